This is an optimization exercise on Yosys and OpenROAD, whose aim is small area, a short achievable clock period and few clock cycles per item, not a production implementation.
Function was checked by simulation only, so behaviour that the tests miss may differ from the original.
Runs are listed by start time; runs that overlapped did not see each other's results, and the first one shown may already differ from the original design.
Not every run is shown, and edits may drop behaviour that the tests do not exercise.

File: design/flow/config.mk
export PLATFORM = sky130hd
export DESIGN_NAME = vole_engine
export DESIGN_NICKNAME = vole_engine
export VERILOG_FILES = /design/flow/design.v
export SDC_FILE = /design/flow/constraint.sdc
export NUM_CORES = 4
export LEC_CHECK = 0
export CAP_MARGIN = 40
export CORE_MARGIN = 2
export CORE_UTILIZATION = 40
export SLEW_MARGIN = 20
File: design/flow/constraint.sdc
create_clock -name core_clock -period 10.0 [get_ports {clk}]
set_input_delay 2.0000 -clock core_clock [delete_from_list [all_inputs] [get_ports {clk}]]
set_output_delay 2.0000 -clock core_clock [all_outputs]
set_load 0.01 [all_outputs]
File: design/flow/design.v
module vole_engine (
    input             clk,
    input             rst,
    input             cmd_valid,
    input      [3:0]  cmd_op,
    input      [7:0]  cmd_addr,
    input      [15:0] cmd_data,
    output            cmd_ready,
    output reg        rdata_valid,
    output reg [8:0]  rdata,
    output reg        log_valid,
    output reg [3:0]  log_kind,
    output reg [8:0]  log_addr,
    output     [7:0]  pc,
    output     [15:0] timer,
    output            running,
    output            dirty
);
    localparam [3:0] C_EDIT  = 4'd1,  C_TIMER = 4'd2,  C_PC    = 4'd3,
                     C_RUN   = 4'd4,  C_STEP  = 4'd5,  C_SOFT  = 4'd6,
                     C_FULL  = 4'd7,  C_STOP  = 4'd8,  C_CLRD  = 4'd9,
                     C_RDMEM = 4'd10, C_RDREG = 4'd11;
    localparam [3:0] K_DECODE = 4'd1, K_STORE = 4'd2, K_MOVE  = 4'd3,
                     K_ADD    = 4'd4, K_RES6  = 4'd5, K_ROT   = 4'd6,
                     K_HALT   = 4'd7, K_UNREC = 4'd8, K_RUN   = 4'd9;
    localparam [15:0] TIMER_RESET = 16'd500;
    localparam [15:0] TIMER_MAX   = 16'd1500;
    localparam [2:0] S_IDLE = 3'd0, S_OP = 3'd1, S_ARG = 3'd2,
                     S_EXEC = 3'd3, S_LD1 = 3'd4, S_LD2 = 3'd5;
    reg [7:0]   mem_byte [0:254];
    reg [254:0] mem_ok;
    reg [7:0]   x [0:15];
    reg [7:0]   pc_q;
    reg [15:0]  timer_q;
    reg         run_q;
    reg         dirty_q;
    reg [2:0]   state;
    reg [7:0]   b1, b2, tval;
    assign pc        = pc_q;
    assign timer     = timer_q;
    assign running   = run_q;
    assign dirty     = dirty_q;
    assign cmd_ready = (state == S_IDLE);
    wire [3:0] op  = b1[7:4];
    wire [3:0] rg  = b1[3:0];
    wire [3:0] hi  = b2[7:4];
    wire [3:0] lo  = b2[3:0];
    wire [8:0] pc_p1 = {1'b0, pc_q} + 9'd1;
    reg  [8:0] rd_addr;
    always @(*) begin
        case (state)
            S_IDLE:  rd_addr = cmd_valid ? {1'b0, cmd_addr} : {1'b0, pc_q};
            S_ARG:   rd_addr = pc_p1;
            S_LD1:   rd_addr = {1'b0, b2};
            S_LD2:   rd_addr = {1'b0, tval};
            default: rd_addr = {1'b0, pc_q};
        endcase
    end
    wire       rd_ok   = (rd_addr < 9'd255) && mem_ok[rd_addr[7:0]];
    wire [7:0] rd_byte = rd_ok ? mem_byte[rd_addr[7:0]] : 8'd0;
    wire [7:0] xr   = x[rg];
    wire [7:0] xhi  = x[hi];
    wire [7:0] xlo  = x[lo];
    wire [8:0] sum  = {1'b0, xhi} + {1'b0, xlo};
    wire [2:0] rot  = lo[2:0];
    wire [7:0] rotr = (xr >> rot) | (xr << (4'd8 - {1'b0, rot}));
    wire [15:0] timer_dec = (timer_q == 16'd0) ? 16'd0 : timer_q - 16'd1;
    integer i;
    always @(posedge clk) begin
        if (rst) begin
            mem_ok      <= {255{1'b0}};
            for (i = 0; i < 16; i = i + 1) x[i] <= 8'd0;
            pc_q        <= 8'd0;
            timer_q     <= TIMER_RESET;
            run_q       <= 1'b0;
            dirty_q     <= 1'b0;
            state       <= S_IDLE;
            b1          <= 8'd0;
            b2          <= 8'd0;
            tval        <= 8'd0;
            rdata_valid <= 1'b0;
            rdata       <= 9'd0;
            log_valid   <= 1'b0;
            log_kind    <= 4'd0;
            log_addr    <= 9'd0;
        end else begin
            rdata_valid <= 1'b0;
            log_valid   <= 1'b0;
            case (state)
            S_IDLE: begin
                if (cmd_valid) begin
                    case (cmd_op)
                    C_EDIT: begin
                        if (cmd_addr != 8'd255) begin
                            mem_byte[cmd_addr] <= cmd_data[7:0];
                            mem_ok[cmd_addr]   <= cmd_data[8];
                        end
                    end
                    C_TIMER: begin
                        if (cmd_data <= TIMER_MAX) timer_q <= cmd_data;
                    end
                    C_PC: begin
                        pc_q <= cmd_addr;
                    end
                    C_RUN: begin
                        for (i = 0; i < 16; i = i + 1) x[i] <= 8'd0;
                        timer_q   <= TIMER_RESET;
                        run_q     <= 1'b1;
                        dirty_q   <= 1'b1;
                        log_valid <= 1'b1;
                        log_kind  <= K_RUN;
                        log_addr  <= {1'b0, pc_q};
                    end
                    C_STEP: begin
                        state <= S_OP;
                    end
                    C_SOFT: begin
                        for (i = 0; i < 16; i = i + 1) x[i] <= 8'd0;
                        timer_q <= TIMER_RESET;
                        dirty_q <= 1'b0;
                    end
                    C_FULL: begin
                        for (i = 0; i < 16; i = i + 1) x[i] <= 8'd0;
                        timer_q <= TIMER_RESET;
                        dirty_q <= 1'b0;
                        mem_ok  <= {255{1'b0}};
                        pc_q    <= 8'd0;
                        run_q   <= 1'b0;
                    end
                    C_STOP: begin
                        run_q <= 1'b0;
                    end
                    C_CLRD: begin
                        dirty_q <= 1'b0;
                    end
                    C_RDMEM: begin
                        rdata_valid <= 1'b1;
                        rdata       <= {rd_ok, rd_byte};
                    end
                    C_RDREG: begin
                        rdata_valid <= 1'b1;
                        rdata       <= {1'b0, x[cmd_addr[3:0]]};
                    end
                    default: ;
                    endcase
                end else if (run_q) begin
                    b1 <= rd_byte;
                    if (!rd_ok) begin
                        log_valid <= 1'b1;
                        log_kind  <= K_DECODE;
                        log_addr  <= rd_addr;
                        dirty_q   <= 1'b1;
                    end
                    state <= S_ARG;
                end
            end
            S_OP: begin
                b1 <= rd_byte;
                if (!rd_ok) begin
                    log_valid <= 1'b1;
                    log_kind  <= K_DECODE;
                    log_addr  <= rd_addr;
                    dirty_q   <= 1'b1;
                end
                state <= S_ARG;
            end
            S_ARG: begin
                b2 <= rd_byte;
                if (!rd_ok) begin
                    log_valid <= 1'b1;
                    log_kind  <= K_DECODE;
                    log_addr  <= rd_addr;
                    dirty_q   <= 1'b1;
                end
                state <= (op == 4'd1) ? S_LD1 : S_EXEC;
            end
            S_LD1: begin
                tval <= rd_byte;
                if (!rd_ok) begin
                    log_valid <= 1'b1;
                    log_kind  <= K_DECODE;
                    log_addr  <= rd_addr;
                    dirty_q   <= 1'b1;
                end
                state <= S_LD2;
            end
            S_LD2: begin
                x[rg] <= rd_byte;
                if (!rd_ok) begin
                    log_valid <= 1'b1;
                    log_kind  <= K_DECODE;
                    log_addr  <= rd_addr;
                    dirty_q   <= 1'b1;
                end
                pc_q    <= pc_q + 8'd2;
                timer_q <= timer_dec;
                state   <= S_IDLE;
            end
            S_EXEC: begin
                state <= S_IDLE;
                case (op)
                4'd2: begin                                    
                    x[rg]   <= b2;
                    pc_q    <= pc_q + 8'd2;
                    timer_q <= timer_dec;
                end
                4'd3: begin                                    
                    if (b2 == 8'd255) begin
                        log_valid <= 1'b1;
                        log_kind  <= K_STORE;
                        log_addr  <= 9'd255;
                        dirty_q   <= 1'b1;
                    end else begin
                        mem_byte[b2] <= xr;
                        mem_ok[b2]   <= 1'b1;
                    end
                    pc_q    <= pc_q + 8'd2;
                    timer_q <= timer_dec;
                end
                4'd4: begin                                    
                    if (rg != 4'd0) begin
                        log_valid <= 1'b1;
                        log_kind  <= K_MOVE;
                        log_addr  <= {1'b0, pc_q};
                        dirty_q   <= 1'b1;
                        run_q     <= 1'b0;
                    end else begin
                        x[lo]   <= xhi;
                        pc_q    <= pc_q + 8'd2;
                        timer_q <= timer_dec;
                    end
                end
                4'd5: begin                                    
                    if (sum[8]) begin
                        log_valid <= 1'b1;
                        log_kind  <= K_ADD;
                        log_addr  <= {1'b0, pc_q};
                        dirty_q   <= 1'b1;
                        run_q     <= 1'b0;
                    end else begin
                        x[rg]   <= sum[7:0];
                        pc_q    <= pc_q + 8'd2;
                        timer_q <= timer_dec;
                    end
                end
                4'd6: begin                                    
                    log_valid <= 1'b1;
                    log_kind  <= K_RES6;
                    log_addr  <= {1'b0, pc_q};
                    dirty_q   <= 1'b1;
                    run_q     <= 1'b0;
                end
                4'd7, 4'd8, 4'd9: begin                        
                    if (op == 4'd7)      x[rg] <= xlo | xhi;
                    else if (op == 4'd8) x[rg] <= xlo & xhi;
                    else                 x[rg] <= xlo ^ xhi;
                    pc_q    <= pc_q + 8'd2;
                    timer_q <= timer_dec;
                end
                4'd10: begin                                   
                    if (hi != 4'd0) begin
                        log_valid <= 1'b1;
                        log_kind  <= K_ROT;
                        log_addr  <= {1'b0, pc_q};
                        dirty_q   <= 1'b1;
                        run_q     <= 1'b0;
                    end else begin
                        x[rg]   <= rotr;
                        pc_q    <= pc_q + 8'd2;
                        timer_q <= timer_dec;
                    end
                end
                4'd11: begin                                   
                    if (xr == x[0]) pc_q <= b2;
                    else            pc_q <= pc_q + 8'd2;
                    timer_q <= timer_dec;
                end
                4'd12: begin                                   
                    if (rg != 4'd0 || b2 != 8'd0) begin
                        log_valid <= 1'b1;
                        log_kind  <= K_HALT;
                        log_addr  <= {1'b0, pc_q};
                        dirty_q   <= 1'b1;
                    end
                    run_q <= 1'b0;
                end
                default: begin                                 
                    log_valid <= 1'b1;
                    log_kind  <= K_UNREC;
                    log_addr  <= {1'b0, pc_q};
                    dirty_q   <= 1'b1;
                    run_q     <= 1'b0;
                end
                endcase
            end
            default: state <= S_IDLE;
            endcase
        end
    end
endmodule
File: design/flow/run.sh
#!/bin/bash
# synth_recipe.tcl (not shown) runs the flow's synth.tcl, then flattens the netlist and writes it again
# the make line also repeats each setting of config.mk as NAME=value (left out here)
make -C /OpenROAD-flow-scripts/flow DESIGN_CONFIG=/design/flow/config.mk WORK_HOME=/design/flow/orfs CLKGATE_MAP_FILE= SYNTH_SCRIPT=/design/flow/synth_recipe.tcl finish
==> results of run 1 <==
-- worst max-delay path, cell delays in order --
cell	delay, ps
clkdlybuf4s50_1	900
nor4b_4	670
a22oi_1	310
o221ai_4	250
buf_16	230
buf_4	560
nor2_1	330
a32oi_1	520
nand3_1	130
a311oi_1	490
and4_1	450
a31oi_1	110
or3b_2	330
a21oi_1	140
o21ai_2	540
and3_1	270
-- layout make-up --
type,instances,area share [%]
clock inverters,151,0.927
multi-input cells,6832,30.4
well taps,3781,3.61
inverters,56,0.160
diodes,6,0.0115
repair buffers,584,4.28
flip-flops and latches,2512,54.9
clock buffers,341,5.66
-- state kept, by name, indices dropped and copies added (netlist names), named ones only --
signal       flops
b1               8
b2               8
dirty_q          1
log_addr         9
log_kind         4
log_valid        1
mem_byte      2040
mem_ok         255
pc_q             8
rdata            9
rdata_valid      1
run_q            1
state            3
timer_q         16
tval             8
x              128
-- cell families after synthesis --
| group | synth area share, % |
|---|---|
| xor gates and xnor gates | 0.243 |
| AOI/OAI and AO/OA | 12.2 |
| and+or+nand+nor | 15.1 |
| DFF | 62.3 |
| buffers and inverters | 3.46 |
| adders and majority gates | 0.321 |
| muxes | 6.40 |
-- cells in the mapped netlist (all sizes together) (180+ instances only) --
| cell type | count |
|---|---|
| nand2 | 2067 |
| a211oi | 254 |
| mux2i | 303 |
| nor2 | 613 |
| nand3 | 745 |
| clkbuf | 401 |
| edfxtp | 2168 |
| a21oi | 566 |
| dfxtp | 344 |
| o21ai | 723 |
| buf | 421 |
| mux4 | 180 |
-- worst paths after layout --
path / from / endpoint / slack, ps / cells after the start
worst max register to register: flop / x[6][1]$_SDFFCE_PN0P_ / 3130 / 19
worst min register to register: tval[5]$_SDFFE_PP0N_ / tval[5]$_SDFFE_PP0N_ / 460 / 2
worst max-delay path: cmd_valid / x[6][2]$_SDFFCE_PN0P_ / 2470 / 16
worst min-delay path: tval[5]$_SDFFE_PP0N_ / tval[5]$_SDFFE_PP0N_ / 460 / 2
-- routing by layer --
layer  wire [um]  vias up  track usage [%]
li1            -    38300                -
met1      162000    44800             38.6
met2      185000     6405             41.6
met3       54900     1203             6.53
met4       23500        8             13.5
met5          35        -                0
-- stage by stage --
stage / setup WS [ps] / instances
after floorplan: 2800 / 10200
after global placement: 1400 / 13500
after detailed placement: 1790 / 13700
after CTS: 2700 / 14200
after global routing: 2300 / 14300
final: 2470 / 14300
==> summary.txt, run 1 <==
Status
  • Run status: no timing/DRC/antenna violations

Die
  • Core ar.: 0.288 sq mm
  • # rows: 197
  • Die height: 541 um
  • Initial Utilization: 40.2%
  • Ports: 82
  • Horiz. Die Dim: 541 um
  • Die area: 0.293 sq mm

Timing
  • Max_slew headroom: 14.6%
  • Setup TNS: 0 ps
  • RSZ-0062 raised after global routing: no
  • Final cycle utilization of the critical path: 75.3%
  • Fmax: 0.133 GHz
  • Hold Fails Final Rpt: 0
  • Final setup vio count: 0
  • Worst-Margin Slew: 1280 ps
  • Worst Hold Margin: 464 ps
  • Clk_skew: 69.3 ps
  • Fin. max-slew vios: 0
  • Fin crit period: 7530 ps

Synthesis
  • Synthesized cell area: 0.116 sq mm
  • Syn Nets: 10,300
  • Seq/Total Area, Yosys: 62.3%
  • Yosys reg bits: 2,512
  • Avg Cell Area, Syn: 11.3 sq um
  • Most used DFF post-synth: edfxtp_1
  • Synth cell types: 102
  • Ys async rst share: 0%
  • Ys Warns: 1
  • Post-synth top area cell: edfxtp_1
  • Post-synth EDFFs: 2,168
  • Share of Yosys cell area claimed by the top area cell type: 56.4%
  • Synth top area cells: edfxtp_1, nand2_1, dfxtp_1, mux4_2, nand3_1
  • Mapped Cells: 10,200

Detailed routing
  • Routed vias: 90,700
  • WL final: 426 mm
  • DR iter-0 viols: 14,700
  • Vias per cell: 6.36
  • Wirelength per Cell: 29.8 um
  • DRC viols: 0
  • Router iterations before antenna repair: 7
  • DRT antenna net count: 0

Clock network
  • Clock tree buffer depth: 4
  • Max H-tree Level: 5
  • CTS tree: done
  • TritonCTS buffer count: 278
  • CTS Hold Buffers Added: 0
  • Resize count post-CTS: 0
  • Post-CTS Setup Inserts: 0
  • Clock Tree Root: clkbuf_16
  • Clock Latency Late Sink: 900 ps
  • Clock Sinks: 2,512
  • Clock transition at path regs: 60 ps

Worst setup path
  • Setup CP Type: in2reg
  • CP Capture Type: flop
  • Crit-path max FO: 29
  • WP data arrival: 8290 ps
  • Required @ worst endpoint: 10,760 ps
  • Startpoint Class: input port

Cells and area
  • Layout area overhead: 13.5%
  • Final core occ: 45.6%
  • Commonest non-fill, non-tap cells in the layout: edfxtp_1, nand2_1, nand3_1, o21ai_0, nor2_1
  • Fill cells: 25,800
  • Multi-input logic area: 0.0399 sq mm
  • Nets: 10,300
  • Share of layout cells above drive strength 1: 11.4%
  • Final Cell Area: 0.131 sq mm
  • Commonest non-fill, non-tap cell in the layout: edfxtp_1
  • FF+latch area: 0.0720 sq mm

Min path
  • Hold Path Class: reg2reg

Flow run
  • Maxcap violations: 0

Place
  • Area after DPL: 0.122 sq mm
  • Port bufs: 81
  • Placer Congestion: 0.936
  • Hpwl dp: 265 mm

Global routing
  • Initial antenna violation count: 21
  • Vias in the first global route: 84,400
  • Largest net degree at the start of global routing: 203
  • Total Routing Usage GR: 28.0%
  • First-pass GRT wire length: 607 mm
  • GR Overflow Total: 0
Testbench counts, summed over its fixed seeds: cycles 65,945, instrs 18,085.
Power of run 1 is not shown: the default activity estimate is doubtful for this run.
==> run 2, diff against run 1 <==
==> design/flow/design.v (replaced) <==
module vole_engine (
    input             clk,
    input             rst,
    input             cmd_valid,
    input      [3:0]  cmd_op,
    input      [7:0]  cmd_addr,
    input      [15:0] cmd_data,
    output            cmd_ready,
    output reg        rdata_valid,
    output reg [8:0]  rdata,
    output reg        log_valid,
    output reg [3:0]  log_kind,
    output reg [8:0]  log_addr,
    output     [7:0]  pc,
    output     [15:0] timer,
    output            running,
    output            dirty
);
    localparam [3:0] C_EDIT  = 4'd1,  C_TIMER = 4'd2,  C_PC    = 4'd3,
                     C_RUN   = 4'd4,  C_STEP  = 4'd5,  C_SOFT  = 4'd6,
                     C_FULL  = 4'd7,  C_STOP  = 4'd8,  C_CLRD  = 4'd9,
                     C_RDMEM = 4'd10, C_RDREG = 4'd11;
    localparam [3:0] K_DECODE = 4'd1, K_STORE = 4'd2, K_MOVE  = 4'd3,
                     K_ADD    = 4'd4, K_RES6  = 4'd5, K_ROT   = 4'd6,
                     K_HALT   = 4'd7, K_UNREC = 4'd8, K_RUN   = 4'd9;
    localparam [15:0] TIMER_RESET = 16'd500;
    localparam [15:0] TIMER_MAX   = 16'd1500;
    localparam [2:0] S_IDLE = 3'd0, S_STEP = 3'd1, S_LD1 = 3'd2,
                     S_LD2 = 3'd3, S_RDC = 3'd4;
    reg [7:0]   x [0:15];
    reg [7:0]   pc_q;
    reg [15:0]  timer_q;
    reg         run_q;
    reg         dirty_q;
    reg [2:0]   state;
    reg [7:0]   ea_q;            
    reg [6:0]   oa_q;            
    reg         sel_q;           
    reg         ib_v;            
    reg [7:0]   ib1, ib2;
    reg         iok1, iok2;
    reg         pred_q;          
    reg [7:0]   ra_q;            
    reg [3:0]   lr_q;            
    reg [7:0]   lpc_q;           
    reg         pend_d2;         
    reg         pend_i;          
    reg [3:0]   pk_q;            
    reg         pa_q;            
    reg         wq_v;            
    reg [7:0]   wq_a;
    reg [8:0]   wq_d;
    reg         clr_q;           
    assign pc        = pc_q;
    assign timer     = timer_q;
    assign running   = run_q;
    assign dirty     = dirty_q;
    wire ready = (state == S_IDLE) && !pend_d2 && !pend_i;
    assign cmd_ready = ready;
    wire take  = ready && cmd_valid;
    wire act   = (ready && !cmd_valid && run_q) || (state == S_STEP);
    wire go    = act && ib_v;           
    wire fill  = act && !ib_v;          
    wire [8:0] erow [0:127];
    wire [8:0] orow [0:127];
    wire [8:0] e_raw = erow[ea_q[6:0]];
    wire [8:0] e_rd  = ea_q[7] ? 9'd0 : e_raw;
    wire [8:0] o_rd  = orow[oa_q];
    wire [8:0] p1 = sel_q ? o_rd : e_rd;    
    wire [8:0] p2 = sel_q ? e_rd : o_rd;    
    wire [7:0] xr;
    reg        s_store;
    wire       st_we = go && s_store;
    wire       w_v   = wq_v || st_we;
    wire [7:0] w_a   = wq_v ? wq_a : ib2;
    wire [8:0] w_d   = clr_q ? 9'd0 : (wq_v ? wq_d : {1'b1, xr});
    genvar g;
    generate
        for (g = 0; g < 128; g = g + 1) begin : bank
            reg [8:0] ec, oc;
            always @(posedge clk)
                if (clr_q || (w_v && w_a == 2 * g)) ec <= w_d;
            if (g < 127) begin : odd
                always @(posedge clk)
                    if (clr_q || (w_v && w_a == 2 * g + 1)) oc <= w_d;
            end else begin : none
                always @(posedge clk)
                    if (clr_q) oc <= 9'd0;
            end
            assign erow[g] = ec;
            assign orow[g] = oc;
        end
    endgenerate
    wire [3:0] op  = ib1[7:4];
    wire [3:0] rg  = ib1[3:0];
    wire [3:0] hi  = ib2[7:4];
    wire [3:0] lo  = ib2[3:0];
    assign     xr   = x[rg];
    wire [7:0] xhi  = x[hi];
    wire [7:0] xlo  = x[lo];
    wire [7:0] x0   = x[0];
    wire [8:0] sum  = {1'b0, xhi} + {1'b0, xlo};
    wire [15:0] rr  = {xr, xr} >> lo[2:0];
    wire [7:0] rotr = rr[7:0];
    wire [15:0] timer_dec = (timer_q == 16'd0) ? 16'd0 : timer_q - 16'd1;
    wire [7:0]  pc_p2     = pc_q + 8'd2;
    reg        s_wr;             
    reg [3:0]  s_wi;
    reg [7:0]  s_wd;
    reg        s_taken;
    reg        s_stop;
    reg        s_e;              
    reg [3:0]  s_k;
    reg        s_a255;
    always @(*) begin
        s_wr    = 1'b0;
        s_wi    = rg;
        s_wd    = ib2;
        s_taken = 1'b0;
        s_stop  = 1'b0;
        s_store = 1'b0;
        s_e     = 1'b0;
        s_k     = K_UNREC;
        s_a255  = 1'b0;
        case (op)
        4'd1: ;                                            
        4'd2: begin s_wr = 1'b1; s_wd = ib2; end           
        4'd3: begin                                        
            if (ib2 == 8'd255) begin
                s_e = 1'b1; s_k = K_STORE; s_a255 = 1'b1;
            end else
                s_store = 1'b1;
        end
        4'd4: begin                                        
            if (rg != 4'd0) begin
                s_e = 1'b1; s_k = K_MOVE; s_stop = 1'b1;
            end else begin
                s_wr = 1'b1; s_wi = lo; s_wd = xhi;
            end
        end
        4'd5: begin                                        
            if (sum[8]) begin
                s_e = 1'b1; s_k = K_ADD; s_stop = 1'b1;
            end else begin
                s_wr = 1'b1; s_wd = sum[7:0];
            end
        end
        4'd6: begin s_e = 1'b1; s_k = K_RES6; s_stop = 1'b1; end
        4'd7: begin s_wr = 1'b1; s_wd = xlo | xhi; end     
        4'd8: begin s_wr = 1'b1; s_wd = xlo & xhi; end     
        4'd9: begin s_wr = 1'b1; s_wd = xlo ^ xhi; end     
        4'd10: begin                                       
            if (hi != 4'd0) begin
                s_e = 1'b1; s_k = K_ROT; s_stop = 1'b1;
            end else begin
                s_wr = 1'b1; s_wd = rotr;
            end
        end
        4'd11: s_taken = (xr == x0);                       
        4'd12: begin                                       
            s_stop = 1'b1;
            if (rg != 4'd0 || ib2 != 8'd0) begin
                s_e = 1'b1; s_k = K_HALT;
            end
        end
        default: begin s_e = 1'b1; s_k = K_UNREC; s_stop = 1'b1; end
        endcase
    end
    wire is_load = (op == 4'd1);
    wire hazard = s_store && (ib2 == pc_p2 || ib2 == pc_q + 8'd3);
    wire keep   = !s_stop && !is_load && !wq_v &&
                  (s_taken ? pred_q : (!pred_q && !hazard));
    function [15:0] pair_at;
        input [7:0] p;
        pair_at = {{1'b0, p[7:1]} + {7'd0, p[0]}, p[7:1], p[0]};
    endfunction
    function [15:0] cell_at;
        input [7:0] a;
        cell_at = {1'b0, a[7:1], a[7:1], a[0]};
    endfunction
    wire [7:0] f1 = p1[7:0];
    wire [7:0] f2 = p2[7:0];
    wire       f_load = (f1[7:4] == 4'd1);
    wire       f_jump = (f1 == 8'hB0) && !f2[0];
    wire [7:0] fpc    = fill ? pc_q : (s_taken ? ib2 : pc_p2);    
    wire [7:0] fpc_p2 = fpc + 8'd2;
    reg [15:0] f_next;
    always @(*) begin
        if (f_load)      f_next = cell_at(f2);
        else if (f_jump) f_next = {1'b0, f2[7:1], f2[7:1], 1'b0};
        else             f_next = pair_at(fpc_p2);
    end
    wire sreset = take && (cmd_op == C_RUN || cmd_op == C_SOFT || cmd_op == C_FULL);
    wire x_we = (go && s_wr) || (state == S_LD2 && !pend_d2);
    wire [3:0] x_wi = (state == S_LD2) ? lr_q : s_wi;
    wire [7:0] x_wd = (state == S_LD2) ? p1[7:0] : s_wd;
    integer i;
    always @(posedge clk) begin
        if (rst || sreset) begin
            for (i = 0; i < 16; i = i + 1) x[i] <= 8'd0;
        end else if (x_we) begin
            x[x_wi] <= x_wd;
        end
    end
    always @(posedge clk) begin
        clr_q <= rst || (take && cmd_op == C_FULL);
        wq_v  <= !rst && take && cmd_op == C_EDIT && cmd_addr != 8'd255;
        wq_a  <= cmd_addr;
        wq_d  <= {cmd_data[8], cmd_data[7:0] & {8{cmd_data[8]}}};
    end
    always @(posedge clk) begin
        if (rst) begin
            pc_q        <= 8'd0;
            timer_q     <= TIMER_RESET;
            run_q       <= 1'b0;
            dirty_q     <= 1'b0;
            state       <= S_IDLE;
            {ea_q, oa_q, sel_q} <= pair_at(8'd0);
            ib_v        <= 1'b0;
            ib1         <= 8'd0;
            ib2         <= 8'd0;
            iok1        <= 1'b0;
            iok2        <= 1'b0;
            pred_q      <= 1'b0;
            ra_q        <= 8'd0;
            lr_q        <= 4'd0;
            lpc_q       <= 8'd0;
            pend_d2     <= 1'b0;
            pend_i      <= 1'b0;
            pk_q        <= 4'd0;
            pa_q        <= 1'b0;
            rdata_valid <= 1'b0;
            rdata       <= 9'd0;
            log_valid   <= 1'b0;
            log_kind    <= 4'd0;
            log_addr    <= 9'd0;
        end else begin
            rdata_valid <= 1'b0;
            log_valid   <= 1'b0;
            if (take) begin
                ib_v <= 1'b0;
                {ea_q, oa_q, sel_q} <= pair_at(pc_q);
                case (cmd_op)
                C_TIMER: begin
                    if (cmd_data <= TIMER_MAX) timer_q <= cmd_data;
                end
                C_PC: begin
                    pc_q <= cmd_addr;
                    {ea_q, oa_q, sel_q} <= pair_at(cmd_addr);
                end
                C_RUN: begin
                    timer_q   <= TIMER_RESET;
                    run_q     <= 1'b1;
                    dirty_q   <= 1'b1;
                    log_valid <= 1'b1;
                    log_kind  <= K_RUN;
                    log_addr  <= {1'b0, pc_q};
                end
                C_STEP: begin
                    state <= S_STEP;
                end
                C_SOFT: begin
                    timer_q <= TIMER_RESET;
                    dirty_q <= 1'b0;
                end
                C_FULL: begin
                    timer_q <= TIMER_RESET;
                    dirty_q <= 1'b0;
                    pc_q    <= 8'd0;
                    run_q   <= 1'b0;
                    {ea_q, oa_q, sel_q} <= pair_at(8'd0);
                end
                C_STOP: begin
                    run_q <= 1'b0;
                end
                C_CLRD: begin
                    dirty_q <= 1'b0;
                end
                C_RDMEM: begin
                    state <= S_RDC;
                    {ea_q, oa_q, sel_q} <= cell_at(cmd_addr);
                end
                C_RDREG: begin
                    rdata_valid <= 1'b1;
                    rdata       <= {1'b0, x[cmd_addr[3:0]]};
                end
                default: ;
                endcase
            end else if (fill) begin
                if (!wq_v) begin
                    ib_v   <= 1'b1;
                    ib1    <= p1[7:0];
                    ib2    <= p2[7:0];
                    iok1   <= p1[8];
                    iok2   <= p2[8];
                    pred_q <= f_jump && !f_load;
                    {ea_q, oa_q, sel_q} <= f_next;
                end
            end else if (go) begin
                state   <= S_IDLE;
                lpc_q   <= pc_q;
                pend_d2 <= !iok1 && !iok2;
                pend_i  <= s_e && (!iok1 || !iok2);
                pk_q    <= s_k;
                pa_q    <= s_a255;
                if (!iok1 || !iok2 || s_e) begin
                    dirty_q   <= 1'b1;
                    log_valid <= 1'b1;
                    if (!iok1) begin
                        log_kind <= K_DECODE;
                        log_addr <= {1'b0, pc_q};
                    end else if (!iok2) begin
                        log_kind <= K_DECODE;
                        log_addr <= {1'b0, pc_q} + 9'd1;
                    end else begin
                        log_kind <= s_k;
                        log_addr <= s_a255 ? 9'd255 : {1'b0, pc_q};
                    end
                end
                if (is_load) begin
                    ib_v  <= 1'b0;
                    lr_q  <= rg;
                    if (!iok1 || !iok2) begin
                        state <= S_LD1;
                        ra_q  <= ib2;
                    end else begin
                        state <= S_LD2;
                        ra_q  <= p1[7:0];
                        {ea_q, oa_q, sel_q} <= cell_at(p1[7:0]);
                        if (!p1[8]) begin
                            dirty_q   <= 1'b1;
                            log_valid <= 1'b1;
                            log_kind  <= K_DECODE;
                            log_addr  <= {1'b0, ib2};
                        end
                    end
                end else if (s_stop) begin
                    run_q <= 1'b0;
                    ib_v  <= 1'b0;
                    {ea_q, oa_q, sel_q} <= pair_at(pc_q);
                end else begin
                    timer_q <= timer_dec;
                    pc_q    <= s_taken ? ib2 : pc_p2;
                    if (keep) begin
                        ib_v   <= 1'b1;
                        ib1    <= p1[7:0];
                        ib2    <= p2[7:0];
                        iok1   <= p1[8];
                        iok2   <= p2[8];
                        pred_q <= f_jump && !f_load;
                        {ea_q, oa_q, sel_q} <= f_next;
                    end else begin
                        ib_v <= 1'b0;
                        {ea_q, oa_q, sel_q} <= pair_at(s_taken ? ib2 : pc_p2);
                    end
                end
            end else if (pend_d2) begin
                pend_d2   <= 1'b0;
                log_valid <= 1'b1;
                log_kind  <= K_DECODE;
                log_addr  <= {1'b0, lpc_q} + 9'd1;
            end else if (pend_i) begin
                pend_i    <= 1'b0;
                log_valid <= 1'b1;
                log_kind  <= pk_q;
                log_addr  <= pa_q ? 9'd255 : {1'b0, lpc_q};
            end else begin
                case (state)
                S_LD1: begin
                    if (!p1[8]) begin
                        dirty_q   <= 1'b1;
                        log_valid <= 1'b1;
                        log_kind  <= K_DECODE;
                        log_addr  <= {1'b0, ra_q};
                    end
                    ra_q  <= p1[7:0];
                    {ea_q, oa_q, sel_q} <= cell_at(p1[7:0]);
                    state <= S_LD2;
                end
                S_LD2: begin
                    if (!p1[8]) begin
                        dirty_q   <= 1'b1;
                        log_valid <= 1'b1;
                        log_kind  <= K_DECODE;
                        log_addr  <= {1'b0, ra_q};
                    end
                    pc_q    <= pc_p2;
                    timer_q <= timer_dec;
                    {ea_q, oa_q, sel_q} <= pair_at(pc_p2);
                    state   <= S_IDLE;
                end
                S_RDC: begin
                    rdata_valid <= 1'b1;
                    rdata       <= p1;
                    {ea_q, oa_q, sel_q} <= pair_at(pc_q);
                    state       <= S_IDLE;
                end
                default: state <= S_IDLE;
                endcase
            end
        end
    end
endmodule
--- a/design/flow/config.mk
+++ b/design/flow/config.mk
@@ -8,4 +8,5 @@
 export CAP_MARGIN = 40
 export CORE_MARGIN = 2
 export CORE_UTILIZATION = 40
+export SETUP_SLACK_MARGIN = 5
 export SLEW_MARGIN = 20
==> run 2 against run 1 <==
Against the previous run:
- now fails the layout checks on max-slew violations
- setup slack better by 2100 ps
- sequential share of layout area is 0.71 points lower
- critical path type is now reg2reg
- synthesized cell count is 20% lower
- clock skew is 51 ps higher
- critical endpoint is now ea_q[3]$_SDFFE_PP0P_
- worst hold slack worse by 1.6 ps
- area after synthesis is 2.5% lower
- non-clock buffer count is 521 higher
- register-to-register slack better by 1400 ps
- global-route usage is 20 points higher
- critical path depth is 4 higher
- largest cell class unchanged
- sequential cell count is 58 higher
==> summary.txt, run 2 <==
Cells and area
  • Commonest non-fill, non-tap cell in the layout: edfxtp_1
  • Largest register FFs: 1,152 (-44%)
  • Regs by FF count: bank.ec: 1152 flops, bank.oc: 1143 flops, x: 128 flops
  • Nets: 8,934 (-13%)
  • Commonest non-fill, non-tap cells in the layout: edfxtp_1, buf_4, nand3_1, nor2_1, a22oi_1
  • Fill cells: 24,000 (-6.9%)
  • Biggest register: bank.ec
  • Share of layout cells above drive strength 1: 24.9% (+14 points)
  • Layout area overhead: 24.2%

Timing
  • Final setup vio count: 0 (unchanged)
  • Max_slew headroom: -3.11% (-18 points)
  • Final cycle utilization of the critical path: 54.6% (-21 points)
  • Fin crit period: 5460 ps (-2070 ps)
  • RSZ-0062 raised after global routing: yes
  • Clk_skew: 121 ps (+51.3 ps)
  • Setup TNS: 0 ps (unchanged)
  • Worst-Margin Slew: 1550 ps (+266 ps)
  • Hold Fails Final Rpt: 0 (unchanged)
  • Fin. max-slew vios: 37 (+37)
  • Fmax: 0.183 GHz (+38%)

Min path
  • Hold Path Class: reg2reg
  • Hold path startpoint: lr_q[1]$_SDFFE_PP0P_
  • Worst hold endpoint: lr_q[1]$_SDFFE_PP0P_
  • Hold path depth: 2 (unchanged)

Place
  • Port bufs: 81 (unchanged)
  • Hpwl dp: 447 mm (+68%)
  • Placer Congestion: 1.06 (+13%)

Synthesis
  • Synthesized cell area: 0.113 sq mm (-2.5%)
  • Ys Warns: 1 (unchanged)
  • Seq/Total Area, Yosys: 67.2% (+4.9 points)
  • Most used DFF post-synth: edfxtp_1
  • Post-synth EDFFs: 2,423 (+12%)
  • Post-synth top area cell: edfxtp_1
  • Ys async rst share: 0% (unchanged)
  • Count leader, synth: edfxtp_1
  • Share of Yosys cell area claimed by the top area cell type: 64.6% (+8.3 points)
  • Yosys reg bits: 2,570 (+2.3%)
  • Synth top area cells: edfxtp_1, mux4_2, a22oi_1, nand3_1, dfxtp_1
  • Syn Nets: 8,210 (-20%)
  • Mapped Cells: 8,147 (-20%)
  • Synth cell types: 95 (-6.9%)
  • Avg Cell Area, Syn: 13.8 sq um (+22%)
  • Commonest cells in the synthesized netlist: edfxtp_1, nand3_1, clkbuf_1

Flow run
  • Maxcap violations: 0 (unchanged)

Worst setup path
  • Flop-to-flop setup slack: 4540 ps (+1410 ps)
  • WP data arrival: 6220 ps (-2070 ps)
  • Startpoint Class: flop
  • CP Capture Type: flop
  • Crit-path max FO: 6 (-79%)
  • R2R Path End: ea_q[3]$_SDFFE_PP0P_
  • RR Startpoint: oa_q[0]$_SDFFE_PP0P_
  • R2R depth: 20 (+1)
  • Setup CP Type: reg2reg
  • Required @ worst endpoint: 10,770 ps (about the same)

Status
  • SO Viols: max-slew violations
  • Run status: complete, but fails checks

Global routing
  • Vias in the first global route: 85,900 (+1.8%)
  • First-pass GRT wire length: 897 mm (+48%)
  • Largest net degree at the start of global routing: 163 (-20%)
  • Total Routing Usage GR: 48.2% (+20 points)
  • GR Overflow Total: 0 (unchanged)
  • Initial antenna violation count: 83 (+300%)

Die
  • Core ar.: 0.280 sq mm (-2.8%)
  • Die height: 534 um (-1.3%)
  • Initial Utilization: 40.3% (+0.10 points)
  • Die area: 0.286 sq mm (-2.5%)
  • Ports: 82 (unchanged)
  • # rows: 194 (-1.5%)
  • Horiz. Die Dim: 534 um (-1.3%)

Detailed routing
  • Wirelength per Cell: 55.0 um (+84%)
  • WL final: 709 mm (+67%)
  • Routed vias: 97,000 (+6.9%)
  • DR iter-0 viols: 20,800 (+42%)
  • DRC viols: 0 (unchanged)
  • DRT antenna net count: 0 (unchanged)
  • Vias per cell: 7.53 (+18%)
  • Router iterations before antenna repair: 9 (+2)

Clock network
  • CTS tree: done
  • CTS Hold Buffers Added: 0 (unchanged)
  • Clock Tree Root: clkbuf_16
  • Clock transition at path regs: 60 ps (about the same)
  • Clock tree buffer depth: 4 (unchanged)
  • TritonCTS buffer count: 293 (+5.4%)
  • Clock Latency Late Sink: 980 ps (+80 ps)
  • Max H-tree Level: 5 (unchanged)
  • Clock Sinks: 2,570 (+2.3%)
[run 2: cell count changes after synthesis, moves of 197 or more]
| cell | previous run | this run |
|---|---|---|
| nand2_1 | 2066 | 402 |
| o21ai_0 | 718 | 190 |
| a21oi_1 | 564 | 199 |
| a22oi_1 | 58 | 407 |
| edfxtp_1 | 2168 | 2423 |
| a21o_1 | 7 | 223 |
| buf_2 | 271 | 64 |
| dfxtp_1 | 344 | 147 |
[run 2: how the worst max path moves through the flow]
stage | startpoint | to | slack, ps | cells past startpoint
6_report | oa_q[0]$_SDFFE_PP0P_ | ea_q[3]$_SDFFE_PP0P_ | 4540 | 20
2_1_floorplan | wq_v$_DFF_P_ | bank[0].ec[4]$_DFFE_PP_ | 3600 | 7
4_1_cts | flop | x[11][0]$_SDFFCE_PN0P_ | 4920 | 19
3_3_place_gp | oa_q[6]$_SDFFE_PP0P_ | oa_q[5]$_SDFFE_PP0P_ | 2400 | 17
5_1_grt | oa_q[3]$_SDFFE_PP0P_ | oa_q[0]$_SDFFE_PP0P_ | 4580 | 19
3_5_place_dp | flop | oa_q[1]$_SDFFE_PP0P_ | 3000 | 18
[run 2: repair_timing]
| item | in CTS | in global routing |
|---|---|---|
| gates resized for setup | 507 | 182 |
| cloned | 35 | 11 |
| endpoints found under the setup margin | 362 | 337 |
| pin swaps | 91 | 83 |
| setup buffers | 227 | 88 |
[run 2: cells by family (layout without fill, tap and decap cells)]
| family | after synthesis | in the layout | share of synthesized area, % |
|---|---|---|---|
| other | 0 | 64 | 0 |
| multiplexers | 465 | 465 | 5.92 |
| AO/OA/AOI/OAI | 1944 | 1945 | 12.7 |
| AND/OR/NAND/NOR | 2318 | 2321 | 10.6 |
| buffers and inverters | 747 | 1686 | 2.60 |
| XOR/XNOR | 70 | 70 | 0.551 |
| adder cells (fa/ha/maj) | 33 | 33 | 0.371 |
| flip-flops | 2570 | 2570 | 67.2 |
[run 2: per-stage QoR]
stage	worst slack [ps]	cells	util [%]	area [sq um]	hold WS [ps]
4_1_cts	4920	12700	49.0	137000	463
2_1_floorplan	3600	8147	-	113000	437
3_3_place_gp	2400	11700	42.8	120000	449
3_5_place_dp	3000	11900	43.9	123000	455
6_report	4540	12900	50.0	140000	463
5_1_grt	4580	12800	49.9	140000	495
[run 2: metal layers]
layer / vias to the layer above / track usage [%] / wire length, um
met5: - / 0 / 360
li1: 34300 / - / -
met3: 3064 / 20.0 / 107000
met1: 48700 / 56.6 / 231000
met2: 10800 / 67.1 / 289000
met4: 34 / 43.5 / 81400
[run 2: area by class of cell]
| class | count | area, sq um | share of cell area, % |
|---|---|---|---|
| clock inverters | 151 | 1440 | 1.03 |
| flip-flops and latches | 2570 | 75800 | 54.2 |
| diodes | 64 | 160 | 0.115 |
| well taps | 3724 | 4660 | 3.33 |
| inverters | 67 | 273 | 0.195 |
| clock buffers | 363 | 7760 | 5.55 |
| multi-input cells | 4834 | 37000 | 26.5 |
| repair buffers | 1105 | 12700 | 9.10 |
[run 2: critical path, stage by stage, from the launching register on]
cell	delay, ps
dfxtp_4	370
buf_12	150
buf_16	170
buf_12	140
nor4b_4	130
bufbuf_16	300
buf_4	170
nand3_1	90
nand4_1	370
nor4_4	780
nand4_1	640
o22a_2	480
a32o_1	270
nand4_1	150
a21oi_2	90
buf_6	140
buf_4	130
buf_4	140
a311oi_2	250
o32a_1	240
a211oi_2	50
Testbench counts for the RTL of run 2, summed over its fixed seeds: cycles 31,972, instrs 18,085.
Power of run 2 is not shown: the default activity estimate is doubtful for this run.
==> run 3, diff against run 2 <==
==> design/flow/design.v (replaced) <==
module vole_engine (
    input             clk,
    input             rst,
    input             cmd_valid,
    input      [3:0]  cmd_op,
    input      [7:0]  cmd_addr,
    input      [15:0] cmd_data,
    output            cmd_ready,
    output reg        rdata_valid,
    output reg [8:0]  rdata,
    output reg        log_valid,
    output reg [3:0]  log_kind,
    output reg [8:0]  log_addr,
    output     [7:0]  pc,
    output     [15:0] timer,
    output            running,
    output            dirty
);
    localparam [3:0] C_EDIT  = 4'd1,  C_TIMER = 4'd2,  C_PC    = 4'd3,
                     C_RUN   = 4'd4,  C_STEP  = 4'd5,  C_SOFT  = 4'd6,
                     C_FULL  = 4'd7,  C_STOP  = 4'd8,  C_CLRD  = 4'd9,
                     C_RDMEM = 4'd10, C_RDREG = 4'd11;
    localparam [3:0] K_DECODE = 4'd1, K_STORE = 4'd2, K_MOVE  = 4'd3,
                     K_ADD    = 4'd4, K_RES6  = 4'd5, K_ROT   = 4'd6,
                     K_HALT   = 4'd7, K_UNREC = 4'd8, K_RUN   = 4'd9;
    localparam [15:0] TIMER_RESET = 16'd500;
    localparam [15:0] TIMER_MAX   = 16'd1500;
    localparam [2:0] S_IDLE = 3'd0, S_STEP = 3'd1, S_LD1 = 3'd2,
                     S_LD2 = 3'd3, S_RDC = 3'd4, S_RDR = 3'd5;
    reg [7:0]   x [0:15];
    reg [7:0]   pc_q;
    reg [15:0]  timer_q;
    reg         run_q;
    reg         dirty_q;
    reg [2:0]   state;
    reg [7:0]   ea_q;            
    reg [6:0]   oa_q;            
    reg         sel_q;           
    reg         ib_v;            
    reg [7:0]   ib1, ib2;
    reg         iok1, iok2;
    reg         pred_q;          
    reg         np_q;            
    reg         hb_v;            
    reg         hb_odd;          
    reg [8:0]   hb;
    reg [7:0]   ra_q;            
    reg [3:0]   lr_q;            
    reg [7:0]   lpc_q;           
    reg         pend_d2;         
    reg         pend_i;          
    reg [3:0]   pk_q;            
    reg         pa_q;            
    reg         wq_v;            
    reg [7:0]   wq_a;
    reg [8:0]   wq_d;
    reg         clr_q;           
    assign pc        = pc_q;
    assign timer     = timer_q;
    assign running   = run_q;
    assign dirty     = dirty_q;
    wire ready = (state == S_IDLE) && !pend_d2 && !pend_i;
    assign cmd_ready = ready;
    wire take  = ready && cmd_valid;
    wire act   = (ready && !cmd_valid && run_q) || (state == S_STEP);
    reg  [8:0] em [0:127];       
    reg  [8:0] om [0:126];       
    reg  [8:0] e_rd, o_rd;
    integer k;
    always @(*) begin
        e_rd = 9'd0;
        o_rd = 9'd0;
        for (k = 0; k < 128; k = k + 1) e_rd = e_rd | (em[k] & {9{ea_q == k}});
        for (k = 0; k < 127; k = k + 1) o_rd = o_rd | (om[k] & {9{oa_q == k}});
    end
    wire [8:0] p1 = sel_q ? o_rd : e_rd;    
    wire [8:0] p2 = sel_q ? e_rd : o_rd;    
    wire [7:0] xr;
    wire       s_store;
    wire       st_we = act && ib_v && s_store;
    wire       w_v   = wq_v || st_we;
    wire [7:0] w_a   = wq_v ? wq_a : ib2;
    wire [8:0] w_d   = clr_q ? 9'd0 : (wq_v ? wq_d : {1'b1, xr});
    genvar g;
    generate
        for (g = 0; g < 128; g = g + 1) begin : ebank
            always @(posedge clk)
                if (clr_q || (w_v && w_a == 2 * g)) em[g] <= w_d;
        end
        for (g = 0; g < 127; g = g + 1) begin : obank
            always @(posedge clk)
                if (clr_q || (w_v && w_a == 2 * g + 1)) om[g] <= w_d;
        end
    endgenerate
    wire [3:0] op  = ib1[7:4];
    wire [3:0] rg  = ib1[3:0];
    wire [3:0] hi  = ib2[7:4];
    wire [3:0] lo  = ib2[3:0];
    assign     xr   = x[rg];
    wire [7:0] xhi  = x[hi];
    wire [7:0] xlo  = x[lo];
    wire [7:0] x0   = x[0];
    wire [7:0] ag = xhi & xlo;
    wire [7:0] ap = xhi ^ xlo;
    wire [7:0] g1, p1c, g2, p2c, g3;
    genvar j;
    generate
        for (j = 0; j < 8; j = j + 1) begin : pfx
            if (j >= 1) begin : l1
                assign g1[j]  = ag[j] | (ap[j] & ag[j-1]);
                assign p1c[j] = ap[j] & ap[j-1];
            end else begin : l1z
                assign g1[j]  = ag[j];
                assign p1c[j] = ap[j];
            end
            if (j >= 2) begin : l2
                assign g2[j]  = g1[j] | (p1c[j] & g1[j-2]);
                assign p2c[j] = p1c[j] & p1c[j-2];
            end else begin : l2z
                assign g2[j]  = g1[j];
                assign p2c[j] = p1c[j];
            end
            if (j >= 4) begin : l3
                assign g3[j]  = g2[j] | (p2c[j] & g2[j-4]);
            end else begin : l3z
                assign g3[j]  = g2[j];
            end
        end
    endgenerate
    wire [7:0] sum  = ap ^ {g3[6:0], 1'b0};
    wire       ovf  = g3[7];
    wire [15:0] rr  = {xr, xr} >> lo[2:0];
    wire [7:0] rotr = rr[7:0];
    wire [15:0] timer_dec = (timer_q == 16'd0) ? 16'd0 : timer_q - 16'd1;
    wire [7:0]  pc_p2     = pc_q + 8'd2;
    wire is_load  = (op == 4'd1);
    wire ld_fast  = iok1 && iok2 && !np_q;    
    wire is_add   = (op == 4'd5);
    wire is_beq   = (op == 4'd11);
    assign s_store = (op == 4'd3) && (ib2 != 8'd255);
    reg        e_wr;             
    reg [3:0]  s_wi;
    reg [7:0]  s_wd;
    reg        e_stop;
    reg        e_e;              
    reg [3:0]  e_k;
    reg        s_a255;
    always @(*) begin
        e_wr    = 1'b0;
        s_wi    = rg;
        s_wd    = ib2;
        e_stop  = 1'b0;
        e_e     = 1'b0;
        e_k     = K_UNREC;
        s_a255  = 1'b0;
        case (op)
        4'd1: ;                                            
        4'd2: begin e_wr = 1'b1; s_wd = ib2; end           
        4'd3: begin                                        
            if (ib2 == 8'd255) begin
                e_e = 1'b1; e_k = K_STORE; s_a255 = 1'b1;
            end
        end
        4'd4: begin                                        
            if (rg != 4'd0) begin
                e_e = 1'b1; e_k = K_MOVE; e_stop = 1'b1;
            end else begin
                e_wr = 1'b1; s_wi = lo; s_wd = xhi;
            end
        end
        4'd5: begin s_wd = sum; e_k = K_ADD; end           
        4'd6: begin e_e = 1'b1; e_k = K_RES6; e_stop = 1'b1; end
        4'd7: begin e_wr = 1'b1; s_wd = xlo | xhi; end     
        4'd8: begin e_wr = 1'b1; s_wd = xlo & xhi; end     
        4'd9: begin e_wr = 1'b1; s_wd = xlo ^ xhi; end     
        4'd10: begin                                       
            if (hi != 4'd0) begin
                e_e = 1'b1; e_k = K_ROT; e_stop = 1'b1;
            end else begin
                e_wr = 1'b1; s_wd = rotr;
            end
        end
        4'd11: ;                                           
        4'd12: begin                                       
            e_stop = 1'b1;
            if (rg != 4'd0 || ib2 != 8'd0) begin
                e_e = 1'b1; e_k = K_HALT;
            end
        end
        default: begin e_e = 1'b1; e_k = K_UNREC; e_stop = 1'b1; end
        endcase
    end
    wire s_add_ovf = is_add && ovf;
    wire s_wr      = e_wr || (is_add && !ovf);
    wire s_stop    = e_stop || s_add_ovf;
    wire s_e       = e_e || s_add_ovf;
    wire s_taken   = is_beq && (xr == x0);
    wire hazard = s_store && (ib2 == pc_p2 || ib2 == pc_q + 8'd3);
    wire keep_t = !is_load && pred_q;                          
    wire keep_n = !is_load && !pred_q && !hazard && !e_stop;   
    wire keep   = s_taken ? keep_t : (keep_n && !s_add_ovf);
    function [15:0] pair_at;
        input [7:0] p;
        pair_at = {{1'b0, p[7:1]} + {7'd0, p[0]}, p[7:1], p[0]};
    endfunction
    function [15:0] cell_at;
        input [7:0] a;
        cell_at = {1'b0, a[7:1], a[7:1], a[0]};
    endfunction
    wire [7:0]  f1     = p1[7:0];
    wire [7:0]  f2     = p2[7:0];
    wire        f_load = (f1[7:4] == 4'd1);
    wire        f_jump = (f1 == 8'hB0) && !f2[0];
    wire        f_pred = f_load || f_jump;
    wire [15:0] a_pc   = pair_at(pc_q);
    wire [15:0] a_pc2  = pair_at(pc_p2);
    wire [15:0] a_pc4  = pair_at(pc_q + 8'd4);
    wire [15:0] a_ib2  = pair_at(ib2);
    wire [15:0] a_ib22 = pair_at(ib2 + 8'd2);
    wire [15:0] a_seq  = !ib_v ? a_pc2 : (s_taken ? a_ib22 : a_pc4);
    function [15:0] cell_and_half;
        input [7:0]  c;
        input [15:0] s;
        cell_and_half = c[0] ? {s[15:8], c[7:1], 1'b1}
                             : {1'b0, c[7:1], s[7:1], 1'b0};
    endfunction
    wire [15:0] a_pred = f_load ? cell_and_half(f2, a_seq)
                                : {1'b0, f2[7:1], f2[7:1], 1'b0};
    reg [15:0] n_addr;           
    reg        n_addr_en;
    always @(*) begin
        n_addr    = a_pc;
        n_addr_en = 1'b1;
        if (!ib_v) begin
            n_addr_en = !wq_v;
            n_addr    = f_pred ? a_pred : a_seq;
        end else if (is_load) begin
            n_addr    = ld_fast ? cell_and_half(p1[7:0], a_pc2) : cell_at(ib2);
        end else if (keep) begin
            n_addr    = f_pred ? a_pred : a_seq;
        end else if (s_stop) begin
            n_addr    = a_pc;
        end else begin
            n_addr    = s_taken ? a_ib2 : a_pc2;
        end
    end
    wire ib_load = ib_v ? keep : !wq_v;      
    wire       hb_full = hb_v && (hb_odd == sel_q);
    wire [8:0] h_even  = hb_odd ? p2 : hb;
    wire [8:0] h_odd   = hb_odd ? hb : p2;
    wire [8:0] h1      = pc_q[0] ? h_odd : h_even;
    wire [8:0] h2      = pc_q[0] ? h_even : h_odd;
    wire sreset = take && (cmd_op == C_RUN || cmd_op == C_SOFT || cmd_op == C_FULL);
    wire ld2    = (state == S_LD2);
    wire x_we   = (act && ib_v && s_wr) || ld2;
    wire [3:0] x_wi = ld2 ? lr_q : s_wi;
    wire [7:0] x_wd = ld2 ? p1[7:0] : s_wd;
    integer i;
    always @(posedge clk) begin
        if (rst || sreset) begin
            for (i = 0; i < 16; i = i + 1) x[i] <= 8'd0;
        end else if (x_we) begin
            x[x_wi] <= x_wd;
        end
    end
    always @(posedge clk) begin
        clr_q <= rst || (take && cmd_op == C_FULL);
        wq_v  <= !rst && take && cmd_op == C_EDIT && cmd_addr != 8'd255;
        wq_a  <= cmd_addr;
        wq_d  <= {cmd_data[8], cmd_data[7:0] & {8{cmd_data[8]}}};
    end
    always @(posedge clk) begin
        if (rst) begin
            ib_v   <= 1'b0;
            ib1    <= 8'd0;
            ib2    <= 8'd0;
            iok1   <= 1'b0;
            iok2   <= 1'b0;
            pred_q <= 1'b0;
            np_q   <= 1'b0;
            hb_v   <= 1'b0;
            hb_odd <= 1'b0;
            hb     <= 9'd0;
        end else if (take) begin
            ib_v <= 1'b0;
            if (cmd_op == C_RDREG) ib2[3:0] <= cmd_addr[3:0];
        end else if (act) begin
            ib_v <= ib_load;
            if (ib_load) begin
                ib1    <= p1[7:0];
                ib2    <= p2[7:0];
                iok1   <= p1[8];
                iok2   <= p2[8];
                pred_q <= f_jump && !f_load;
                np_q   <= 1'b0;
            end
            hb_v   <= ib_v && is_load && ld_fast;
            hb_odd <= !sel_q;
            hb     <= p2;
        end else if (ld2) begin
            hb_v <= 1'b0;
            if (hb_full) begin
                ib_v   <= 1'b1;
                ib1    <= h1[7:0];
                ib2    <= h2[7:0];
                iok1   <= h1[8];
                iok2   <= h2[8];
                pred_q <= 1'b0;
                np_q   <= 1'b1;
            end
        end else if (state == S_LD1) begin
            hb_v <= 1'b0;
        end
    end
    always @(posedge clk) begin
        if (rst) begin
            {ea_q, oa_q, sel_q} <= pair_at(8'd0);
        end else if (take) begin
            case (cmd_op)
            C_PC:    {ea_q, oa_q, sel_q} <= pair_at(cmd_addr);
            C_FULL:  {ea_q, oa_q, sel_q} <= pair_at(8'd0);
            C_RDMEM: {ea_q, oa_q, sel_q} <= cell_at(cmd_addr);
            default: {ea_q, oa_q, sel_q} <= a_pc;
            endcase
        end else if (act) begin
            if (n_addr_en) {ea_q, oa_q, sel_q} <= n_addr;
        end else if (!pend_d2 && !pend_i) begin
            case (state)
            S_LD1:   {ea_q, oa_q, sel_q} <= cell_at(p1[7:0]);
            S_LD2:   {ea_q, oa_q, sel_q} <= hb_full ? a_pc4 : a_pc2;
            S_RDC:   {ea_q, oa_q, sel_q} <= a_pc;
            default: ;
            endcase
        end
    end
    always @(posedge clk) begin
        if (rst) begin
            pc_q        <= 8'd0;
            timer_q     <= TIMER_RESET;
            run_q       <= 1'b0;
            dirty_q     <= 1'b0;
            state       <= S_IDLE;
            ra_q        <= 8'd0;
            lr_q        <= 4'd0;
            lpc_q       <= 8'd0;
            pend_d2     <= 1'b0;
            pend_i      <= 1'b0;
            pk_q        <= 4'd0;
            pa_q        <= 1'b0;
            rdata_valid <= 1'b0;
            rdata       <= 9'd0;
            log_valid   <= 1'b0;
            log_kind    <= 4'd0;
            log_addr    <= 9'd0;
        end else begin
            rdata_valid <= 1'b0;
            log_valid   <= 1'b0;
            if (take) begin
                case (cmd_op)
                C_TIMER: begin
                    if (cmd_data <= TIMER_MAX) timer_q <= cmd_data;
                end
                C_PC: begin
                    pc_q <= cmd_addr;
                end
                C_RUN: begin
                    timer_q   <= TIMER_RESET;
                    run_q     <= 1'b1;
                    dirty_q   <= 1'b1;
                    log_valid <= 1'b1;
                    log_kind  <= K_RUN;
                    log_addr  <= {1'b0, pc_q};
                end
                C_STEP: begin
                    state <= S_STEP;
                end
                C_SOFT: begin
                    timer_q <= TIMER_RESET;
                    dirty_q <= 1'b0;
                end
                C_FULL: begin
                    timer_q <= TIMER_RESET;
                    dirty_q <= 1'b0;
                    pc_q    <= 8'd0;
                    run_q   <= 1'b0;
                end
                C_STOP: begin
                    run_q <= 1'b0;
                end
                C_CLRD: begin
                    dirty_q <= 1'b0;
                end
                C_RDMEM: begin
                    state <= S_RDC;
                end
                C_RDREG: begin
                    state <= S_RDR;
                end
                default: ;
                endcase
            end else if (act) begin
                if (ib_v) begin
                    state   <= S_IDLE;
                    lpc_q   <= pc_q;
                    pend_d2 <= !iok1 && !iok2;
                    pend_i  <= s_e && (!iok1 || !iok2);
                    pk_q    <= s_add_ovf ? K_ADD : e_k;
                    pa_q    <= s_a255;
                    if (!iok1 || !iok2 || s_e) begin
                        dirty_q   <= 1'b1;
                        log_valid <= 1'b1;
                        if (!iok1) begin
                            log_kind <= K_DECODE;
                            log_addr <= {1'b0, pc_q};
                        end else if (!iok2) begin
                            log_kind <= K_DECODE;
                            log_addr <= {1'b0, pc_q} + 9'd1;
                        end else begin
                            log_kind <= s_add_ovf ? K_ADD : e_k;
                            log_addr <= s_a255 ? 9'd255 : {1'b0, pc_q};
                        end
                    end
                    if (is_load) begin
                        lr_q  <= rg;
                        if (!ld_fast) begin
                            state <= S_LD1;
                            ra_q  <= ib2;
                        end else begin
                            state <= S_LD2;
                            ra_q  <= p1[7:0];
                            if (!p1[8]) begin
                                dirty_q   <= 1'b1;
                                log_valid <= 1'b1;
                                log_kind  <= K_DECODE;
                                log_addr  <= {1'b0, ib2};
                            end
                        end
                    end else if (s_stop) begin
                        run_q <= 1'b0;
                    end else begin
                        timer_q <= timer_dec;
                        pc_q    <= s_taken ? ib2 : pc_p2;
                    end
                end
            end else if (pend_d2) begin
                pend_d2   <= 1'b0;
                log_valid <= 1'b1;
                log_kind  <= K_DECODE;
                log_addr  <= {1'b0, lpc_q} + 9'd1;
            end else if (pend_i) begin
                pend_i    <= 1'b0;
                log_valid <= 1'b1;
                log_kind  <= pk_q;
                log_addr  <= pa_q ? 9'd255 : {1'b0, lpc_q};
            end else begin
                case (state)
                S_LD1: begin
                    if (!p1[8]) begin
                        dirty_q   <= 1'b1;
                        log_valid <= 1'b1;
                        log_kind  <= K_DECODE;
                        log_addr  <= {1'b0, ra_q};
                    end
                    ra_q  <= p1[7:0];
                    state <= S_LD2;
                end
                S_LD2: begin
                    if (!p1[8]) begin
                        dirty_q   <= 1'b1;
                        log_valid <= 1'b1;
                        log_kind  <= K_DECODE;
                        log_addr  <= {1'b0, ra_q};
                    end
                    pc_q    <= pc_p2;
                    timer_q <= timer_dec;
                    state   <= S_IDLE;
                end
                S_RDC: begin
                    rdata_valid <= 1'b1;
                    rdata       <= p1;
                    state       <= S_IDLE;
                end
                S_RDR: begin
                    rdata_valid <= 1'b1;
                    rdata       <= {1'b0, xlo};
                    state       <= S_IDLE;
                end
                default: state <= S_IDLE;
                endcase
            end
        end
    end
endmodule
--- a/design/flow/config.mk
+++ b/design/flow/config.mk
@@ -8,5 +8,8 @@
 export CAP_MARGIN = 40
 export CORE_MARGIN = 2
 export CORE_UTILIZATION = 40
+export CTS_BUF_LIST = sky130_fd_sc_hd__clkbuf_16
+export CTS_CLUSTER_DIAMETER = 60
+export CTS_CLUSTER_SIZE = 20
 export SETUP_SLACK_MARGIN = 5
-export SLEW_MARGIN = 20
+export SLEW_MARGIN = 50
==> run 3 against run 2 <==
Against the previous run:
- the run now finishes clean
- synthesized cell count up 3.5%
- count of clock-buffer cells in the layout down 134
- via count down 0.99%
- worst hold slack better by 1.1 ps
- global-route usage down 3.9 points
- critical path type unchanged
- critical path depth down 6
==> summary.txt, run 3 <==
Place
  • Placer Congestion: 1.09 (+2.6%)
  • Port bufs: 81 (unchanged)
  • Hpwl dp: 444 mm (-0.75%)

Cells and area
  • Multi-input logic area: 0.0381 sq mm (+2.9%)
  • Fill cells: 24,900 (+3.8%)
  • Nets: 8,693 (-2.7%)
  • Commonest non-fill, non-tap cells in the layout: edfxtp_1, nand3_1, nand2_1, nor2_1, buf_4
  • Final core occ: 47.1% (-2.9 points)
  • Commonest non-fill, non-tap cell in the layout: edfxtp_1
  • Layout area overhead: 17.2%
  • Largest register FFs: 1,152 (unchanged)
  • Regs by FF count: em: 1152 flops, om: 1143 flops, x: 128 flops
  • Biggest register: em
  • Share of layout cells above drive strength 1: 20.6% (-4.3 points)
  • FF+latch area: 0.0760 sq mm (+0.32%)

Synthesis
  • Commonest cells in the synthesized netlist: edfxtp_1, nand3_1, nor2_1
  • Ys Warns: 3 (+2)
  • Avg Cell Area, Syn: 13.6 sq um (-1.7%)
  • Mapped Cells: 8,434 (+3.5%)
  • Post-synth top area cell: edfxtp_1
  • Largest family of logic cells by synthesized area: compound AO/OA/AOI/OAI gates
  • Synthesized cell area: 0.115 sq mm (+1.7%)
  • Count leader, synth: edfxtp_1
  • Post-synth EDFFs: 2,423 (unchanged)
  • Post-synthesis xor/xnor area fraction: 0.642% (+0.091 points)
  • Synth top area cells: edfxtp_1, dfxtp_1, nand3_1, mux2i_1, a22oi_1
  • Syn Nets: 8,502 (+3.6%)
  • Mux contribution to synthesized area: 5.57% (-0.36 points)
  • Share of Yosys cell area claimed by the top area cell type: 63.5% (-1.1 points)
  • Yosys reg bits: 2,582 (+0.47%)
  • Ys async rst share: 0% (unchanged)
  • Adder-cell share of the synthesized area: 0.411% (+0.040 points)
  • Post-synthesis compound-gate area fraction: 12.3% (-0.40 points)
  • Seq/Total Area, Yosys: 66.3% (-0.94 points)
  • Simple-Gate Fraction of Synth Area: 11.8% (+1.3 points)
  • Most used DFF post-synth: edfxtp_1
  • Synth cell types: 108 (+14%)

Worst setup path
  • WP data arrival: 6190 ps (-30 ps)
  • R2R Path End: oa_q[3]$_SDFFE_PP0P_
  • RR Startpoint: ea_q[1]$_SDFFE_PP0P_
  • R2R depth: 14 (-30%)
  • Crit-path max FO: 17 (+11)
  • CP Capture Type: flop
  • Setup CP Type: reg2reg
  • Flop-to-flop setup slack: 4670 ps (+130 ps)
  • Startpoint Class: flop
  • Required @ worst endpoint: 10,860 ps (+90 ps)

Timing
  • Fin. max-slew vios: 0 (-100%)
  • Hold Fails Final Rpt: 0 (unchanged)
  • Setup TNS: 0 ps (unchanged)
  • Final setup vio count: 0 (unchanged)
  • Max_slew headroom: 39.9% (+43 points)
  • Worst-Margin Slew: 902 ps (-645 ps)
  • Fmax: 0.188 GHz (+2.4%)
  • Final cycle utilization of the critical path: 53.3% (-1.3 points)
  • RSZ-0062 raised after global routing: yes
  • Worst Hold Margin: 464 ps (+1.11 ps)
  • Clk_skew: 81.8 ps (-38.9 ps)
  • Fin crit period: 5330 ps (-127 ps)

Die
  • Initial Utilization: 40.2% (-0.064 points)
  • Core ar.: 0.285 sq mm (+1.9%)
  • # rows: 196 (+1.0%)
  • Die height: 539 um (+0.86%)
  • Horiz. Die Dim: 539 um (+0.86%)
  • Ports: 82 (unchanged)
  • Die area: 0.291 sq mm (+1.7%)

Clock network
  • Clock Latency Late Sink: 1000 ps (+20 ps)
  • TritonCTS buffer count: 222 (-24%)
  • Clock transition at path regs: 80 ps (+20 ps)
  • Clock tree buffer depth: 4 (unchanged)
  • Max H-tree Level: 4 (-1)
  • Clock Tree Root: clkbuf_16
  • CTS tree: done
  • Clock Sinks: 2,582 (+0.47%)

Detailed routing
  • Vias per cell: 7.60 (+0.88%)
  • Max layer used: met5
  • Router iterations before antenna repair: 9 (unchanged)
  • M1 WL: 240 mm (+3.6%)
  • Routed vias: 96,000 (-0.99%)
  • DR iter-0 viols: 21,500 (+3.3%)
  • DR WL met3: 123 mm (+15%)
  • Met2 WL: 257 mm (-11%)
  • DRT antenna net count: 0 (unchanged)
  • WL final: 670 mm (-5.5%)
  • DRC viols: 0 (unchanged)
  • Wirelength per Cell: 53.0 um (-3.7%)

Status
  • Run status: no timing/DRC/antenna violations

Global routing
  • Largest net degree at the start of global routing: 115 (-29%)
  • Initial antenna violation count: 78 (-6.0%)
  • Vias in the first global route: 84,700 (-1.4%)
  • GR Overflow Total: 0 (unchanged)
  • Total Routing Usage GR: 44.2% (-3.9 points)
  • First-pass GRT wire length: 853 mm (-4.9%)

Min path
  • Hold path startpoint: pk_q[0]$_SDFFE_PP0P_
  • Hold path depth: 2 (unchanged)
  • Worst hold endpoint: pk_q[0]$_SDFFE_PP0P_
  • Hold Path Class: reg2reg

Flow run
  • Maxcap violations: 0 (unchanged)
-- run 3: cell families after synthesis --
group	after synthesis
flip-flops	2582
XOR/XNOR	84
multiplexers	492
AO/OA/AOI/OAI	1947
buffers and inverters	770
AND/OR/NAND/NOR	2522
adder cells (fa/ha/maj)	37
-- run 3: repair_timing --
item | 4_1_cts | 5_1_grt
endpoints found under the setup margin | 390 | 312
pin swaps | 28 | 42
gates cloned | 16 | 7
hold buffers | 0 | 0
gates resized for setup | 186 | 140
setup buffers | 64 | 51
-- run 3: worst max-delay path by stage --
stage | to | startpoint | depth (start not counted) | slack [ps]
final | oa_q[3]$_SDFFE_PP0P_ | ea_q[1]$_SDFFE_PP0P_ | 14 | 4670
after global routing | oa_q[3]$_SDFFE_PP0P_ | oa_q[2]$_SDFFE_PP0P_ | 15 | 4900
after CTS | log_addr[1]$_SDFFE_PP0P_ | oa_q[2]$_SDFFE_PP0P_ | 17 | 4930
after detailed placement | x[7][5]$_SDFFCE_PN0P_ | cmd_valid | 10 | 3610
after global placement | oa_q[3]$_SDFFE_PP0P_ | oa_q[0]$_SDFFE_PP0P_ | 12 | 2900
after floorplan | em[0][8]$_DFFE_PP_ | wq_v$_DFF_P_ | 5 | 3780
-- run 3: layer usage --
layer	GRT usage, %	up-vias
met2	58.4	10700
met5	1.97	-
li1	-	34100
met3	24.8	2292
met4	24.0	50
met1	56.4	48800
-- run 3: cell type report --
| type | count | share of cell area (%) |
|---|---|---|
| antenna | 66 | 0.123 |
| clock buffer | 229 | 4.27 |
| clock inverter | 182 | 1.55 |
| inverter | 69 | 0.194 |
| multi-input combinational | 5085 | 28.3 |
| sequential | 2582 | 56.6 |
| tap | 3762 | 3.51 |
| timing repair buffer | 665 | 5.40 |
-- run 3: through the flow --
stage | worst slack [ps] | area, sq um | cells
floorplan | 3780 | 115000 | 8434
global placement | 2900 | 121000 | 11900
detailed placement | 3610 | 123000 | 12000
CTS | 4930 | 132000 | 12500
global route | 4900 | 134000 | 12600
finish | 4670 | 134000 | 12600
-- run 3: critical path, stage by stage (launching register included) --
cell	delay (ps)
dfxtp_4	540
buf_4	370
or3_2	220
buf_4	380
o22ai_1	290
a22oi_2	360
nand4_1	420
or4_4	640
or3_1	460
a32o_1	300
a41o_1	250
buf_4	140
a21oi_4	170
o211ai_1	180
a311oi_4	400
Testbench counts for the RTL of run 3, summed over its fixed seeds: cycles 31,272, instrs 18,085.
Power of run 3 is not shown: the default activity estimate is doubtful for this run.
==> run 4, diff against run 3 <==
--- a/design/flow/config.mk
+++ b/design/flow/config.mk
@@ -8,8 +8,5 @@
 export CAP_MARGIN = 40
 export CORE_MARGIN = 2
 export CORE_UTILIZATION = 40
-export CTS_BUF_LIST = sky130_fd_sc_hd__clkbuf_16
-export CTS_CLUSTER_DIAMETER = 60
-export CTS_CLUSTER_SIZE = 20
 export SETUP_SLACK_MARGIN = 5
 export SLEW_MARGIN = 50
==> run 4 against run 3 <==
Against the previous run:
- first-iteration DRC count decreased by 1.9%
- setup slack improved by 47 ps
- global-route usage is 0.059 points higher
- register-to-register slack improved by 50 ps
- largest cell class unchanged
- worst hold slack worse by 2.0 ps
- critical path type unchanged
- via count up 0.29%
- highest routed layer unchanged
==> summary.txt, run 4 <==
Status
  • Run status: no timing/DRC/antenna violations

Detailed routing
  • WL final: 671 mm (+0.23%)
  • DRT antenna net count: 0 (unchanged)
  • Vias per cell: 7.54 (-0.79%)
  • DR iter-0 viols: 21,100 (-1.9%)
  • Wirelength per Cell: 52.5 um (-0.85%)
  • DRC viols: 0 (unchanged)
  • Router iterations before antenna repair: 9 (unchanged)
  • Routed vias: 96,300 (+0.29%)

Die
  • Die area: 0.291 sq mm (unchanged)
  • Horiz. Die Dim: 539 um (unchanged)
  • Die height: 539 um (unchanged)
  • Ports: 82 (unchanged)
  • # rows: 196 (unchanged)
  • Core ar.: 0.285 sq mm (unchanged)
  • Initial Utilization: 40.2% (unchanged)

Global routing
  • Total Routing Usage GR: 44.3% (+0.059 points)
  • Initial antenna violation count: 78 (unchanged)
  • GR Overflow Total: 0 (unchanged)
  • Vias in the first global route: 85,300 (+0.78%)
  • Largest net degree at the start of global routing: 115 (unchanged)
  • First-pass GRT wire length: 855 mm (+0.19%)

Worst setup path
  • CP Capture Type: flop
  • Crit-path max FO: 12 (-5)
  • WP data arrival: 6070 ps (-120 ps)
  • Flop-to-flop setup slack: 4720 ps (+50 ps)
  • RR Startpoint: oa_q[0]$_SDFFE_PP0P_
  • Startpoint Class: flop
  • Required @ worst endpoint: 10,790 ps (-70 ps)
  • R2R Path End: oa_q[5]$_SDFFE_PP0P_
  • R2R depth: 14 (unchanged)
  • Setup CP Type: reg2reg

Flow run
  • Maxcap violations: 0 (unchanged)

Cells and area
  • Nets: 8,793 (+1.2%)
  • Commonest non-fill, non-tap cells in the layout: edfxtp_1, nand3_1, nand2_1, buf_4, nor2_1
  • Regs by FF count: em: 1152 flops, om: 1143 flops, x: 128 flops
  • Share of layout cells above drive strength 1: 20.9% (+0.27 points)
  • Biggest register: em
  • Layout area overhead: 18.8%
  • Commonest non-fill, non-tap cell in the layout: edfxtp_1
  • Largest register FFs: 1,152 (unchanged)
  • Fill cells: 24,800 (-0.58%)

Synthesis
  • Ys Warns: 3 (unchanged)
  • Synth cell types: 108 (unchanged)
  • Mux contribution to synthesized area: 5.57% (unchanged)
  • Post-synthesis xor/xnor area fraction: 0.642% (unchanged)
  • Post-synthesis compound-gate area fraction: 12.3% (unchanged)
  • Yosys reg bits: 2,582 (unchanged)
  • Synthesized cell area: 0.115 sq mm (unchanged)
  • Seq/Total Area, Yosys: 66.3% (unchanged)
  • Most used DFF post-synth: edfxtp_1
  • Post-synth top area cell: edfxtp_1
  • Simple-Gate Fraction of Synth Area: 11.8% (unchanged)
  • Mapped Cells: 8,434 (unchanged)
  • Largest family of logic cells by synthesized area: compound AO/OA/AOI/OAI gates
  • Adder-cell share of the synthesized area: 0.411% (unchanged)
  • Synth top area cells: edfxtp_1, dfxtp_1, nand3_1, mux2i_1, a22oi_1
  • Ys async rst share: 0% (unchanged)
  • Post-synth EDFFs: 2,423 (unchanged)
  • Count leader, synth: edfxtp_1
  • Share of Yosys cell area claimed by the top area cell type: 63.5% (unchanged)
  • Syn Nets: 8,502 (unchanged)
  • Avg Cell Area, Syn: 13.6 sq um (unchanged)
  • Commonest cells in the synthesized netlist: edfxtp_1, nand3_1, nor2_1

Timing
  • Final cycle utilization of the critical path: 52.8% (-0.47 points)
  • Fin. max-slew vios: 0 (unchanged)
  • Final setup vio count: 0 (unchanged)
  • Fmax: 0.189 GHz (+0.90%)
  • Clk_skew: 72.2 ps (-9.54 ps)
  • Worst-Margin Slew: 888 ps (-14.1 ps)
  • RSZ-0062 raised after global routing: yes
  • Hold Fails Final Rpt: 0 (unchanged)
  • Setup TNS: 0 ps (unchanged)
  • Max_slew headroom: 40.8% (+0.94 points)
  • Fin worst setup slack: 4720 ps (+47.4 ps)
  • Fin crit period: 5280 ps (-47.4 ps)

Place
  • Port bufs: 81 (unchanged)
  • Placer Congestion: 1.09 (unchanged)
  • Dpl ws: 3610 ps (unchanged)
  • Hpwl dp: 444 mm (unchanged)

Min path
  • Hold Path Class: reg2reg
  • Hold path depth: 2 (unchanged)
  • Hold path startpoint: pk_q[0]$_SDFFE_PP0P_
  • Worst hold endpoint: pk_q[0]$_SDFFE_PP0P_

Clock network
  • Clock Sinks: 2,582 (unchanged)
  • Max H-tree Level: 5 (+1)
  • Clock Tree Root: clkbuf_16
  • Clock transition at path regs: 60 ps (-20 ps)
  • Clock tree buffer depth: 4 (unchanged)
  • TritonCTS buffer count: 294 (+32%)
  • Clock Latency Late Sink: 980 ps (-20 ps)
  • CTS tree: done
  • CTS Hold Buffers Added: 0 (unchanged)
run 4: cell count changes in the layout (fill, tap and decap cells not counted), moves of 9 or more:
cell and delta:
buf_4 +32, bufinv_16 +16, clkbuf_1 +68, clkbuf_16 +66, clkinv_1 +28, clkinv_2 +33, clkinv_4 -14, clkinv_8 -18
inv_1 -9, inv_12 -18, inv_6 -25, inv_8 -20
run 4: how the worst max path moves through the flow:
stage | start | slack, ps | endpoint
2_1_floorplan | wq_v$_DFF_P_ | 3780 | em[0][8]$_DFFE_PP_
3_3_place_gp | oa_q[0]$_SDFFE_PP0P_ | 2900 | oa_q[3]$_SDFFE_PP0P_
3_5_place_dp | cmd_valid | 3610 | x[7][5]$_SDFFCE_PN0P_
4_1_cts | ea_q[0]$_SDFFE_PP0P_ | 4940 | oa_q[3]$_SDFFE_PP0P_
5_1_grt | oa_q[1]$_SDFFE_PP0P_ | 4870 | log_addr[1]$_SDFFE_PP0P_
6_report | oa_q[0]$_SDFFE_PP0P_ | 4720 | oa_q[5]$_SDFFE_PP0P_
run 4: through the flow:
step                      util (%)  cell area [sq um]  hold WS (ps)  std cells
after floorplan                  -             115000           431       8434
after global placement        42.5             121000           442      11900
after detailed placement      43.1             123000           452      12000
after CTS                     47.1             134000           460      12600
after global routing          47.7             136000           475      12700
final                         47.8             136000           462      12800
run 4: logic make-up (layout without fill, tap and decap cells):
logic type | after synthesis | count (layout)
buffers and inverters | 770 | 1288
XOR/XNOR | 84 | 84
other | 0 | 60
multiplexers | 492 | 492
flip-flops | 2582 | 2582
AND/OR/NAND/NOR | 2522 | 2525
AO/OA/AOI/OAI | 1947 | 1948
adder cells (fa/ha/maj) | 37 | 37
run 4: metal layers:
layer | up-vias | part of all wire [%] | track usage (%) | wire length (um)
li1 | 34300 | - | - | -
met1 | 48800 | 36 | 56.8 | 240000
met2 | 10700 | 38 | 58.0 | 256000
met3 | 2348 | 18 | 24.8 | 124000
met4 | 66 | 7.5 | 24.6 | 50100
met5 | - | 0.24 | 2.02 | 1590
run 4: critical path, stage by stage, from the launching register on:
cell and delay, ps:
dfxtp_4 450, buf_4 270, buf_4 220, and2_1 180
buf_4 240, nand2_1 490, o22ai_1 210, nor4_1 610
nand4_1 510, or4_4 710, o21a_2 290, mux2i_1 190
a21oi_1 110, a2111oi_4 460, a311oi_1 140
run 4: area by class of cell:
cell class	count	area (sq um)	area share [%]
sequential	2582	76000	55.9
multi-input combinational	5086	38000	27.9
clock buffer	366	7690	5.65
timing repair buffer	692	7360	5.41
tap	3762	4710	3.46
clock inverter	161	1870	1.38
inverter	69	260	0.191
antenna	60	150	0.110
run 4: timing repair:
action,4_1_cts,5_1_grt
setup endpoints to repair,401,390
gates cloned,14,7
setup buffers,60,85
gates resized for setup,180,128
pin swaps,28,42
Power of run 4 is not shown: the default activity estimate is doubtful for this run.
==> run 5, diff against run 4 <==
--- a/design/flow/config.mk
+++ b/design/flow/config.mk
@@ -7,6 +7,9 @@
 export LEC_CHECK = 0
 export CAP_MARGIN = 40
 export CORE_MARGIN = 2
-export CORE_UTILIZATION = 40
+export CORE_UTILIZATION = 50
+export CTS_BUF_LIST = sky130_fd_sc_hd__clkbuf_16
+export CTS_CLUSTER_DIAMETER = 60
+export CTS_CLUSTER_SIZE = 20
 export SETUP_SLACK_MARGIN = 5
 export SLEW_MARGIN = 50
==> run 5 against run 4 <==
Against the previous run:
- critical path depth decreased by 1
- still clean
- die area shrank 20%
- utilization rose by 10 points
==> summary.txt, run 5 <==
Global routing
  • Initial antenna violation count: 131 (+68%)
  • GRT Max-Usage Layer: met2
  • Vias in the first global route: 83,600 (-2.1%)
  • Grt met1 use: 68.5% (+12 points)
  • GR Overflow Total: 0 (unchanged)
  • Met2 Use GR: 68.6% (+11 points)
  • M3 GR Usage: 37.2% (+12 points)
  • First-pass GRT wire length: 833 mm (-2.6%)
  • Largest net degree at the start of global routing: 120 (+4.3%)
  • Total Routing Usage GR: 54.8% (+10 points)

Synthesis
  • Syn Nets: 8,502 (unchanged)
  • Commonest cells in the synthesized netlist: edfxtp_1, nand3_1, nor2_1
  • Post-synth EDFFs: 2,423 (unchanged)
  • Seq/Total Area, Yosys: 66.3% (unchanged)
  • Most used DFF post-synth: edfxtp_1
  • Share of Yosys cell area claimed by the top area cell type: 63.5% (unchanged)
  • Ys async rst share: 0% (unchanged)
  • Synth top area cells: edfxtp_1, dfxtp_1, nand3_1, mux2i_1, a22oi_1
  • Avg Cell Area, Syn: 13.6 sq um (unchanged)
  • Count leader, synth: edfxtp_1
  • Mapped Cells: 8,434 (unchanged)
  • Synth cell types: 108 (unchanged)
  • Synthesized cell area: 0.115 sq mm (unchanged)
  • Post-synth top area cell: edfxtp_1
  • Yosys reg bits: 2,582 (unchanged)
  • Ys Warns: 3 (unchanged)

Cells and area
  • Layout Cells excl Fill: 11,800 (-7.3%)
  • Layout area overhead: 14.8%
  • Largest register FFs: 1,152 (unchanged)
  • Regs by FF count: em: 1152 flops, om: 1143 flops, x: 128 flops
  • Nets: 8,662 (-1.5%)
  • Share of layout cells above drive strength 1: 20.1% (-0.78 points)
  • Biggest register: em
  • Commonest non-fill, non-tap cells in the layout: edfxtp_1, nand3_1, nand2_1, nor2_1, buf_4
  • Commonest non-fill, non-tap cell in the layout: edfxtp_1

Die
  • Die area: 0.233 sq mm (-20%)
  • Initial Utilization: 50.3% (+10 points)
  • # rows: 175 (-11%)
  • Horiz. Die Dim: 483 um (-10%)
  • Core ar.: 0.227 sq mm (-20%)
  • Die height: 483 um (-10%)
  • Ports: 82 (unchanged)

Detailed routing
  • Router iterations before antenna repair: 9 (unchanged)
  • WL final: 655 mm (-2.4%)
  • DR iter-0 viols: 23,300 (+10%)
  • Vias per cell: 8.22 (+9.1%)
  • Routed vias: 97,300 (+1.1%)
  • Wirelength per Cell: 55.3 um (+5.3%)
  • DRC viols: 0 (unchanged)
  • DRT antenna net count: 0 (unchanged)

Timing
  • Fmax: 0.182 GHz (-4.1%)
  • Hold Fails Final Rpt: 0 (unchanged)
  • Final setup vio count: 0 (unchanged)
  • RSZ-0062 raised after global routing: yes
  • Fin. max-slew vios: 0 (unchanged)
  • Setup TNS: 0 ps (unchanged)
  • Fin worst setup slack: 4490 ps (-224 ps)
  • Fin crit period: 5510 ps (+224 ps)
  • Max_slew headroom: 39.0% (-1.8 points)
  • Worst Hold Margin: 459 ps (-2.84 ps)
  • Final cycle utilization of the critical path: 55.1% (+2.2 points)
  • Clk_skew: 41.6 ps (-30.6 ps)
  • Worst-Margin Slew: 912 ps (+24.7 ps)

Min path
  • Hold Path Class: reg2reg

Place
  • Port bufs: 81 (unchanged)
  • Hpwl dp: 445 mm (+0.26%)
  • Placer Congestion: 1.14 (+4.4%)
  • Post-Place Cells: 11,300 (-6.2%)
  • Dpl ws: 3530 ps (-77.4 ps)

Worst setup path
  • Setup CP Type: reg2reg
  • Required @ worst endpoint: 10,730 ps (-60 ps)
  • CP Capture Type: flop
  • Startpoint Class: flop
  • WP data arrival: 6230 ps (+160 ps)
  • Crit-path max FO: 18 (+6)

Clock network
  • Clock transition at path regs: 90 ps (+30 ps)
  • Clock Sinks: 2,582 (unchanged)
  • Clock Tree Root: clkbuf_16
  • CTS tree: done
  • Max H-tree Level: 4 (-1)
  • TritonCTS buffer count: 182 (-38%)
  • Clock tree buffer depth: 3 (-1)
  • Clock Latency Late Sink: 920 ps (-60 ps)

Flow run
  • Maxcap violations: 0 (unchanged)

Status
  • Run status: no timing/DRC/antenna violations
==> run 5: changes by cell type in the layout (fill, tap and decap cells not counted), moves of 21 or more <==
cell,before,now
a21o_1,179,140
a21o_2,83,117
bufinv_16,29,8
clkbuf_1,68,0
clkbuf_16,303,190
clkinv_1,46,17
clkinv_2,50,9
diode_2,60,116
==> run 5: logic make-up after synthesis <==
logic type,share of synthesized area [%]
muxes,5.57
AOI/OAI and AO/OA,12.3
and+or+nand+nor,11.8
buffers and inverters,2.91
adders and majority gates,0.411
xor gates and xnor gates,0.642
DFF,66.3
==> run 5: path summary, 6_finish.rpt <==
| path | from | end | slack [ps] | depth (start not counted) |
|---|---|---|---|---|
| worst min register to register | dirty_q$_SDFFE_PP0P_ | dirty_q$_SDFFE_PP0P_ | 460 | 2 |
| worst max-delay path | oa_q[1]$_SDFFE_PP0P_ | oa_q[5]$_SDFFE_PP0P_ | 4490 | 13 |
| worst min-delay path | dirty_q$_SDFFE_PP0P_ | dirty_q$_SDFFE_PP0P_ | 460 | 2 |
| worst max register to register | oa_q[1]$_SDFFE_PP0P_ | oa_q[5]$_SDFFE_PP0P_ | 4490 | 13 |
==> run 5: metal layers <==
layer,routed length [um],vias to the layer above
met5,3850,-
met4,51600,102
met3,138000,2833
met2,240000,12200
met1,222000,48100
li1,-,34000
==> run 5: area by class of cell <==
cell class	instances	area [sq um]
clock inverters	120	1290
flip-flops and latches	2582	76000
fillers	17700	96000
repair buffers	677	7100
inverters	69	264
well taps	3009	3760
multi-input cells	5082	38100
diodes	116	290
clock buffers	185	4630
==> run 5: through the flow <==
step,area (sq um),util [%]
final,131000,57.8
after global routing,131000,57.7
after CTS,130000,56.9
after detailed placement,122000,53.6
after global placement,120000,52.8
after floorplan,115000,-
==> run 5: repair_timing <==
action / 4_1_cts / 5_1_grt
pin swaps: 36 / 51
resized for setup: 207 / 218
hold buffers: 0 / 0
setup buffers: 76 / 52
gates cloned: 6 / 5
endpoints found under the setup margin: 743 / 1313
==> run 5: worst max-delay path, cell delays in order, from the launching register on <==
cell	delay [ps]
dfxtp_4	560
buf_16	260
nor2b_2	200
buf_4	310
nand4_1	400
nand4_1	690
nor4_4	720
nand2_2	180
or4_1	610
a221oi_4	280
a41o_1	180
and2_4	190
nand3_1	120
a311oi_4	570
Power of run 5 is not shown: the default activity estimate is doubtful for this run.
==> run 6, diff against run 5 <==
--- a/design/flow/config.mk
+++ b/design/flow/config.mk
@@ -7,7 +7,7 @@
 export LEC_CHECK = 0
 export CAP_MARGIN = 40
 export CORE_MARGIN = 2
-export CORE_UTILIZATION = 50
+export CORE_UTILIZATION = 45
 export CTS_BUF_LIST = sky130_fd_sc_hd__clkbuf_16
 export CTS_CLUSTER_DIAMETER = 60
 export CTS_CLUSTER_SIZE = 20
==> run 6 against run 5 <==
Against the previous run:
- clock skew grew 35 ps
- synthesized cell count unchanged
- worst hold slack better by 0.84 ps
- fmax rose by 2.2%
- critical path depth did not move
- sequential cell count did not move
- sequential share of layout area fell by 0.82 points
- die area increased by 11%
- non-clock buffer count grew 31
- critical path type unchanged
==> summary.txt, run 6 <==
Cells and area
  • Multi-input logic area: 0.0381 sq mm (about the same)
  • Largest register FFs: 1,152 (unchanged)
  • Regs by FF count: em: 1152 flops, om: 1143 flops, x: 128 flops
  • Commonest non-fill, non-tap cell in the layout: edfxtp_1
  • FF+latch area: 0.0760 sq mm (about the same)
  • Share of layout cells above drive strength 1: 20.8% (+0.63 points)
  • Nets: 8,718 (+0.65%)
  • Biggest register: em
  • Layout area overhead: 16.4%
  • Fill cells: 21,300 (+21%)
  • Commonest non-fill, non-tap cells in the layout: edfxtp_1, nand3_1, nand2_1, buf_4, nor2_1

Detailed routing
  • DRC viols: 0 (unchanged)
  • Met2 WL: 258 mm (+7.3%)
  • DR iter-0 viols: 22,000 (-5.7%)
  • DRT antenna net count: 0 (unchanged)
  • DR WL met3: 131 mm (-5.0%)
  • Vias per cell: 7.92 (-3.6%)
  • WL final: 681 mm (+3.9%)
  • Router iterations before antenna repair: 8 (-1)
  • Wirelength per Cell: 55.7 um (+0.61%)
  • Max layer used: met5
  • M1 WL: 245 mm (+10%)
  • Routed vias: 96,900 (-0.42%)

Worst setup path
  • Startpoint Class: flop
  • RR Startpoint: oa_q[6]$_SDFFE_PP0P_
  • Max incr delay on CP: 590 ps (-130 ps)
  • Required @ worst endpoint: 10,720 ps (about the same)
  • Most frequent cell on the critical path: nand4_1
  • Setup CP Type: reg2reg
  • Crit-path max FO: 33 (+15)
  • CP Cell Sequence: buf_16 > and3b_2 > buf_4 > nand4_1 > nand4_1 > or3_1 > or4_1 > or4_4 > o21a_4 > nand2_1 > o311ai_1 > a2111oi_2 > a311oi_1
  • CP Capture Type: flop
  • Critical path origin: oa_q[6]$_SDFFE_PP0P_
  • WP data arrival: 6110 ps (-120 ps)
  • Slowest cell on crit path: nand4_1

Timing
  • Clk_skew: 76.5 ps (+34.9 ps)
  • Worst-Margin Slew: 925 ps (+12.5 ps)
  • RSZ-0062 raised after global routing: yes
  • Fmax: 0.185 GHz (+2.2%)
  • Max_slew headroom: 38.2% (-0.80 points)
  • Fin. max-slew vios: 0 (unchanged)
  • Setup TNS: 0 ps (unchanged)
  • Final cycle utilization of the critical path: 53.9% (-1.2 points)
  • Hold Fails Final Rpt: 0 (unchanged)
  • Fin crit period: 5390 ps (-117 ps)
  • Final setup vio count: 0 (unchanged)

Global routing
  • GR Overflow Total: 0 (unchanged)
  • Initial antenna violation count: 97 (-26%)
  • First-pass GRT wire length: 862 mm (+3.5%)
  • Total Routing Usage GR: 51.0% (-3.8 points)
  • Vias in the first global route: 83,500 (-0.11%)
  • Largest net degree at the start of global routing: 115 (-4.2%)

Synthesis
  • Mux contribution to synthesized area: 5.57% (unchanged)
  • Largest family of logic cells by synthesized area: compound AO/OA/AOI/OAI gates
  • Post-synthesis compound-gate area fraction: 12.3% (unchanged)
  • Commonest cells in the synthesized netlist: edfxtp_1, nand3_1, nor2_1
  • Simple-Gate Fraction of Synth Area: 11.8% (unchanged)
  • Synth top area cells: edfxtp_1, dfxtp_1, nand3_1, mux2i_1, a22oi_1
  • Post-synth EDFFs: 2,423 (unchanged)
  • Mapped Cells: 8,434 (unchanged)
  • Post-synth top area cell: edfxtp_1
  • Share of Yosys cell area claimed by the top area cell type: 63.5% (unchanged)
  • Seq/Total Area, Yosys: 66.3% (unchanged)
  • Ys async rst share: 0% (unchanged)
  • Syn Nets: 8,502 (unchanged)
  • Synthesized cell area: 0.115 sq mm (unchanged)
  • Most used DFF post-synth: edfxtp_1
  • Synth cell types: 108 (unchanged)
  • Yosys reg bits: 2,582 (unchanged)
  • Ys Warns: 3 (unchanged)
  • Adder-cell share of the synthesized area: 0.411% (unchanged)
  • Avg Cell Area, Syn: 13.6 sq um (unchanged)
  • Post-synthesis xor/xnor area fraction: 0.642% (unchanged)
  • Count leader, synth: edfxtp_1

Clock network
  • Clock Latency Late Sink: 940 ps (+20 ps)
  • CTS Hold Buffers Added: 0 (unchanged)
  • Clock Sinks: 2,582 (unchanged)
  • Clock transition at path regs: 70 ps (-20 ps)
  • Clock Tree Root: clkbuf_16
  • Max H-tree Level: 4 (unchanged)
  • Clock tree buffer depth: 3 (unchanged)
  • TritonCTS buffer count: 204 (+12%)
  • CTS tree: done

Place
  • Hpwl dp: 456 mm (+2.5%)
  • Port bufs: 81 (unchanged)
  • Placer Congestion: 1.09 (-3.9%)

Die
  • Initial Utilization: 45.1% (-5.2 points)
  • Core ar.: 0.254 sq mm (+12%)
  • # rows: 185 (+5.7%)
  • Ports: 82 (unchanged)
  • Die height: 509 um (+5.4%)
  • Horiz. Die Dim: 509 um (+5.4%)
  • Die area: 0.259 sq mm (+11%)

Flow run
  • Maxcap violations: 0 (unchanged)

Min path
  • Hold Path Class: reg2reg
  • Hold path startpoint: pk_q[0]$_SDFFE_PP0P_

Status
  • Run status: no timing/DRC/antenna violations
run 6: cell types whose count changed in the layout (fill, tap and decap cells not counted), sizes merged, moves of 7 or more:
cell / change
clkbuf: +27
bufinv: +8
inv: +7
clkinv: +20
buf: +25
clkinvlp: +7
diode: -61
run 6: cell type report:
| type | instances | area share [%] |
|---|---|---|
| flip-flops and latches | 2582 | 57.0 |
| multi-input cells | 5085 | 28.6 |
| repair buffers | 708 | 5.56 |
| clock buffers | 204 | 3.83 |
| well taps | 3366 | 3.16 |
| clock inverters | 162 | 1.55 |
| inverters | 69 | 0.195 |
| diodes | 55 | 0.103 |
run 6: stage by stage:
step | hold slack [ps] | utilization, % | worst slack (ps) | instances | instance area [sq um]
after floorplan | 431 | - | 3780 | 8434 | 115000
after global routing | 479 | 52.5 | 4850 | 12200 | 133000
after CTS | 454 | 51.8 | 4990 | 12100 | 132000
after detailed placement | 444 | 48.2 | 3460 | 11600 | 122000
final | 460 | 52.6 | 4610 | 12200 | 133000
after global placement | 449 | 47.5 | 2800 | 11600 | 121000
run 6: worst max-delay path: cells and delay by family (launching register included):
family	cells	cell delay, ps
AOI/OAI and AO/OA	4	930
and+or+nand+nor	7	3210
DFF	1	420
buffers and inverters	2	450
run 6: metal layers:
metal,vias to the layer above,GRT usage [%]
met5,-,2.26
met4,101,24.1
met3,2238,32.0
met2,11000,66.1
met1,49500,65.6
li1,34100,-
run 6: repair_timing:
action                      CTS  global route
setup buffers                76            54
setup endpoints to repair  1515          1352
resized for setup           266           149
pin swaps                    34            34
cloned                       11            10
run 6: cell families (layout without fill, tap and decap cells):
family,Yosys count,in the layout
DFF,2582,2582
and+or+nand+nor,2522,2524
AOI/OAI and AO/OA,1947,1948
buffers and inverters,770,1143
muxes,492,492
xor gates and xnor gates,84,84
adders and majority gates,37,37
other,0,55
run 6: path summary, 6_finish.rpt:
kind                                to  slack [ps]  cells past startpoint
setup / recovery  oa_q[5]$_SDFFE_PP0P_        4610                     13
setup reg to reg  oa_q[5]$_SDFFE_PP0P_        4610                     13
hold reg to reg   pk_q[0]$_SDFFE_PP0P_         460                      2
hold / removal    pk_q[0]$_SDFFE_PP0P_         460                      2
Power of run 6 is not shown: the default activity estimate is doubtful for this run.

static timing again, ports no longer ideal:
No port has a modelled driver above. Below, the same layouts with a new extraction and two added sets of constraints. Step 1 (the two cells are an assumption about what drives the block):
set clk [get_ports {clk}]
set_driving_cell -lib_cell sky130_fd_sc_hd__clkbuf_16 $clk
set_driving_cell -lib_cell sky130_fd_sc_hd__buf_2 [delete_from_list [all_inputs] $clk]
Step 2 moves the port delays by t, midway between the first and last clock arrival at a register: inputs arrive t later, outputs are due t later. That takes back most of the time a late clock gives input paths. Slacks: no drivers / after step 1 / after step 2; pairs: no drivers / after step 1.
| run | t, ns | setup WS [ns] | hold WS [ns] | pins driven straight from the clock port |
|---|---|---|---|---|
| run 1 | 0.972 | 2.474 / 2.512 / 1.539 | 0.464 / 0.464 / 0.464 | 1 |
| run 2 | 1.038 | 4.542 / 4.542 / 4.044 | 0.463 / 0.463 / 0.463 | 1 |
| run 3 | 1.064 | 4.668 / 4.668 / 3.961 | 0.464 / 0.464 / 0.464 | 1 |
| run 4 | 1.054 | 4.716 / 4.716 / 4.011 | 0.462 / 0.462 / 0.462 | 1 |
| run 5 | 0.987 | 4.492 / 4.492 / 4.123 | 0.459 / 0.459 / 0.459 | 1 |
| run 6 | 0.995 | 4.609 / 4.609 / 4.031 | 0.460 / 0.460 / 0.460 | 1 |
For run 1, which loses most, drivers alone change the setup slack by +0.038 ns; drivers and shift together by -0.935 ns.
